From an optimization exercise on the open Yosys and OpenROAD flow, aimed at small area, a short achievable clock period and few clock cycles per item; shortcuts taken in it are not production practice. Function was checked by simulation only, so behaviour that the tests miss may differ from the original. Runs are listed by start time; runs that overlapped did not see each other's results, and the first one shown may already differ from the original design. Not every run is shown, and edits may drop behaviour that the tests do not exercise. No activity file was given, so power comes from the tool's default toggle rates.

[flow/design.v]
module sha512_core (
    input  wire         clk,
    input  wire         rst,           
    input  wire         word_valid,
    input  wire [63:0]  word,
    input  wire         first,
    output wire         word_ready,
    output reg          digest_valid,
    output wire [511:0] digest
);
    localparam [1:0] S_LOAD  = 2'd0,
                     S_ROUND = 2'd1,
                     S_FINAL = 2'd2;
    reg [1:0]  state;
    reg [6:0]  cnt;          
    reg        use_iv;       
    reg [63:0] w [0:15];     
    reg [63:0] hv [0:7];     
    reg [63:0] a, b, c, d, e, f, g, h;
    localparam [80*64-1:0] K_TABLE = {
        64'h6c44198c4a475817,
        64'h5fcb6fab3ad6faec,
        64'h597f299cfc657e2a,
        64'h4cc5d4becb3e42b6,   
        64'h431d67c49c100d4c,
        64'h3c9ebe0a15c9bebc,
        64'h32caab7b40c72493,
        64'h28db77f523047d84,   
        64'h1b710b35131c471b,
        64'h113f9804bef90dae,
        64'h0a637dc5a2c898a6,
        64'h06f067aa72176fba,   
        64'hf57d4f7fee6ed178,
        64'heada7dd6cde0eb1e,
        64'hd186b8c721c0c207,
        64'hca273eceea26619c,   
        64'hc67178f2e372532b,
        64'hbef9a3f7b2c67915,
        64'ha4506cebde82bde9,
        64'h90befffa23631e28,   
        64'h8cc702081a6439ec,
        64'h84c87814a1f0ab72,
        64'h78a5636f43172f60,
        64'h748f82ee5defb2fc,   
        64'h682e6ff3d6b2b8a3,
        64'h5b9cca4f7763e373,
        64'h4ed8aa4ae3418acb,
        64'h391c0cb3c5c95a63,   
        64'h34b0bcb5e19b48a8,
        64'h2748774cdf8eeb99,
        64'h1e376c085141ab53,
        64'h19a4c116b8d2d0c8,   
        64'h106aa07032bbd1b8,
        64'hf40e35855771202a,
        64'hd69906245565a910,
        64'hd192e819d6ef5218,   
        64'hc76c51a30654be30,
        64'hc24b8b70d0f89791,
        64'ha81a664bbc423001,
        64'ha2bfe8a14cf10364,   
        64'h92722c851482353b,
        64'h81c2c92e47edaee6,
        64'h766a0abb3c77b2a8,
        64'h650a73548baf63de,   
        64'h53380d139d95b3df,
        64'h4d2c6dfc5ac42aed,
        64'h2e1b21385c26c926,
        64'h27b70a8546d22ffc,   
        64'h142929670a0e6e70,
        64'h06ca6351e003826f,
        64'hd5a79147930aa725,
        64'hc6e00bf33da88fc2,   
        64'hbf597fc7beef0ee4,
        64'hb00327c898fb213f,
        64'ha831c66d2db43210,
        64'h983e5152ee66dfab,   
        64'h76f988da831153b5,
        64'h5cb0a9dcbd41fbd4,
        64'h4a7484aa6ea6e483,
        64'h2de92c6f592b0275,   
        64'h240ca1cc77ac9c65,
        64'h0fc19dc68b8cd5b5,
        64'hefbe4786384f25e3,
        64'he49b69c19ef14ad2,   
        64'hc19bf174cf692694,
        64'h9bdc06a725c71235,
        64'h80deb1fe3b1696b1,
        64'h72be5d74f27b896f,   
        64'h550c7dc3d5ffb4e2,
        64'h243185be4ee4b28c,
        64'h12835b0145706fbe,
        64'hd807aa98a3030242,   
        64'hab1c5ed5da6d8118,
        64'h923f82a4af194f9b,
        64'h59f111f1b605d019,
        64'h3956c25bf348b538,   
        64'he9b5dba58189dbbc,
        64'hb5c0fbcfec4d3b2f,
        64'h7137449123ef65cd,
        64'h428a2f98d728ae22   
    };
    localparam [8*64-1:0] H0_TABLE = {
        64'h5be0cd19137e2179,
        64'h1f83d9abfb41bd6b,
        64'h9b05688c2b3e6c1f,
        64'h510e527fade682d1,
        64'ha54ff53a5f1d36f1,
        64'h3c6ef372fe94f82b,
        64'hbb67ae8584caa73b,
        64'h6a09e667f3bcc908
    };
    function [63:0] kconst(input [6:0] t);
        kconst = K_TABLE[64*t +: 64];
    endfunction
    function [63:0] iv(input [2:0] i);
        iv = H0_TABLE[64*i +: 64];
    endfunction
    function [63:0] rotr(input [63:0] x, input integer n);
        rotr = (x >> n) | (x << (64 - n));
    endfunction
    wire [63:0] big_sigma0 = rotr(a, 28) ^ rotr(a, 34) ^ rotr(a, 39);
    wire [63:0] big_sigma1 = rotr(e, 14) ^ rotr(e, 18) ^ rotr(e, 41);
    wire [63:0] ch         = (e & f) ^ (~e & g);
    wire [63:0] maj        = (a & b) ^ (a & c) ^ (b & c);
    wire [63:0] t1         = h + big_sigma1 + ch + kconst(cnt) + w[0];
    wire [63:0] t2         = big_sigma0 + maj;
    wire [63:0] s0    = rotr(w[1], 1) ^ rotr(w[1], 8) ^ (w[1] >> 7);
    wire [63:0] s1    = rotr(w[14], 19) ^ rotr(w[14], 61) ^ (w[14] >> 6);
    wire [63:0] w_new = s1 + w[9] + s0 + w[0];
    wire [63:0] hin [0:7];
    genvar gi;
    generate
        for (gi = 0; gi < 8; gi = gi + 1) begin : g_hin
            assign hin[gi] = use_iv ? iv(gi) : hv[gi];
            assign digest[511 - 64*gi -: 64] = hv[gi];
        end
    endgenerate
    assign word_ready = (state == S_LOAD);
    integer i;
    always @(posedge clk) begin
        if (rst) begin
            state        <= S_LOAD;
            cnt          <= 7'd0;
            use_iv       <= 1'b1;
            digest_valid <= 1'b0;
        end else begin
            digest_valid <= 1'b0;
            case (state)
            S_LOAD: begin
                if (word_valid) begin
                    for (i = 0; i < 15; i = i + 1)
                        w[i] <= w[i+1];
                    w[15] <= word;
                    if (cnt == 7'd0)
                        use_iv <= first;
                    if (cnt == 7'd15) begin
                        cnt   <= 7'd0;
                        state <= S_ROUND;
                        a <= hin[0]; b <= hin[1]; c <= hin[2]; d <= hin[3];
                        e <= hin[4]; f <= hin[5]; g <= hin[6]; h <= hin[7];
                    end else begin
                        cnt <= cnt + 7'd1;
                    end
                end
            end
            S_ROUND: begin
                h <= g;
                g <= f;
                f <= e;
                e <= d + t1;
                d <= c;
                c <= b;
                b <= a;
                a <= t1 + t2;
                for (i = 0; i < 15; i = i + 1)
                    w[i] <= w[i+1];
                w[15] <= w_new;
                if (cnt == 7'd79) begin
                    cnt   <= 7'd0;
                    state <= S_FINAL;
                end else begin
                    cnt <= cnt + 7'd1;
                end
            end
            default: begin  
                hv[0] <= hin[0] + a;
                hv[1] <= hin[1] + b;
                hv[2] <= hin[2] + c;
                hv[3] <= hin[3] + d;
                hv[4] <= hin[4] + e;
                hv[5] <= hin[5] + f;
                hv[6] <= hin[6] + g;
                hv[7] <= hin[7] + h;
                digest_valid <= 1'b1;
                state        <= S_LOAD;
            end
            endcase
        end
    end
endmodule
[flow/run.sh]
#!/bin/bash
# synth_recipe.tcl (not shown) runs the flow's synth.tcl, then flattens the netlist and writes it again
# the make line also repeats each setting of config.mk as NAME=value (left out here)
make -C /OpenROAD-flow-scripts/flow DESIGN_CONFIG=/design/flow/config.mk WORK_HOME=/design/flow/orfs CLKGATE_MAP_FILE= SYNTH_SCRIPT=/design/flow/synth_recipe.tcl finish
[flow/config.mk]
export PLATFORM = sky130hd
export DESIGN_NAME = sha512_core
export DESIGN_NICKNAME = sha512_core
export VERILOG_FILES = /design/flow/design.v
export SDC_FILE = /design/flow/constraint.sdc
export NUM_CORES = 4
export LEC_CHECK = 0
export CAP_MARGIN = 20
export CORE_MARGIN = 2
export CORE_UTILIZATION = 35
export SLEW_MARGIN = 20
export SYNTH_MEMORY_MAX_BITS = 16384
[flow/constraint.sdc]
create_clock -name core_clock -period 12.0 [get_ports {clk}]
set_input_delay 2.4000 -clock core_clock [delete_from_list [all_inputs] [get_ports {clk}]]
set_output_delay 2.4000 -clock core_clock [all_outputs]
set_load 0.01 [all_outputs]
==> summary.txt, run 1 <==
status: no timing/DRC/antenna violations
Post-route DRC: 0
most frequent cells in the layout: 2048 x edfxtp_1, 1191 x nor2_1, 1164 x nand2_1
Setup Skew: 84.0 ps
hold depth: 0
Critical Path RT: 12700 ps
Via Count: 104000
nets: 14600
Synth async-reset ratio: 0%
Synth-to-Final Area Change: 16.5%
max-slew violation count: 0
row count: 226
# hold bufs at CTS: 0
Reg clk slew, reported paths: 70 ps
library cells used by synthesis: 100
die width: 621 um
H-Tree Depth: 4
I/O Pins: 582
Rel. slew slack: 22.8%
Top cell by count, worst path: a21oi_1
ANT nets after route: 0
Crit. End Element: flip-flop
Hold Slack: 375 ps
Pwr Density: 149 nW/um2
post-synthesis mux area share: 0.728%
main combinational cell family by area after synthesis: compound AO/OA/AOI/OAI gates
gr ovfl total: 0
TritonCTS clock tree: built
post-synthesis cell count: 12700
synthesized cell area: 133000 um2
worst r2r dst: a[58]$_DFFE_PP_
DRT Wirelength: 558000 um
Peak VDD IR: 0.000133 V
Initial DRC Count: 12500
post-synthesis compound-gate area fraction: 14.9%
vias in the first global route: 99400
clk sinks: 2059
clock buffer depth: 4
GR Util All Layers: 28.0%
final period demand of the worst path: 11370 ps
Crit Path Max Fanout: 22
RSZ-0062 raised after global routing: no
DRT Pass-1 Iters: 6
Clk pwr share: 31.8%
simple-gate share of the synthesized area: 13.5%
Net Switching: 7.79 mW
DP HPWL: 438000 um
Arr. time, crit path: 12070 ps
reg2reg setup slack: 630 ps
antenna violations before repair: 20
CP Class: flip-flop to flip-flop
WHS Endpoint: w[2][49]$_DFFE_PP_
sequential share of power: 35.4%
Initial Utilization: 35.2%
number of CTS-inserted buffers: 234
postcts setup bufs: 0
pin count of the biggest net entering global routing: 198
Max-Cap Viols: 0
die footprint: 386000 um2
net switching fraction of the power: 33.7%
post-synth net total: 13900
GP Congestion: 1.12
first-pass GRT wire length: 773000 um
Post-synth EDFFs: 2048
beginning of the worst hold path: w[3][49]$_DFFE_PP_
FMAX: 0.0879 GHz
Sum Neg Setup Slack: 0 ps
die height: 621 um
Startpoint Class: flip-flop
core area: 379000 um2
depth of the worst register-to-register path: 40
Avg WL per Cell: 30.0 um
post-cts gate resize count: 0
adder-cell share of the synthesized area: 13.4%
Synth Register Bits: 2059
fillcell total: 36700
Comb pwr share: 32.8%
leakage power: 58.3 nW
Seq/Total Area, Yosys: 46.3%
IO buf count: 581
commonest non-fill, non-tap cell in the layout: edfxtp_1
HP Class: flip-flop to flip-flop
CTS root buf: clkbuf_16
final setup vio count: 0
R2R Path Start: cnt[1]$_SDFFE_PP0P_
worst-margin pin slew: 1140 ps
Vias/cell: 5.61
Fin. Hold Viols: 0
Worst path slowest cell: nor2b_1
area share of xor/xnor cells in the synthesized design: 8.19%
Critical Path Max Stage Delay: 820 ps
Most used DFF post-synth: edfxtp_1
Clk Latency, worst-skew pair: 990 ps
Period Utilization, post-route: 94.8%
fraction of layout cells with a size suffix above 1: 9.88%
Avg Inst Size Synth: 10.5 um2
Yosys warnings: 3
internal power: 15.4 mW
## layer usage
metal / wire length [um] / GRT usage, % / part of all wire [%]
met1: 238000 / 38.9 / 43
met3: 51600 / 6.06 / 9.3
met2: 229000 / 40.2 / 41
met5: 0 / 0 / 0
met4: 38700 / 16.3 / 6.9
## synthesized netlist by cell type, types with 18 or more instances
master       n  share of area (%)
a21boi_0    22               0.12
clkbuf_1   589                1.7
buf_1       38               0.11
o211ai_1    62               0.35
fa_1       387                5.8
xnor2_1    950                6.2
inv_1      449                1.3
o21ai_0    646                2.4
nand2_1   1165                3.3
or3_1       39               0.18
edfxtp_1  2048                 46
and2_1      53               0.25
and3_1      70               0.33
o21bai_1   140               0.79
nand2b_1   125               0.59
o22ai_1     31               0.15
or2_2      303                1.4
nor2b_1    373                1.7
nor2_1    1196                3.4
a221oi_1    26               0.17
o21a_1     102               0.57
a211oi_1   102               0.57
nor4_1      21              0.098
a21oi_1    953                3.6
o221ai_1    18               0.12
xor2_1     297                1.9
ha_1       777                7.3
nand4_1    126               0.59
a311oi_1    33               0.22
maj3_1      38               0.29
a31o_2      23               0.15
nor3_1     132               0.50
a21o_1     530                3.0
a211o_1     27               0.18
mux2_2      66               0.56
o31ai_1     59               0.33
nand3_1    186               0.70
and4_1      18               0.12
a31oi_1    134               0.63
## critical path, delay by kind of cell (launching register included)
family	cells	cell delay, ps
AO/OA/AOI/OAI	18	4050
XOR/XNOR	2	720
adder cells (fa/ha/maj)	6	2540
buffers and inverters	6	890
flip-flops	1	730
multiplexers	1	270
AND/OR/NAND/NOR	7	1860
## logic make-up after synthesis
group / count (synthesis)
and+or+nand+nor: 3865
AOI/OAI and AO/OA: 3134
DFF: 2059
xor gates and xnor gates: 1247
adders and majority gates: 1202
buffers and inverters: 1081
muxes: 85
## power groups by stage
stage / clock network (mW) / registers (mW) / logic [mW]
3_3_place_gp: 0 / 8.33 / 7.44
2_1_floorplan: 0 / 8.34 / 4.64
5_1_grt: 7.76 / 8.19 / 8.24
3_5_place_dp: 0 / 8.33 / 7.37
4_1_cts: 7.51 / 8.18 / 7.45
6_report: 7.36 / 8.18 / 7.60
## final cells by class
cell class	count	area, um2	share of cell area, %
repair buffers	1115	10200	6.54
flip-flops and latches	2059	61700	39.7
diodes	9	22.5	0.0145
well taps	5016	6280	4.04
multi-input cells	9533	67800	43.6
clock buffers	264	5990	3.86
inverters	452	1700	1.09
clock inverters	166	1720	1.11
## registers in the layout, summed over array words and instances (netlist names), 64 cells and up
name  flops
f        64
w      1024
c        64
b        64
e        64
d        64
h        64
a        64
hv      512
g        64
## worst max-delay path by stage
| stage | start | endpoint | slack (ps) |
|---|---|---|---|
| finish | cnt[1]$_SDFFE_PP0P_ | a[58]$_DFFE_PP_ | 630 |
| global route | cnt[1]$_SDFFE_PP0P_ | a[58]$_DFFE_PP_ | 230 |
| CTS | cnt[1]$_SDFFE_PP0P_ | a[58]$_DFFE_PP_ | 940 |
| detailed placement | cnt[1]$_SDFFE_PP0P_ | a[58]$_DFFE_PP_ | 1050 |
| global placement | cnt[1]$_SDFFE_PP0P_ | a[58]$_DFFE_PP_ | 1130 |
| floorplan | word_valid | w[0][0]$_DFFE_PP_ | -6130 |
## stage by stage
| stage | power, mW | util, % | setup WS [ps] | std cells | instance area (um2) |
|---|---|---|---|---|---|
| global route | 24.2 | 41.0 | 233 | 18600 | 155000 |
| finish | 23.1 | 41.0 | 626 | 18600 | 155000 |
| global placement | 15.8 | 38.9 | 1130 | 18200 | 148000 |
| CTS | 23.1 | 40.9 | 936 | 18600 | 155000 |
| floorplan | 13.0 | - | -6130 | 12700 | 133000 |
| detailed placement | 15.7 | 38.9 | 1050 | 18200 | 148000 |
Testbench counts, summed over its fixed seeds: cycles 18,632, blocks 192.
==> run 2: changes to the inputs <==
--- a/flow/design.v
+++ b/flow/design.v
@@ -10,11 +10,2 @@
 );
-    localparam [1:0] S_LOAD  = 2'd0,
-                     S_ROUND = 2'd1,
-                     S_FINAL = 2'd2;
-    reg [1:0]  state;
-    reg [6:0]  cnt;          
-    reg        use_iv;       
-    reg [63:0] w [0:15];     
-    reg [63:0] hv [0:7];     
-    reg [63:0] a, b, c, d, e, f, g, h;
     localparam [80*64-1:0] K_TABLE = {
@@ -120,2 +111,24 @@
     endfunction
+    reg         run;         
+    reg  [6:0]  t;           
+    reg  [4:0]  k;           
+    reg         pend_iv;     
+    reg         cur_iv;      
+    reg         fin;         
+    reg         load;        
+    reg         sched;       
+    reg         late;        
+    reg         hupd;        
+    reg  [3:0]  hs_h, hs_i;  
+    reg  [63:0] w [0:15];    
+    reg  [63:0] hv [0:7];    
+    reg  [63:0] a, b, c, d, e, f, g, h;
+    reg  [63:0] kr;          
+    assign word_ready = late & ~k[4];
+    wire arrive = word_valid & word_ready;
+    wire [4:0] k_inc = k + {4'd0, arrive};
+    wire start  = load & (k_inc == 5'd16);
+    wire       run_n = rst ? 1'b0 : start ? 1'b1 : fin ? 1'b0 : run;
+    wire [6:0] t_n   = rst ? 7'd80 : start ? 7'd0 : (run & ~fin) ? t + 7'd1 : t;
+    wire       civ_n = rst ? 1'b0 : start ? pend_iv : fin ? 1'b0 : cur_iv;
     wire [63:0] big_sigma0 = rotr(a, 28) ^ rotr(a, 34) ^ rotr(a, 39);
@@ -124,4 +137,26 @@
     wire [63:0] maj        = (a & b) ^ (a & c) ^ (b & c);
-    wire [63:0] t1         = h + big_sigma1 + ch + kconst(cnt) + w[0];
-    wire [63:0] t2         = big_sigma0 + maj;
+    function [63:0] csa_s(input [63:0] x, input [63:0] y, input [63:0] z);
+        csa_s = x ^ y ^ z;
+    endfunction
+    function [63:0] csa_c(input [63:0] x, input [63:0] y, input [63:0] z);
+        csa_c = ((x & y) | (x & z) | (y & z)) << 1;
+    endfunction
+    wire [63:0] hk_s  = csa_s(h, kr, w[0]);
+    wire [63:0] hk_c  = csa_c(h, kr, w[0]);
+    wire [63:0] a1_s  = csa_s(big_sigma1, ch, big_sigma0);
+    wire [63:0] a1_c  = csa_c(big_sigma1, ch, big_sigma0);
+    wire [63:0] a2_s  = csa_s(maj, hk_s, hk_c);
+    wire [63:0] a2_c  = csa_c(maj, hk_s, hk_c);
+    wire [63:0] a3_s  = csa_s(a1_s, a1_c, a2_s);
+    wire [63:0] a3_c  = csa_c(a1_s, a1_c, a2_s);
+    wire [63:0] a4_s  = csa_s(a3_s, a3_c, a2_c);
+    wire [63:0] a4_c  = csa_c(a3_s, a3_c, a2_c);
+    wire [63:0] a_new = a4_s + a4_c;
+    wire [63:0] e0_s  = csa_s(hk_s, hk_c, d);
+    wire [63:0] e0_c  = csa_c(hk_s, hk_c, d);
+    wire [63:0] e1_s  = csa_s(big_sigma1, ch, e0_s);
+    wire [63:0] e1_c  = csa_c(big_sigma1, ch, e0_s);
+    wire [63:0] e2_s  = csa_s(e1_s, e1_c, e0_c);
+    wire [63:0] e2_c  = csa_c(e1_s, e1_c, e0_c);
+    wire [63:0] e_new = e2_s + e2_c;
     wire [63:0] s0    = rotr(w[1], 1) ^ rotr(w[1], 8) ^ (w[1] >> 7);
@@ -129,7 +164,24 @@
     wire [63:0] w_new = s1 + w[9] + s0 + w[0];
-    wire [63:0] hin [0:7];
+    wire [63:0] ha_sel = ({64{hs_h[3]}} & hv[3]) | ({64{hs_h[2]}} & hv[2]) |
+                         ({64{hs_h[1]}} & hv[1]) | ({64{hs_h[0]}} & hv[0]) |
+                         ({64{hs_i[3]}} & iv(3)) | ({64{hs_i[2]}} & iv(2)) |
+                         ({64{hs_i[1]}} & iv(1)) | ({64{hs_i[0]}} & iv(0));
+    wire [63:0] he_sel = ({64{hs_h[3]}} & hv[7]) | ({64{hs_h[2]}} & hv[6]) |
+                         ({64{hs_h[1]}} & hv[5]) | ({64{hs_h[0]}} & hv[4]) |
+                         ({64{hs_i[3]}} & iv(7)) | ({64{hs_i[2]}} & iv(6)) |
+                         ({64{hs_i[1]}} & iv(5)) | ({64{hs_i[0]}} & iv(4));
+    wire [63:0] fa_out = ha_sel + (a & {64{run}});
+    wire [63:0] fe_out = he_sel + (e & {64{run}});
+    wire [63:0] ld [0:7];
+    assign ld[0] = pend_iv ? iv(0) : fa_out;
+    assign ld[1] = pend_iv ? iv(1) : hv[1];
+    assign ld[2] = pend_iv ? iv(2) : hv[2];
+    assign ld[3] = pend_iv ? iv(3) : hv[3];
+    assign ld[4] = pend_iv ? iv(4) : fe_out;
+    assign ld[5] = pend_iv ? iv(5) : hv[5];
+    assign ld[6] = pend_iv ? iv(6) : hv[6];
+    assign ld[7] = pend_iv ? iv(7) : hv[7];
     genvar gi;
     generate
-        for (gi = 0; gi < 8; gi = gi + 1) begin : g_hin
-            assign hin[gi] = use_iv ? iv(gi) : hv[gi];
+        for (gi = 0; gi < 8; gi = gi + 1) begin : g_dig
             assign digest[511 - 64*gi -: 64] = hv[gi];
@@ -137,62 +189,50 @@
     endgenerate
-    assign word_ready = (state == S_LOAD);
     integer i;
     always @(posedge clk) begin
+        if (load) begin
+            a <= ld[0]; b <= ld[1]; c <= ld[2]; d <= ld[3];
+            e <= ld[4]; f <= ld[5]; g <= ld[6]; h <= ld[7];
+        end else begin
+            a <= a_new; b <= a; c <= b; d <= c;
+            e <= e_new; f <= e; g <= f; h <= g;
+        end
+        kr <= start ? kconst(7'd0) : kconst(t + 7'd1);
+        for (i = 0; i < 15; i = i + 1)
+            if (arrive | (run & (i + k < 15)))
+                w[i] <= w[i+1];
+        if (sched)
+            w[15] <= w_new;
+        else if (arrive)
+            w[15] <= word;
+        if (hupd) begin
+            if (hs_h[3] | hs_i[3]) begin hv[3] <= fa_out; hv[7] <= fe_out; end
+            if (hs_h[2] | hs_i[2]) begin hv[2] <= fa_out; hv[6] <= fe_out; end
+            if (hs_h[1] | hs_i[1]) begin hv[1] <= fa_out; hv[5] <= fe_out; end
+            if (hs_h[0] | hs_i[0]) begin hv[0] <= fa_out; hv[4] <= fe_out; end
+        end
+        run    <= run_n;
+        t      <= t_n;
+        cur_iv <= civ_n;
+        fin    <= run_n & (t_n == 7'd80);
+        load   <= ~run_n | (t_n == 7'd80);
+        sched  <= run_n & (t_n < 7'd64);
+        late   <= ~run_n | (t_n >= 7'd64);
+        hupd   <= run_n & (t_n >= 7'd77);
+        hs_h[3] <= run_n & (t_n == 7'd77) & ~civ_n;
+        hs_h[2] <= run_n & (t_n == 7'd78) & ~civ_n;
+        hs_h[1] <= run_n & (t_n == 7'd79) & ~civ_n;
+        hs_h[0] <= ~(run_n & (t_n >= 7'd77) & (t_n <= 7'd79)) & ~civ_n;
+        hs_i[3] <= run_n & (t_n == 7'd77) & civ_n;
+        hs_i[2] <= run_n & (t_n == 7'd78) & civ_n;
+        hs_i[1] <= run_n & (t_n == 7'd79) & civ_n;
+        hs_i[0] <= ~(run_n & (t_n >= 7'd77) & (t_n <= 7'd79)) & civ_n;
         if (rst) begin
-            state        <= S_LOAD;
-            cnt          <= 7'd0;
-            use_iv       <= 1'b1;
+            k            <= 5'd0;
+            pend_iv      <= 1'b1;
             digest_valid <= 1'b0;
         end else begin
-            digest_valid <= 1'b0;
-            case (state)
-            S_LOAD: begin
-                if (word_valid) begin
-                    for (i = 0; i < 15; i = i + 1)
-                        w[i] <= w[i+1];
-                    w[15] <= word;
-                    if (cnt == 7'd0)
-                        use_iv <= first;
-                    if (cnt == 7'd15) begin
-                        cnt   <= 7'd0;
-                        state <= S_ROUND;
-                        a <= hin[0]; b <= hin[1]; c <= hin[2]; d <= hin[3];
-                        e <= hin[4]; f <= hin[5]; g <= hin[6]; h <= hin[7];
-                    end else begin
-                        cnt <= cnt + 7'd1;
-                    end
-                end
-            end
-            S_ROUND: begin
-                h <= g;
-                g <= f;
-                f <= e;
-                e <= d + t1;
-                d <= c;
-                c <= b;
-                b <= a;
-                a <= t1 + t2;
-                for (i = 0; i < 15; i = i + 1)
-                    w[i] <= w[i+1];
-                w[15] <= w_new;
-                if (cnt == 7'd79) begin
-                    cnt   <= 7'd0;
-                    state <= S_FINAL;
-                end else begin
-                    cnt <= cnt + 7'd1;
-                end
-            end
-            default: begin  
-                hv[0] <= hin[0] + a;
-                hv[1] <= hin[1] + b;
-                hv[2] <= hin[2] + c;
-                hv[3] <= hin[3] + d;
-                hv[4] <= hin[4] + e;
-                hv[5] <= hin[5] + f;
-                hv[6] <= hin[6] + g;
-                hv[7] <= hin[7] + h;
-                digest_valid <= 1'b1;
-                state        <= S_LOAD;
-            end
-            endcase
+            digest_valid <= fin;
+            if (arrive & (k == 5'd0))
+                pend_iv <= first;
+            k <= start ? 5'd0 : k_inc;
         end
--- a/flow/config.mk
+++ b/flow/config.mk
@@ -9,3 +9,4 @@
 export CORE_MARGIN = 2
-export CORE_UTILIZATION = 35
+export CORE_UTILIZATION = 55
+export SETUP_SLACK_MARGIN = 5
 export SLEW_MARGIN = 20
==> run 2 against run 1 <==
Synthesized area shrank 13%. Power grew 25%. Core utilization grew 22 points. Flip-flop and latch count grew 82. Sequential share of layout area grew 4.2 points. Clock power shrank 5.0%. Clock-buffer cell count grew 25. Via count shrank 13%. Sequential power grew 4.6%. Critical path type unchanged. Largest cell class is now sequential cells.
==> summary.txt, run 2 <==
Most used DFF post-synth: edfxtp_1
Pwr Density: 218 nW/um2
Synth-to-Final Area Change: 13.7%
Comb pwr share: 46.1%
Peak VDD IR: 0.000212 V
RSZ-0062 raised after global routing: yes
Synth async-reset ratio: 0%
Net Switching: 12.0 mW
post-synthesis cell count: 10400
Startpoint Class: flip-flop
post-synth top area share: 39.5%
R2R Path Start: w[14][8]$_DFFE_PP_
DRT Wirelength: 502000 um
Via Count: 90600
placed instance area: 125000 um2
synth cell count leaders: 1536 x edfxtp_1, 832 x a21oi_1, 812 x nor2_1
Seq/Total Area, Yosys: 49.9%
CP Class: flip-flop to flip-flop
ANT nets after route: 0
Yosys warnings: 3
antenna violations before repair: 37
vias in the first global route: 88200
nets: 11700
hold depth: 0
DP HPWL: 384000 um
max reg flops: 1024
Max-Cap Viols: 0
worst r2r dst: w[15][56]$_DFFE_PP_
Initial Utilization: 55.2%
Fin. Hold Viols: 0
Post-synth EDFFs: 1536
commonest non-fill, non-tap cell in the layout: edfxtp_1
# hold bufs at CTS: 0
clk sinks: 2141
largest register by flop count: w
most frequent cell after synthesis: edfxtp_1
Avg WL per Cell: 36.7 um
beginning of the worst hold path: w[8][46]$_DFFE_PP_
Crit Path Max Fanout: 4
Sum Neg Setup Slack: 0 ps
depth of the worst register-to-register path: 19
Post-route DRC: 0
die width: 464 um
H-Tree Depth: 4
status: no timing/DRC/antenna violations
die height: 464 um
largest registers: w x1024, hv x512
Hold Slack: 323 ps
final period demand of the worst path: 7030 ps
Initial DRC Count: 12900
Crit. End Element: flip-flop
top post-synthesis cells by area: edfxtp_1 40%, dfxtp_1 10%, fa_1 9.8%
final setup vio count: 0
number of CTS-inserted buffers: 211
Avg Inst Size Synth: 11.3 um2
fraction of layout cells with a size suffix above 1: 8.11%
leakage power: 51.2 nW
Arr. time, crit path: 7640 ps
HP Class: flip-flop to flip-flop
most frequent cells in the layout: 1536 x edfxtp_1, 830 x a21oi_1, 805 x nor2_1
Synth Register Bits: 2141
sequential share of power: 29.7%
synthesized cell area: 117000 um2
die footprint: 216000 um2
Vias/cell: 6.62
IO buf count: 581
Final Instance Area: 133000 um2
WHS Endpoint: w[7][46]$_DFFE_PP_
pin count of the biggest net entering global routing: 166
row count: 169
I/O Pins: 582
GP Congestion: 1.10
final worst setup slack: 4970 ps
Period Utilization, post-route: 58.6%
max-slew violation count: 0
Setup Skew: 123 ps
first-pass GRT wire length: 685000 um
internal power: 16.9 mW
reg2reg setup slack: 4970 ps
post-synth net total: 11400
worst-margin pin slew: 1320 ps
gr ovfl total: 0
GR Util All Layers: 45.6%
Rel. slew slack: 10.8%
DRT Pass-1 Iters: 8
Clk Latency, worst-skew pair: 980 ps
clock buffer depth: 3
DP Worst Slack: 5100 ps
net switching fraction of the power: 41.6%
CTS root buf: clkbuf_16
Reg clk slew, reported paths: 70 ps
Clk pwr share: 24.2%
FMAX: 0.142 GHz
area leader, netlist: edfxtp_1
Critical Path RT: 12610 ps
TritonCTS clock tree: built
library cells used by synthesis: 93
core area: 211000 um2
## run 2: logic make-up (layout without fill, tap and decap cells)
group	count (synthesis)	after routing	synth area share [%]
buffers and inverters	1443	1933	4.66
xor gates and xnor gates	889	889	6.68
DFF	2141	2141	49.9
and+or+nand+nor	2177	2177	8.64
AOI/OAI and AO/OA	2589	2589	14.6
adders and majority gates	1004	1004	14.4
muxes	119	119	1.14
other	0	20	0
## run 2: metrics by stage
step	instances	utilization (%)	total power [mW]
after floorplan	10400	-	17.2
after global placement	13300	59.2	21.4
after detailed placement	13300	59.2	21.4
after CTS	13700	62.7	28.5
after global routing	13700	62.7	29.9
final	13700	62.7	28.9
## run 2: layout make-up
type | count | area, um2
Antenna cell | 20 | 50.0
Clock buffer | 289 | 5940
Clock inverter | 106 | 1390
Fill cell | 16300 | 78800
Inverter | 803 | 3020
Multi-Input combinational cell | 6778 | 53400
Sequential cell | 2141 | 58300
Tap cell | 2821 | 3530
Timing Repair Buffer | 735 | 7100
## run 2: metal layers
layer | up-vias | share of wire (%) | global-route usage [%]
met5 | - | 0.036 | 0
met4 | 30 | 10 | 37.3
met3 | 1853 | 11 | 12.1
met2 | 6711 | 46 | 72.0
met1 | 44800 | 33 | 52.3
li1 | 37200 | - | -
## run 2: power groups by stage
stage	registers (mW)	logic [mW]	clock network [mW]
final	8.56	13.3	6.99
after CTS	8.55	12.9	7.00
after global placement	8.68	12.7	0
after global routing	8.57	14.1	7.26
after floorplan	8.50	8.68	0
after detailed placement	8.70	12.7	0
## run 2: how the worst max path moves through the flow
stage,from,endpoint,slack (ps),depth (start not counted)
6_report,w[14][8]$_DFFE_PP_,w[15][56]$_DFFE_PP_,4970,19
4_1_cts,w[0][20]$_DFFE_PP_,a[63]$_DFF_P_,5010,21
3_5_place_dp,word_valid,hs_i[3]$_DFF_P_,5100,15
3_3_place_gp,word_valid,hs_i[3]$_DFF_P_,4800,15
5_1_grt,w[0][20]$_DFFE_PP_,a[63]$_DFF_P_,4980,21
2_1_floorplan,k[2]$_SDFF_PP0_,w[6][0]$_DFFE_PP_,5400,9
## run 2: what timing repair did
| action | CTS | global route |
|---|---|---|
| endpoints found under the setup margin | 0 | 12 |
| setup buffers | 0 | 1 |
| resized for setup | 0 | 3 |
## run 2: worst max-delay path, stage by stage, from the launching register on
cell and delay [ps]:
edfxtp_1 570, xnor2_1 520, xnor2_1 330, fa_1 670
inv_1 90, fa_1 500, inv_1 80, ha_1 300
a211oi_1 410, o211ai_1 260, a211oi_2 420, o21ai_1 170
a221o_1 460, a21o_1 300, a311oi_1 630, o31a_1 320
nor3_1 80, nor2_1 130, xnor2_1 140, mux2_2 290
Testbench counts for the RTL of run 2, summed over its fixed seeds: cycles 15,688, blocks 192.
==> run 3: changes to the inputs <==
--- a/flow/design.v
+++ b/flow/design.v
@@ -111,2 +111,27 @@
     endfunction
+    function [63:0] csa_s(input [63:0] x, input [63:0] y, input [63:0] z);
+        csa_s = x ^ y ^ z;
+    endfunction
+    function [63:0] csa_c(input [63:0] x, input [63:0] y, input [63:0] z);
+        csa_c = ((x & y) | (x & z) | (y & z)) << 1;
+    endfunction
+    function [63:0] add_bk(input [63:0] x, input [63:0] y);
+        reg [63:0] gg, pp;
+        integer l, j;
+        begin
+            gg = x & y;
+            pp = x ^ y;
+            for (l = 0; l < 6; l = l + 1)
+                for (j = (2 << l) - 1; j < 64; j = j + (2 << l)) begin
+                    gg[j] = gg[j] | (pp[j] & gg[j - (1 << l)]);
+                    pp[j] = pp[j] & pp[j - (1 << l)];
+                end
+            for (l = 4; l >= 0; l = l - 1)
+                for (j = 3 * (1 << l) - 1; j < 64; j = j + (2 << l)) begin
+                    gg[j] = gg[j] | (pp[j] & gg[j - (1 << l)]);
+                    pp[j] = pp[j] & pp[j - (1 << l)];
+                end
+            add_bk = x ^ y ^ {gg[62:0], 1'b0};
+        end
+    endfunction
     reg         run;         
@@ -122,2 +147,5 @@
     reg  [3:0]  hs_h, hs_i;  
+    reg         ib_v;
+    reg  [63:0] ib_w;
+    reg         ib_f;
     reg  [63:0] w [0:15];    
@@ -126,5 +154,11 @@
     reg  [63:0] kr;          
-    assign word_ready = late & ~k[4];
-    wire arrive = word_valid & word_ready;
-    wire [4:0] k_inc = k + {4'd0, arrive};
+    reg  [63:0] p;           
+    reg  [63:0] y;           
+    reg  [14:0] wen;         
+    reg  [6:0]  tk;          
+    wire space  = late & ~k[4] & (~(k[3] & k[2] & k[1] & k[0]) | load);
+    assign word_ready = ~ib_v | space;
+    wire take   = ib_v & space;                  
+    wire in_acc = word_valid & word_ready;
+    wire [4:0] k_inc = k + {4'd0, take};
     wire start  = load & (k_inc == 5'd16);
@@ -132,2 +166,7 @@
     wire [6:0] t_n   = rst ? 7'd80 : start ? 7'd0 : (run & ~fin) ? t + 7'd1 : t;
+    wire       load_n = ~run_n | (t_n == 7'd80);
+    wire       ib_v_n = ~rst & (in_acc | (ib_v & ~take));
+    wire [4:0] k_n    = (rst | start) ? 5'd0 : k_inc;
+    wire       late_n = ~run_n | (t_n >= 7'd64);
+    wire       take_n = ib_v_n & late_n & ~k_n[4] & ((k_n != 5'd15) | load_n);
     wire       civ_n = rst ? 1'b0 : start ? pend_iv : fin ? 1'b0 : cur_iv;
@@ -137,29 +176,16 @@
     wire [63:0] maj        = (a & b) ^ (a & c) ^ (b & c);
-    function [63:0] csa_s(input [63:0] x, input [63:0] y, input [63:0] z);
-        csa_s = x ^ y ^ z;
-    endfunction
-    function [63:0] csa_c(input [63:0] x, input [63:0] y, input [63:0] z);
-        csa_c = ((x & y) | (x & z) | (y & z)) << 1;
-    endfunction
-    wire [63:0] hk_s  = csa_s(h, kr, w[0]);
-    wire [63:0] hk_c  = csa_c(h, kr, w[0]);
-    wire [63:0] a1_s  = csa_s(big_sigma1, ch, big_sigma0);
-    wire [63:0] a1_c  = csa_c(big_sigma1, ch, big_sigma0);
-    wire [63:0] a2_s  = csa_s(maj, hk_s, hk_c);
-    wire [63:0] a2_c  = csa_c(maj, hk_s, hk_c);
-    wire [63:0] a3_s  = csa_s(a1_s, a1_c, a2_s);
-    wire [63:0] a3_c  = csa_c(a1_s, a1_c, a2_s);
-    wire [63:0] a4_s  = csa_s(a3_s, a3_c, a2_c);
-    wire [63:0] a4_c  = csa_c(a3_s, a3_c, a2_c);
-    wire [63:0] a_new = a4_s + a4_c;
-    wire [63:0] e0_s  = csa_s(hk_s, hk_c, d);
-    wire [63:0] e0_c  = csa_c(hk_s, hk_c, d);
-    wire [63:0] e1_s  = csa_s(big_sigma1, ch, e0_s);
-    wire [63:0] e1_c  = csa_c(big_sigma1, ch, e0_s);
-    wire [63:0] e2_s  = csa_s(e1_s, e1_c, e0_c);
-    wire [63:0] e2_c  = csa_c(e1_s, e1_c, e0_c);
-    wire [63:0] e_new = e2_s + e2_c;
-    wire [63:0] s0    = rotr(w[1], 1) ^ rotr(w[1], 8) ^ (w[1] >> 7);
+    wire [63:0] t1_s  = csa_s(big_sigma1, ch, p);
+    wire [63:0] t1_c  = csa_c(big_sigma1, ch, p);
+    wire [63:0] a1_s  = csa_s(t1_s, t1_c, big_sigma0);
+    wire [63:0] a1_c  = csa_c(t1_s, t1_c, big_sigma0);
+    wire [63:0] a2_s  = csa_s(a1_s, a1_c, maj);
+    wire [63:0] a2_c  = csa_c(a1_s, a1_c, maj);
+    wire [63:0] a_new = a2_s + a2_c;
+    wire [63:0] e1_s  = csa_s(t1_s, t1_c, d);
+    wire [63:0] e1_c  = csa_c(t1_s, t1_c, d);
+    wire [63:0] e_new = e1_s + e1_c;
+    wire [63:0] s0    = rotr(w[2], 1) ^ rotr(w[2], 8) ^ (w[2] >> 7);
     wire [63:0] s1    = rotr(w[14], 19) ^ rotr(w[14], 61) ^ (w[14] >> 6);
-    wire [63:0] w_new = s1 + w[9] + s0 + w[0];
+    wire [63:0] y_new = add_bk(csa_s(w[10], s0, w[1]), csa_c(w[10], s0, w[1]));
+    wire [63:0] w_new = s1 + y;
     wire [63:0] ha_sel = ({64{hs_h[3]}} & hv[3]) | ({64{hs_h[2]}} & hv[2]) |
@@ -172,4 +198,4 @@
                          ({64{hs_i[1]}} & iv(5)) | ({64{hs_i[0]}} & iv(4));
-    wire [63:0] fa_out = ha_sel + (a & {64{run}});
-    wire [63:0] fe_out = he_sel + (e & {64{run}});
+    wire [63:0] fa_out = add_bk(ha_sel, a & {64{run}});
+    wire [63:0] fe_out = add_bk(he_sel, e & {64{run}});
     wire [63:0] ld [0:7];
@@ -183,2 +209,4 @@
     assign ld[7] = pend_iv ? iv(7) : hv[7];
+    wire [63:0] hn    = load ? ld[7] : g;
+    wire [63:0] p_new = hn + kr + w[1];
     genvar gi;
@@ -198,10 +226,15 @@
         end
-        kr <= start ? kconst(7'd0) : kconst(t + 7'd1);
+        p <= p_new;
+        y <= y_new;
+        kr <= start ? kconst(7'd1) : load_n ? kconst(7'd0) : kconst(tk);
+        tk <= t_n + 7'd2;
         for (i = 0; i < 15; i = i + 1)
-            if (arrive | (run & (i + k < 15)))
+            if (wen[i])
                 w[i] <= w[i+1];
+        for (i = 0; i < 15; i = i + 1)
+            wen[i] <= take_n | (run_n & (i + k_n < 15));
         if (sched)
             w[15] <= w_new;
-        else if (arrive)
-            w[15] <= word;
+        else if (take)
+            w[15] <= ib_w;
         if (hupd) begin
@@ -212,2 +245,6 @@
         end
+        if (in_acc) begin
+            ib_w <= word;
+            ib_f <= first;
+        end
         run    <= run_n;
@@ -216,5 +253,5 @@
         fin    <= run_n & (t_n == 7'd80);
-        load   <= ~run_n | (t_n == 7'd80);
+        load   <= load_n;
         sched  <= run_n & (t_n < 7'd64);
-        late   <= ~run_n | (t_n >= 7'd64);
+        late   <= late_n;
         hupd   <= run_n & (t_n >= 7'd77);
@@ -228,4 +265,5 @@
         hs_i[0] <= ~(run_n & (t_n >= 7'd77) & (t_n <= 7'd79)) & civ_n;
+        ib_v   <= ib_v_n;
+        k      <= k_n;
         if (rst) begin
-            k            <= 5'd0;
             pend_iv      <= 1'b1;
@@ -234,5 +272,4 @@
             digest_valid <= fin;
-            if (arrive & (k == 5'd0))
-                pend_iv <= first;
-            k <= start ? 5'd0 : k_inc;
+            if (take & (k == 5'd0))
+                pend_iv <= ib_f;
         end
==> flow/flow/run.sh (new file) <==
#!/bin/bash
set -u
cp config.mk config_my.mk.txt
grep -v '^export SETUP_SLACK_MARGIN' config_my.mk.txt > config.mk
echo 'export SETUP_SLACK_MARGIN = 7' >> config.mk
bash standard.sh > standard.log 2>&1
==> flow/standard.sh (new file) <==
#!/bin/bash
# synth_recipe.tcl (not shown) runs the flow's synth.tcl, then flattens the netlist and writes it again
# the make line also repeats each setting of config.mk as NAME=value (left out here)
make -C /OpenROAD-flow-scripts/flow DESIGN_CONFIG=/design/flow/config.mk WORK_HOME=/design/flow/orfs CLKGATE_MAP_FILE= SYNTH_SCRIPT=/design/flow/synth_recipe.tcl "${@:-finish}"
--- a/flow/config.mk
+++ b/flow/config.mk
@@ -10,4 +10,6 @@
 export CORE_UTILIZATION = 55
-export SETUP_SLACK_MARGIN = 5
+export CTS_CLUSTER_DIAMETER = 80
+export CTS_CLUSTER_SIZE = 30
 export SLEW_MARGIN = 20
 export SYNTH_MEMORY_MAX_BITS = 16384
+export SETUP_SLACK_MARGIN = 7
removed: flow/run.sh
==> run 3 against run 2 <==
Power is 21% lower. Sequential share of layout area is 1.1 points higher. Via count is 4.9% lower. Non-clock buffer count is 218 higher. Core utilization is 1.8 points higher. Critical path depth stayed put. Final cell count is 4.2% lower. Synthesized area is 1.7% lower. Largest cell class unchanged.
==> summary.txt, run 3 <==
status: no timing/DRC/antenna violations
synth cell count leaders: 1537 x edfxtp_1, 844 x inv_1, 690 x dfxtp_1
worst setup path end: a[55]$_DFF_P_
most frequent cells in the layout: 1537 x edfxtp_1, 812 x inv_1, 606 x dfxtp_1
Initial Utilization: 55.3%
die footprint: 212000 um2
Initial DRC Count: 12900
Reg clk slew, reported paths: 120 ps
post-synthesis cell count: 9643
IO buf count: 581
Crit Path Max Fanout: 6
Vias/cell: 6.57
CTS root buf: clkbuf_16
top post-synthesis cells by area: edfxtp_1 40%, dfxtp_1 12%, fa_1 8.3%
Avg WL per Cell: 36.1 um
Synth async-reset ratio: 0%
ANT nets after route: 0
Via Count: 86200
core area: 207000 um2
max-slew violation count: 0
Post-synth EDFFs: 1537
Fin. Hold Viols: 0
HP Class: flip-flop to flip-flop
Rel. slew slack: 17.6%
most frequent cell after synthesis: edfxtp_1
Clk Latency, worst-skew pair: 870 ps
Arr. time, crit path: 6400 ps
GP Congestion: 1.07
Yosys warnings: 3
pin count of the biggest net entering global routing: 135
final period demand of the worst path: 5630 ps
GR Util All Layers: 43.8%
Pwr Density: 172 nW/um2
Startpoint Class: flip-flop
library cells used by synthesis: 104
CP Class: flip-flop to flip-flop
final worst setup slack: 6370 ps
leakage power: 51.5 nW
TritonCTS clock tree: built
worst r2r dst: a[55]$_DFF_P_
max reg flops: 960
first-pass GRT wire length: 647000 um
Synth-to-Final Area Change: 16.7%
final setup vio count: 0
DP Worst Slack: 4920 ps
die height: 460 um
commonest non-fill, non-tap cell in the layout: edfxtp_1
area leader, netlist: edfxtp_1
worst-margin pin slew: 1220 ps
Max-Cap Viols: 0
DRT Pass-1 Iters: 7
post-synth net total: 10700
fraction of layout cells with a size suffix above 1: 11.6%
post-synth top area share: 40.3%
DRT Wirelength: 473000 um
antenna violations before repair: 29
vias in the first global route: 83600
DP HPWL: 347000 um
Synth Register Bits: 2227
Crit. End Element: flip-flop
synthesized cell area: 115000 um2
fillcell total: 15400
row count: 167
Post-route DRC: 0
largest registers: w x960, hv x512
clk sinks: 2227
reg2reg setup slack: 6370 ps
clock buffer depth: 3
# hold bufs at CTS: 0
Avg Inst Size Synth: 11.9 um2
Critical Path RT: 12760 ps
RSZ-0062 raised after global routing: yes
H-Tree Depth: 3
Seq/Total Area, Yosys: 52.3%
Peak VDD IR: 0.000185 V
nets: 11200
gr ovfl total: 0
Most used DFF post-synth: edfxtp_1
R2R Path Start: e[58]$_DFF_P_
Setup Skew: 56.5 ps
FMAX: 0.178 GHz
Period Utilization, post-route: 46.9%
largest register by flop count: w
Setup crit start: e[58]$_DFF_P_
depth of the worst register-to-register path: 19
die width: 460 um
Sum Neg Setup Slack: 0 ps
I/O Pins: 582
number of CTS-inserted buffers: 115
[run 3: cell count changes in the layout (fill, tap and decap cells not counted), moves of 50 or more]
| cell | delta |
|---|---|
| nor2_1 | -440 |
| a21oi_1 | -294 |
| o22a_1 | +179 |
| a31o_2 | -173 |
| nor2b_1 | -172 |
| xnor2_1 | -137 |
| buf_4 | +125 |
| fa_1 | -114 |
| a22o_1 | +109 |
| clkbuf_16 | -97 |
| mux2i_1 | +59 |
| mux2_2 | -56 |
| xnor2_2 | +55 |
| o21ai_0 | -50 |
[run 3: worst min-delay path by stage]
stage	from	end	slack [ps]	cells past startpoint
2_1_floorplan	w[11][0]$_DFFE_PP_	w[10][0]$_DFFE_PP_	400	0
3_3_place_gp	w[8][6]$_DFFE_PP_	w[7][6]$_DFFE_PP_	400	0
3_5_place_dp	w[11][44]$_DFFE_PP_	w[10][44]$_DFFE_PP_	400	0
4_1_cts	w[5][61]$_DFFE_PP_	w[4][61]$_DFFE_PP_	420	0
5_1_grt	w[3][6]$_DFFE_PP_	w[2][6]$_DFFE_PP_	410	0
6_report	w[3][24]$_DFFE_PP_	w[2][24]$_DFFE_PP_	420	0
[run 3: repair_timing]
| item | in CTS | in global routing |
|---|---|---|
| endpoints found under the setup margin | 544 | 232 |
| cloned | 17 | 1 |
| pin swaps | 121 | 160 |
| endpoints found under the hold margin | 0 | 0 |
| resized for setup | 430 | 323 |
| setup buffers | 126 | 106 |
[run 3: final cells by class]
class	count	area, um2	share of cell area, %
tap	2788	3490	2.61
timing repair inverter	2	17.5	0.0131
clock buffer	146	3030	2.27
inverter	851	3240	2.42
antenna	17	42.5	0.0318
multi-input combinational	6057	52700	39.4
sequential	2227	60200	45.0
timing repair buffer	953	9730	7.27
clock inverter	74	1290	0.965
[run 3: critical path: stages, from the launching register on]
cell and delay (ps):
dfxtp_4 500, xor2_1 150, xnor2_2 520, fa_1 570, inv_1 130, fa_1 440
fa_1 380, ha_2 320, a21oi_2 160, o31ai_1 90, a221o_1 390, a31o_4 270
o21ai_4 320, o21ai_4 120, a41oi_4 260, buf_4 150, buf_6 120, nor3_4 60
or3_1 330, a32o_1 250
[run 3: layer usage]
layer	share of wire [%]	global-route usage, %	vias up
met4	11	36.6	22
met5	0.033	0	-
met2	45	68.7	6162
li1	-	-	35700
met3	9.8	8.84	1691
met1	34	52.0	42700
[run 3: where the power goes]
part / switching (mW) / internal, mW / total [mW] / leakage [nW]
Sequential: 0.331 / 8.51 / 8.84 / 19.9
Combinational: 5.48 / 3.65 / 9.13 / 29.6
Clock: 2.93 / 2.05 / 4.98 / 2.04
Total: 8.74 / 14.2 / 22.9 / 51.5
[run 3: cell families after synthesis]
logic type | Yosys count | synth area share, %
fa+ha+maj | 1024 | 14.2
simple gates | 1588 | 6.56
mux | 135 | 1.31
xor+xnor | 863 | 6.59
flops | 2227 | 52.3
compound gates | 2445 | 14.6
buf+inv | 1361 | 4.47
[run 3: metrics by stage]
step           hold WS [ps]  instance area [um2]  utilization [%]  cells  total power [mW]
2_1_floorplan           400               115000                -   9643              14.1
3_3_place_gp            400               123000             59.5  12600              16.5
3_5_place_dp            405               123000             59.5  12600              16.5
4_1_cts                 416               131000             63.4  13000              22.0
5_1_grt                 415               134000             64.6  13100              23.7
6_report                415               134000             64.6  13100              22.9
Testbench counts for the RTL of run 3, summed over its fixed seeds: cycles 15,696, blocks 192.
==> run 4: changes to the inputs <==
--- a/flow/design.v
+++ b/flow/design.v
@@ -147,5 +147,2 @@
     reg  [3:0]  hs_h, hs_i;  
-    reg         ib_v;
-    reg  [63:0] ib_w;
-    reg         ib_f;
     reg  [63:0] w [0:15];    
@@ -156,8 +153,7 @@
     reg  [63:0] y;           
-    reg  [14:0] wen;         
+    reg  [14:0] wrun;        
     reg  [6:0]  tk;          
     wire space  = late & ~k[4] & (~(k[3] & k[2] & k[1] & k[0]) | load);
-    assign word_ready = ~ib_v | space;
-    wire take   = ib_v & space;                  
-    wire in_acc = word_valid & word_ready;
+    assign word_ready = space;
+    wire take   = word_valid & space;            
     wire [4:0] k_inc = k + {4'd0, take};
@@ -167,6 +163,4 @@
     wire       load_n = ~run_n | (t_n == 7'd80);
-    wire       ib_v_n = ~rst & (in_acc | (ib_v & ~take));
     wire [4:0] k_n    = (rst | start) ? 5'd0 : k_inc;
     wire       late_n = ~run_n | (t_n >= 7'd64);
-    wire       take_n = ib_v_n & late_n & ~k_n[4] & ((k_n != 5'd15) | load_n);
     wire       civ_n = rst ? 1'b0 : start ? pend_iv : fin ? 1'b0 : cur_iv;
@@ -231,6 +225,6 @@
         for (i = 0; i < 15; i = i + 1)
-            if (wen[i])
+            if (take | wrun[i])
                 w[i] <= w[i+1];
         for (i = 0; i < 15; i = i + 1)
-            wen[i] <= take_n | (run_n & (i + k_n < 15));
+            wrun[i] <= run_n & (i + k_n < 15);
         if (sched)
@@ -238,3 +232,3 @@
         else if (take)
-            w[15] <= ib_w;
+            w[15] <= word;
         if (hupd) begin
@@ -244,6 +238,2 @@
             if (hs_h[0] | hs_i[0]) begin hv[0] <= fa_out; hv[4] <= fe_out; end
-        end
-        if (in_acc) begin
-            ib_w <= word;
-            ib_f <= first;
         end
@@ -265,3 +255,2 @@
         hs_i[0] <= ~(run_n & (t_n >= 7'd77) & (t_n <= 7'd79)) & civ_n;
-        ib_v   <= ib_v_n;
         k      <= k_n;
@@ -273,3 +262,3 @@
             if (take & (k == 5'd0))
-                pend_iv <= ib_f;
+                pend_iv <= first;
         end
--- a/flow/config.mk
+++ b/flow/config.mk
@@ -10,4 +10,2 @@
 export CORE_UTILIZATION = 55
-export CTS_CLUSTER_DIAMETER = 80
-export CTS_CLUSTER_SIZE = 30
 export SLEW_MARGIN = 20
==> run 4 against run 3 <==
Worst setup slack improved by 320 ps. Via count increased by 1.4%. Largest cell class unchanged. Final area grew 1.1%.
==> summary.txt, run 4 <==
worst-margin pin slew: 1200 ps
library cells used by synthesis: 96
Avg Inst Size Synth: 11.7 um2
HP Class: flip-flop to flip-flop
simple-gate share of the synthesized area: 6.73%
die footprint: 209000 um2
Setup crit start: e[56]$_DFF_P_
synthesized cell area: 113000 um2
core area: 205000 um2
row count: 166
gr ovfl total: 0
ANT nets after route: 0
Via Count: 87400
Seq/Total Area, Yosys: 51.3%
die width: 457 um
Vias/cell: 6.61
post-synthesis cell count: 9694
Worst path slowest cell: fa_1
TritonCTS clock tree: built
Synth-to-Final Area Change: 19.5%
largest register by flop count: w
Crit Path Max Fanout: 6
largest registers: w x960, hv x512
most frequent cell after synthesis: edfxtp_1
Arr. time, crit path: 6070 ps
Period Utilization, post-route: 44.3%
die height: 457 um
DRT Wirelength: 480000 um
Setup Skew: 86.7 ps
fraction of layout cells with a size suffix above 1: 13.1%
synth cell count leaders: 1472 x edfxtp_1, 817 x inv_1, 689 x dfxtp_1
DRT Pass-1 Iters: 9
post-synthesis compound-gate area fraction: 15.2%
post-synth net total: 10700
Rel. slew slack: 19.2%
area leader, netlist: edfxtp_1
DP HPWL: 349000 um
Buf/Inv on CP: 2
Synth async-reset ratio: 0%
fillcell total: 14800
Avg WL per Cell: 36.3 um
worst setup path end: e[53]$_DFF_P_
DP Worst Slack: 4840 ps
Clk Latency, worst-skew pair: 920 ps
FF+latch area: 58200 um2
Max-Cap Viols: 0
first-pass GRT wire length: 658000 um
Post-synth EDFFs: 1472
Non-Filler Instances: 13200
final core utilization: 66.1%
clk sinks: 2161
Peak VDD IR: 0.000185 V
status: no timing/DRC/antenna violations
IO buf count: 581
Inst Count DP: 12500
final period demand of the worst path: 5310 ps
Sum Neg Setup Slack: 0 ps
worst r2r dst: e[53]$_DFF_P_
post-synth top area share: 39.1%
CP Class: flip-flop to flip-flop
area share of xor/xnor cells in the synthesized design: 6.68%
clock buffer depth: 3
number of CTS-inserted buffers: 218
main combinational cell family by area after synthesis: compound AO/OA/AOI/OAI gates
Most used DFF post-synth: edfxtp_1
I/O Pins: 582
Synth Register Bits: 2161
antenna violations before repair: 31
Critical Path RT: 12760 ps
RSZ-0062 raised after global routing: yes
commonest non-fill, non-tap cell in the layout: edfxtp_1
Pwr Density: 200 nW/um2
Post-route DRC: 0
area of the multi-input gates: 53400 um2
leakage power: 51.3 nW
top post-synthesis cells by area: edfxtp_1 39%, dfxtp_1 12%, fa_1 8.5%
Crit. End Element: flip-flop
GP Congestion: 1.07
crit-path cells: xor2_4 > xnor2_4 > fa_1 > inv_2 > fa_1 > ha_4 > and3_4 > and3_4 > or4_4 > a221o_1 > o31ai_4 > o21ai_4 > buf_6 > a31oi_4 > o21ai_4 > a311oi_2 > xor2_2 > o21ai_1
H-Tree Depth: 4
FMAX: 0.188 GHz
vias in the first global route: 85900
final setup vio count: 0
depth of the worst register-to-register path: 18
Initial DRC Count: 13300
placed instance area: 122000 um2
# hold bufs at CTS: 0
max-slew violation count: 0
reg2reg setup slack: 6690 ps
Critical Path Max Stage Delay: 570 ps
post-synthesis mux area share: 1.20%
GR Util All Layers: 44.7%
family with the most delay on the worst path: compound AO/OA/AOI/OAI gates
nets: 11300
Crit. path cell count: 18
Startpoint Class: flip-flop
Final Instance Area: 135000 um2
adder-cell share of the synthesized area: 14.3%
pin count of the biggest net entering global routing: 99
Initial Utilization: 55.3%
most frequent cells in the layout: 1472 x edfxtp_1, 787 x inv_1, 614 x dfxtp_1
R2R Path Start: e[56]$_DFF_P_
Reg clk slew, reported paths: 70 ps
max reg flops: 960
final worst setup slack: 6690 ps
CTS root buf: clkbuf_16
Fin. Hold Viols: 0
Yosys warnings: 3
run 4: changes by cell type after synthesis, sizes merged, moves of 19 or more:
cell    delta
edfxtp    -65
a21o      +44
clkbuf    +34
nor3      +27
a21oi     +25
inv       -23
nor2b     +22
xnor2     -20
xor2      +19
run 4: metal layers:
metal / track usage (%) / vias up / share of wire, %
li1: - / 36000 / -
met1: 52.8 / 43100 / 34
met2: 68.9 / 6512 / 44
met3: 10.5 / 1755 / 10
met4: 38.8 / 26 / 11
met5: 0 / - / 0.039
run 4: logic make-up after synthesis:
group	after synthesis
muxes	125
buffers and inverters	1391
DFF	2161
and+or+nand+nor	1613
adders and majority gates	1019
AOI/OAI and AO/OA	2523
xor gates and xnor gates	862
run 4: worst min path at each step:
stage / start / end / slack [ps] / cells after the start
final: w[5][44]$_DFFE_PP_ / w[4][44]$_DFFE_PP_ / 370 / 0
after detailed placement: w[11][13]$_DFFE_PP_ / w[10][13]$_DFFE_PP_ / 400 / 0
after CTS: w[5][44]$_DFFE_PP_ / w[4][44]$_DFFE_PP_ / 370 / 0
after global placement: w[15][49]$_DFFE_PP_ / w[14][49]$_DFFE_PP_ / 400 / 0
after global routing: w[6][43]$_DFFE_PP_ / w[5][43]$_DFFE_PP_ / 370 / 0
after floorplan: w[11][0]$_DFFE_PP_ / w[10][0]$_DFFE_PP_ / 400 / 0
run 4: timing repair:
item | in CTS | in global routing
pin swaps | 142 | 194
cloned | 6 | 2
endpoints found under the setup margin | 554 | 193
resized for setup | 515 | 288
setup buffers | 155 | 76
run 4: final cells by class:
type | instances | area share (%)
Antenna cell | 22 | 0.0407
Timing Repair inverter | 1 | 0.00648
Multi-Input combinational cell | 6144 | 39.5
Tap cell | 2688 | 2.49
Clock buffer | 281 | 4.40
Clock inverter | 137 | 1.20
Timing Repair Buffer | 964 | 6.97
Sequential cell | 2161 | 43.1
Inverter | 829 | 2.33
run 4: power breakdown:
part / internal [mW] / leakage (nW) / switching (mW)
clock network: 4.03 / 3.66 / 3.19
logic: 4.89 / 29.8 / 6.70
registers: 8.07 / 17.9 / 0.211
total: 17.0 / 51.3 / 10.1
run 4: per-stage QoR:
| stage | total power [mW] | hold WS [ps] |
|---|---|---|
| after global placement | 17.2 | 400 |
| final | 27.1 | 373 |
| after floorplan | 14.6 | 400 |
| after CTS | 25.5 | 370 |
| after global routing | 28.0 | 374 |
| after detailed placement | 17.2 | 405 |
Testbench counts for the RTL of run 4, summed over its fixed seeds: cycles 15,688, blocks 192.
==> run 5: changes to the inputs <==
--- a/flow/design.v
+++ b/flow/design.v
@@ -183,3 +183,3 @@
     wire [63:0] y_new = add_bk(csa_s(w[10], s0, w[1]), csa_c(w[10], s0, w[1]));
-    wire [63:0] w_new = s1 + y;
+    wire [63:0] w_new = add_bk(s1, y);
     wire [63:0] ha_sel = ({64{hs_h[3]}} & hv[3]) | ({64{hs_h[2]}} & hv[2]) |
@@ -204,3 +204,3 @@
     wire [63:0] hn    = load ? ld[7] : g;
-    wire [63:0] p_new = hn + kr + w[1];
+    wire [63:0] p_new = add_bk(csa_s(hn, kr, w[1]), csa_c(hn, kr, w[1]));
     genvar gi;
==> run 5 against run 4 <==
Combinational power grew 16%. Routed wire length grew 6.8%. Final cell count shrank 2.9%. Worst setup slack lost 43 ps. Clock-buffer cell count shrank 18. Global-route usage grew 3.7 points. Fmax shrank 0.80%. Synthesized area shrank 1.9%. Die area shrank 1.9%. Via count shrank 0.26%. Final area shrank 0.71%. Flip-flop and latch count is the same.
==> summary.txt, run 5 <==
post-synth net total: 10300
library cells used by synthesis: 91
ANT nets after route: 0
Rel. slew slack: 16.5%
Reg clk slew, reported paths: 70 ps
DRT Pass-1 Iters: 9
sequential share of power: 29.8%
Post-synth EDFFs: 1472
net switching fraction of the power: 40.5%
fillcell total: 13900
Clk pwr share: 24.8%
nets: 11100
die footprint: 205000 um2
Setup Skew: 105 ps
HP Class: flip-flop to flip-flop
Crit. End Element: flip-flop
Sum Neg Setup Slack: 0 ps
status: no timing/DRC/antenna violations
Crit Path Max Fanout: 4
Fin. Hold Viols: 0
Pwr Density: 220 nW/um2
commonest non-fill, non-tap cell in the layout: edfxtp_1
core area: 200000 um2
die width: 453 um
synth cell count leaders: 1472 x edfxtp_1, 890 x inv_1, 689 x dfxtp_1
CP Class: flip-flop to flip-flop
Worst path slowest cell: fa_1
placed instance area: 120000 um2
Most used DFF post-synth: edfxtp_1
largest register by flop count: w
pin count of the biggest net entering global routing: 168
Avg Inst Size Synth: 12.0 um2
global-route met2 utilization: 71.2%
gr ovfl total: 0
Vias/cell: 6.79
post-synthesis compound-gate area fraction: 13.6%
RSZ-0062 raised after global routing: yes
number of CTS-inserted buffers: 214
post-synthesis cell count: 9237
GR Util All Layers: 48.4%
vias in the first global route: 84900
Yosys warnings: 3
Initial Utilization: 55.5%
Post-route DRC: 0
crit-path cells: xor2_1 > xnor2_1 > fa_1 > inv_1 > ha_1 > a211oi_1 > o21bai_2 > o2111ai_2 > buf_4 > nand4_1 > nand2_4 > o21ai_4 > a2111oi_4 > o31ai_4 > nand3_1 > nand2_1 > fa_1 > xnor2_1 > xnor2_1
area leader, netlist: edfxtp_1
grt peak-use layer: met2
I/O Pins: 582
Seq/Total Area, Yosys: 52.3%
Net Switching: 12.0 mW
adder-cell share of the synthesized area: 15.7%
TritonCTS clock tree: built
simple-gate share of the synthesized area: 6.24%
internal power: 17.6 mW
Top cell by count, worst path: xnor2_1
GP Congestion: 1.09
Startpoint Class: flip-flop
DP HPWL: 368000 um
row count: 164
met1 GRT Util: 57.4%
first-pass GRT wire length: 683000 um
final period demand of the worst path: 5360 ps
die height: 453 um
synthesized cell area: 111000 um2
clk sinks: 2161
worst-margin pin slew: 1250 ps
main combinational cell family by area after synthesis: adder cells
FMAX: 0.187 GHz
Clk Latency, worst-skew pair: 940 ps
max reg flops: 960
Buf/Inv on CP: 2
H-Tree Depth: 4
Initial DRC Count: 14600
top post-synthesis cells by area: edfxtp_1 40%, dfxtp_1 12%, fa_1 9.7%
IO buf count: 581
Synth Register Bits: 2161
Arr. time, crit path: 6210 ps
most frequent cell after synthesis: edfxtp_1
CTS root buf: clkbuf_16
Period Utilization, post-route: 44.6%
fraction of layout cells with a size suffix above 1: 14.7%
clock buffer depth: 3
Via Count: 87200
DRT Wirelength: 513000 um
Critical Path Max Stage Delay: 590 ps
final setup vio count: 0
largest registers: w x960, hv x512
post-synthesis mux area share: 1.10%
Synth-to-Final Area Change: 21.0%
Peak VDD IR: 0.000245 V
leakage power: 52.9 nW
# hold bufs at CTS: 0
Max-Cap Viols: 0
antenna violations before repair: 47
Synth async-reset ratio: 0%
most frequent cells in the layout: 1472 x edfxtp_1, 865 x inv_1, 619 x dfxtp_1
Avg WL per Cell: 39.9 um
post-synth top area share: 39.8%
Critical Path RT: 12850 ps
Final Instance Area: 134000 um2
Hold Slack: 372 ps
GR Util met3: 17.4%
Comb pwr share: 45.4%
area share of xor/xnor cells in the synthesized design: 6.35%
max-slew violation count: 0
family with the most delay on the worst path: compound AO/OA/AOI/OAI gates
==> run 5: cell count changes after synthesis, moves of 49 or more <==
cell / before / now
clkbuf_1: 484 / 433
fa_1: 478 / 539
xnor2_1: 578 / 529
o21ai_1: 118 / 25
a21o_1: 301 / 198
a21oi_1: 603 / 518
inv_1: 817 / 890
==> run 5: cells by family after synthesis <==
group / Yosys count
AOI/OAI and AO/OA: 2206
xor gates and xnor gates: 804
DFF: 2161
adders and majority gates: 1081
and+or+nand+nor: 1472
buffers and inverters: 1400
muxes: 113
==> run 5: power groups by stage <==
stage | clock network [mW] | registers, mW | logic, mW
6_report | 7.32 | 8.79 | 13.4
5_1_grt | 7.55 | 8.78 | 14.1
4_1_cts | 7.26 | 8.75 | 11.8
3_5_place_dp | 0 | 8.90 | 10.8
3_3_place_gp | 0 | 8.89 | 10.7
2_1_floorplan | 0 | 8.67 | 7.26
==> run 5: worst paths after layout <==
path / from / endpoint / slack (ps) / depth (start not counted)
max: w[2][9]$_DFFE_PP_ / y[63]$_DFF_P_ / 6640 / 19
min: w[6][55]$_DFFE_PP_ / w[5][55]$_DFFE_PP_ / 370 / 0
max reg2reg: w[2][9]$_DFFE_PP_ / y[63]$_DFF_P_ / 6640 / 19
min reg2reg: w[6][55]$_DFFE_PP_ / w[5][55]$_DFFE_PP_ / 370 / 0
==> run 5: cell type report <==
class                           count  area [um2]  area share (%)
Multi-Input combinational cell   5680       51200            38.2
Timing Repair inverter              2        17.5          0.0131
Sequential cell                  2161       58200            43.4
Antenna cell                       19        47.5          0.0354
Clock inverter                    146        1880            1.40
Tap cell                         2656        3320            2.48
Inverter                          898        3410            2.54
Clock buffer                      263        5750            4.29
Timing Repair Buffer             1019       10300            7.69
==> run 5: worst register-to-register path: stages, from the launching register on <==
cell       delay (ps)
edfxtp_1          510
xor2_1            360
xnor2_1           180
fa_1              590
inv_1              90
ha_1              280
a211oi_1          430
o21bai_2          250
o2111ai_2         230
buf_4             190
nand4_1           210
nand2_4           230
o21ai_4           140
a2111oi_4         460
o31ai_4           160
nand3_1           110
nand2_1            80
fa_1              430
xnor2_1           190
xnor2_1           150
==> run 5: routing by layer <==
layer	part of all wire [%]	up-vias
li1	-	34400
met1	33	42800
met2	43	7618
met3	14	2320
met4	11	50
met5	0.069	-
==> run 5: repair_timing <==
action | CTS | global route
endpoints found under the hold margin | 0 | 0
gates resized for setup | 543 | 335
pin swaps | 114 | 158
endpoints found under the setup margin | 596 | 226
setup buffers | 155 | 116
cloned | 18 | 7
==> run 5: stage by stage <==
step	power [mW]	setup slack (ps)	util [%]	std cells
floorplan	15.9	6690	-	9237
global placement	19.6	5070	59.8	12100
detailed placement	19.7	5020	59.8	12100
finish	29.5	6640	67.1	12800
CTS	27.8	6850	65.7	12700
global route	30.4	6550	67.1	12800
Testbench counts for the RTL of run 5, summed over its fixed seeds: cycles 15,688, blocks 192.
==> run 6: changes to the inputs <==
==> flow/run.sh (new file) <==
#!/bin/bash
# synth_recipe.tcl (not shown) runs the flow's synth.tcl, then flattens the netlist and writes it again
# the make line also repeats each setting of config.mk as NAME=value (left out here)
make -C /OpenROAD-flow-scripts/flow DESIGN_CONFIG=/design/flow/config.mk WORK_HOME=/design/flow/orfs CLKGATE_MAP_FILE= SYNTH_SCRIPT=/design/flow/synth_recipe.tcl finish
--- a/flow/config.mk
+++ b/flow/config.mk
@@ -10,4 +10,4 @@
 export CORE_UTILIZATION = 55
+export SETUP_SLACK_MARGIN = 5
 export SLEW_MARGIN = 20
 export SYNTH_MEMORY_MAX_BITS = 16384
-export SETUP_SLACK_MARGIN = 7
removed: flow/flow/run.sh
removed: flow/standard.sh
==> run 6 against run 5 <==
Largest cell class unchanged. First-iteration DRC count down 9.1%. Final cell count down 2.4%. Global-route usage down 3.4 points. Worst setup slack worse by 1600 ps. Die area unchanged. Clock skew down 7.3 ps. Routed wire length down 8.4%.
==> summary.txt, run 6 <==
status: no timing/DRC/antenna violations
most frequent cell after synthesis: edfxtp_1
post-synth net total: 10300
beginning of the worst hold path: w[6][54]$_DFFE_PP_
most frequent cells in the layout: 1472 x edfxtp_1, 887 x inv_1, 675 x dfxtp_1
DRT Wirelength: 469000 um
TritonCTS clock tree: built
Post-route DRC: 0
simple-gate share of the synthesized area: 6.24%
RSZ-0062 raised after global routing: yes
clock buffer depth: 3
CTS root buf: clkbuf_16
synthesized cell area: 111000 um2
library cells used by synthesis: 91
DP HPWL: 360000 um
die height: 453 um
Initial Utilization: 55.5%
ANT nets after route: 0
largest registers: w x960, hv x512
Yosys warnings: 3
Via Count: 83500
core area: 200000 um2
Synth async-reset ratio: 0%
max reg flops: 960
pin count of the biggest net entering global routing: 133
GP Congestion: 1.07
Clk Latency, worst-skew pair: 930 ps
synth cell count leaders: 1472 x edfxtp_1, 890 x inv_1, 689 x dfxtp_1
Non-Filler Instances: 12500
Arr. time, crit path: 7740 ps
area share of xor/xnor cells in the synthesized design: 6.35%
Max-Cap Viols: 0
row count: 164
Avg WL per Cell: 37.4 um
post-synthesis cell count: 9237
post-synth top area share: 39.8%
die width: 453 um
FMAX: 0.144 GHz
Synth-to-Final Area Change: 14.5%
H-Tree Depth: 4
hold depth: 0
reg2reg setup slack: 5050 ps
antenna violations before repair: 42
Synth Register Bits: 2161
top post-synthesis cells by area: edfxtp_1 40%, dfxtp_1 12%, fa_1 9.7%
number of CTS-inserted buffers: 215
HP Class: flip-flop to flip-flop
Critical Path RT: 12780 ps
Period Utilization, post-route: 57.9%
Avg Inst Size Synth: 12.0 um2
WHS Endpoint: w[5][54]$_DFFE_PP_
Hold Slack: 389 ps
post-synthesis compound-gate area fraction: 13.6%
Setup Skew: 97.2 ps
Rel. slew slack: 14.3%
worst r2r dst: a[63]$_DFF_P_
Post-synth EDFFs: 1472
Fin. Hold Viols: 0
Vias/cell: 6.66
Seq/Total Area, Yosys: 52.3%
I/O Pins: 582
fraction of layout cells with a size suffix above 1: 6.50%
max-slew violation count: 0
main combinational cell family by area after synthesis: adder cells
Tot Pwr: 27.3 mW
largest register by flop count: w
R2R Path Start: hs_i[3]$_DFF_P_
Crit. End Element: flip-flop
first-pass GRT wire length: 641000 um
commonest non-fill, non-tap cell in the layout: edfxtp_1
depth of the worst register-to-register path: 22
DRT Pass-1 Iters: 9
nets: 10800
post-synthesis mux area share: 1.10%
Most used DFF post-synth: edfxtp_1
Initial DRC Count: 13300
Peak VDD IR: 0.000168 V
Reg clk slew, reported paths: 60 ps
IO buf count: 581
worst-margin pin slew: 1280 ps
die footprint: 205000 um2
gr ovfl total: 0
final period demand of the worst path: 6950 ps
area leader, netlist: edfxtp_1
CP Class: flip-flop to flip-flop
final core utilization: 63.5%
Startpoint Class: flip-flop
final setup vio count: 0
Inst Count DP: 12100
leakage power: 50.3 nW
vias in the first global route: 81300
GR Util All Layers: 45.1%
Pwr Density: 215 nW/um2
clk sinks: 2161
adder-cell share of the synthesized area: 15.7%
Sum Neg Setup Slack: 0 ps
Crit Path Max Fanout: 15
[run 6: area by class of cell]
class,instances,area (um2)
fill,14800,73000
sequential,2161,58000
multi-input combinational,5676,47800
timing repair buffer,714,6890
clock buffer,262,5650
inverter,898,3380
tap,2656,3320
clock inverter,148,1880
antenna,27,67.6
[run 6: logic make-up (layout without fill, tap and decap cells)]
| group | count (synthesis) | count (layout) |
|---|---|---|
| simple gates | 1472 | 1472 |
| buf+inv | 1400 | 2022 |
| compound gates | 2206 | 2206 |
| mux | 113 | 113 |
| fa+ha+maj | 1081 | 1081 |
| flops | 2161 | 2161 |
| xor+xnor | 804 | 804 |
| other cells | 0 | 27 |
[run 6: what timing repair did]
item                       4_1_cts  5_1_grt
cloned                           0        0
resized for setup                2        7
setup endpoints to repair        8       29
pin swaps                        0        1
setup buffers                    0        2
hold buffers                     0        0
[run 6: how the worst max path moves through the flow]
stage / from / to / slack [ps]
floorplan: load$_DFF_P_ / p[63]$_DFF_P_ / 6340
global placement: word_valid / kr[36]$_SDFF_PP1_ / 4430
detailed placement: word_valid / kr[36]$_SDFF_PP1_ / 4280
finish: hs_i[3]$_DFF_P_ / a[63]$_DFF_P_ / 5050
global route: load$_DFF_P_ / p[63]$_DFF_P_ / 4910
CTS: hs_i[3]$_DFF_P_ / a[62]$_DFF_P_ / 5030
[run 6: stage by stage]
stage	worst slack, ps	area, um2
after floorplan	6340	111000
after global placement	4430	119000
after detailed placement	4280	119000
after CTS	5030	127000
after global routing	4910	127000
final	5050	127000
[run 6: per-layer routing]
metal	global-route usage, %	share of wire (%)	vias to the layer above
li1	-	-	33800
met2	67.4	43	6780
met5	0	0.028	-
met3	11.5	12	1664
met1	56.6	35	41300
met4	33.8	9.5	20
[run 6: report_power, final]
part	switching [mW]	internal, mW
Combinational	7.26	4.05
Sequential	0.423	8.38
Clock	3.17	4.01
Total	10.8	16.4
[run 6: worst max-delay path: stages, from the launching register on]
cell and delay (ps):
dfxtp_2 310, buf_4 320, nor3_2 300, buf_8 380, nand3_1 150, ha_1 240
fa_1 640, a211o_1 340, a21oi_1 240, a22oi_1 210, a311o_1 460, a21oi_2 370
o41a_1 420, inv_1 200, a21oi_2 330, o21ai_1 300, a221o_1 420, a31oi_1 260
fa_1 230, xor2_1 190, xor2_1 380, nand2_1 90, o21ai_0 80
==> run 7: changes to the inputs <==
==> flow/flow/run.sh (new file) <==
#!/bin/bash
set -u
cp config.mk config_my.mk.txt
grep -v '^export SETUP_SLACK_MARGIN' config_my.mk.txt > config.mk
echo 'export SETUP_SLACK_MARGIN = 7' >> config.mk
bash standard.sh > standard.log 2>&1
==> flow/standard.sh (new file) <==
#!/bin/bash
# synth_recipe.tcl (not shown) runs the flow's synth.tcl, then flattens the netlist and writes it again
# the make line also repeats each setting of config.mk as NAME=value (left out here)
make -C /OpenROAD-flow-scripts/flow DESIGN_CONFIG=/design/flow/config.mk WORK_HOME=/design/flow/orfs CLKGATE_MAP_FILE= SYNTH_SCRIPT=/design/flow/synth_recipe.tcl "${@:-finish}"
--- a/flow/config.mk
+++ b/flow/config.mk
@@ -10,4 +10,6 @@
 export CORE_UTILIZATION = 55
-export SETUP_SLACK_MARGIN = 5
+export CTS_CLUSTER_DIAMETER = 80
+export CTS_CLUSTER_SIZE = 20
 export SLEW_MARGIN = 20
 export SYNTH_MEMORY_MAX_BITS = 16384
+export SETUP_SLACK_MARGIN = 7
removed: flow/run.sh
==> run 7 against run 6 <==
Still clean. Via count grew 3.5%. Sequential power hardly changed. Final cell count rose by 1.5%. Clock skew decreased by 25 ps. First-iteration DRC count rose by 10%. Routed wire length is 7.0% higher. Hold slack improved by 10 ps. Register-to-register slack better by 1600 ps. Highest routed layer unchanged. Critical path type unchanged. Non-clock buffer count is 328 higher. Flip-flop and latch count is the same. Final area is 3.4% higher.
==> summary.txt, run 7 <==
Crit Path Max Fanout: 17
R2R Path Start: hs_i[0]$_DFF_P_
Setup Skew: 72.1 ps
ANT nets after route: 0
grt peak-use layer: met2
internal power: 15.9 mW
GR Util met3: 15.7%
Peak VDD IR: 0.000255 V
Critical Path RT: 12600 ps
DP HPWL: 368000 um
Yosys warnings: 3
gr ovfl total: 0
most frequent cell after synthesis: edfxtp_1
# hold bufs at CTS: 0
die height: 453 um
clock buffer depth: 3
post-synthesis cell count: 9237
depth of the worst register-to-register path: 20
Via Count: 86400
vias in the first global route: 83000
Synth async-reset ratio: 0%
Startpoint Class: flip-flop
max-slew violation count: 0
die width: 453 um
pin count of the biggest net entering global routing: 168
Sum Neg Setup Slack: 0 ps
largest registers: w x960, hv x512
Buf/Inv on CP: 4
sequential share of power: 31.9%
row count: 164
Synth-to-Final Area Change: 18.5%
GR Util All Layers: 47.6%
IO buf count: 581
fraction of layout cells with a size suffix above 1: 13.6%
commonest non-fill, non-tap cell in the layout: edfxtp_1
global-route met2 utilization: 69.7%
worst-margin pin slew: 1220 ps
Initial Utilization: 55.5%
Avg WL per Cell: 39.5 um
Hold Slack: 399 ps
Rel. slew slack: 19.0%
post-synth top area share: 39.8%
core area: 200000 um2
clk sinks: 2161
family with the most delay on the worst path: compound AO/OA/AOI/OAI gates
Arr. time, crit path: 5930 ps
reg2reg setup slack: 6680 ps
first-pass GRT wire length: 670000 um
worst r2r dst: hv[0][63]$_DFFE_PP_
Comb pwr share: 49.1%
FMAX: 0.188 GHz
Clk pwr share: 18.9%
Critical Path Max Stage Delay: 430 ps
synthesized cell area: 111000 um2
met1 GRT Util: 57.3%
Avg Inst Size Synth: 12.0 um2
Net Switching: 11.5 mW
most frequent cells in the layout: 1472 x edfxtp_1, 859 x inv_1, 618 x dfxtp_1
leakage power: 51.5 nW
Reg clk slew, reported paths: 80 ps
Vias/cell: 6.79
number of CTS-inserted buffers: 139
Max-Cap Viols: 0
DRT Pass-1 Iters: 12
post-synth net total: 10300
Clk Latency, worst-skew pair: 880 ps
crit-path cells: buf_6 > nor2_4 > buf_6 > nand4_1 > ha_1 > a21o_1 > a21oi_1 > nor2b_1 > a311o_2 > a21oi_4 > o41a_1 > inv_2 > a21oi_4 > o21ai_4 > a221o_1 > a31oi_4 > fa_2 > xor2_2 > xor2_2 > buf_4
nets: 11000
CP Class: flip-flop to flip-flop
final setup vio count: 0
Post-route DRC: 0
GP Congestion: 1.09
RSZ-0062 raised after global routing: yes
hold depth: 0
WHS Endpoint: w[3][51]$_DFFE_PP_
H-Tree Depth: 4
antenna violations before repair: 43
Initial DRC Count: 14600
Pwr Density: 209 nW/um2
Fin. Hold Viols: 0
area leader, netlist: edfxtp_1
Post-synth EDFFs: 1472
max reg flops: 960
synth cell count leaders: 1472 x edfxtp_1, 890 x inv_1, 689 x dfxtp_1
Most used DFF post-synth: edfxtp_1
net switching fraction of the power: 41.9%
library cells used by synthesis: 91
Period Utilization, post-route: 44.4%
Setup crit start: hs_i[0]$_DFF_P_
fillcell total: 14400
DRT Wirelength: 502000 um
largest register by flop count: w
Crit. End Element: flip-flop
Worst path slowest cell: a311o_2
TritonCTS clock tree: built
beginning of the worst hold path: w[4][51]$_DFFE_PP_
top post-synthesis cells by area: edfxtp_1 40%, dfxtp_1 12%, fa_1 9.7%
status: no timing/DRC/antenna violations
HP Class: flip-flop to flip-flop
final period demand of the worst path: 5320 ps
die footprint: 205000 um2
CTS root buf: clkbuf_16
Seq/Total Area, Yosys: 52.3%
Synth Register Bits: 2161
I/O Pins: 582
run 7: cell counts after synthesis:
Identical to the previous run, type by type.
run 7: cell families after synthesis:
family	Yosys count	share of synthesized area (%)
AOI/OAI and AO/OA	2206	13.6
DFF	2161	52.3
and+or+nand+nor	1472	6.24
muxes	113	1.10
xor gates and xnor gates	804	6.35
adders and majority gates	1081	15.7
buffers and inverters	1400	4.78
run 7: metrics by stage:
step                instance area (um2)  utilization (%)  instances  setup slack [ps]  power, mW
global route                     131000             65.7      12700              6690       28.3
finish                           131000             65.7      12700              6680       27.4
detailed placement               120000             59.8      12100              5020       19.7
CTS                              128000             64.0      12500              6800       25.8
global placement                 120000             59.8      12100              5070       19.6
floorplan                        111000                -       9237              6690       15.9
run 7: timing repair:
action	CTS	global route
endpoints found under the setup margin	589	262
resized for setup	533	379
setup buffers	137	158
pin swaps	116	225
gates cloned	16	8
run 7: power groups by stage:
stage          clock (mW)  combinational (mW)  sequential, mW
2_1_floorplan           0                7.26            8.67
5_1_grt              5.41                14.1            8.77
6_report             5.20                13.5            8.77
4_1_cts              5.15                11.9            8.74
3_5_place_dp            0                10.8            8.90
3_3_place_gp            0                10.7            8.89
run 7: worst max path at each step:
stage                          end  slack (ps)  cells past startpoint
2_1_floorplan    kr[23]$_SDFF_PP1_        6690                     17
3_3_place_gp       hs_h[3]$_DFF_P_        5070                     13
3_5_place_dp     kr[36]$_SDFF_PP1_        5020                     17
4_1_cts              p[63]$_DFF_P_        6800                     20
5_1_grt              a[62]$_DFF_P_        6690                     20
6_report       hv[0][63]$_DFFE_PP_        6680                     20
run 7: cell type report:
cell class	instances	area, um2	area share [%]
flip-flops and latches	2161	58200	44.3
multi-input cells	5680	51500	39.2
repair buffers	1042	10300	7.85
clock buffers	215	3790	2.89
inverters	898	3430	2.61
well taps	2656	3320	2.53
clock inverters	45	766	0.583
diodes	26	65.1	0.0495
repair inverters	2	17.5	0.0133
run 7: layer usage:
layer / wire, um / part of all wire (%) / vias up
met5: 295 / 0.059 / -
li1: - / - / 34200
met3: 67800 / 14 / 2127
met2: 213000 / 42 / 7479
met1: 167000 / 33 / 42500
met4: 54000 / 11 / 42
==> run 8: changes to the inputs <==
--- a/flow/design.v
+++ b/flow/design.v
@@ -136,2 +136,18 @@
     endfunction
+    function [63:0] add_sk(input [63:0] x, input [63:0] y);
+        reg [63:0] gg, pp;
+        integer l, j, m;
+        begin
+            gg = x & y;
+            pp = x ^ y;
+            for (l = 0; l < 6; l = l + 1)
+                for (j = 63; j >= 0; j = j - 1)
+                    if (j[l]) begin
+                        m = ((j >> l) << l) - 1;
+                        gg[j] = gg[j] | (pp[j] & gg[m]);
+                        pp[j] = pp[j] & pp[m];
+                    end
+            add_sk = x ^ y ^ {gg[62:0], 1'b0};
+        end
+    endfunction
     reg         run;         
@@ -176,6 +192,6 @@
     wire [63:0] a2_c  = csa_c(a1_s, a1_c, maj);
-    wire [63:0] a_new = a2_s + a2_c;
+    wire [63:0] a_new = add_sk(a2_s, a2_c);
     wire [63:0] e1_s  = csa_s(t1_s, t1_c, d);
     wire [63:0] e1_c  = csa_c(t1_s, t1_c, d);
-    wire [63:0] e_new = e1_s + e1_c;
+    wire [63:0] e_new = add_sk(e1_s, e1_c);
     wire [63:0] s0    = rotr(w[2], 1) ^ rotr(w[2], 8) ^ (w[2] >> 7);
==> run 8 against run 7 <==
Critical path type unchanged. Still clean. Final area shrank 1.7%. Final cell count fell by 2.4%. Largest power group unchanged. Power fell by 2.8%. Critical path depth shrank 1. Sequential power grew 0.9%. Routed wire length is 9.6% lower. Non-clock buffer count decreased by 25. Fmax decreased by 3.0%.
==> summary.txt, run 8 <==
status: no timing/DRC/antenna violations
RSZ-0062 raised after global routing: yes
crit-path cells: xor2_1 > xnor2_1 > fa_1 > inv_1 > ha_1 > nand4_1 > nor2_1 > a211o_1 > a21o_1 > a21o_1 > a31o_4 > a221o_2 > a31o_4 > a211o_1 > a41oi_4 > a21oi_2 > fa_2 > xnor2_2 > xnor2_2
Final Instance Area: 129000 um2
Synth Register Bits: 2161
Initial Utilization: 55.3%
DRT Pass-1 Iters: 7
Setup Skew: 38.4 ps
Seq/Total Area, Yosys: 53.1%
fraction of layout cells with a size suffix above 1: 12.7%
most frequent cell after synthesis: edfxtp_1
HP Class: flip-flop to flip-flop
Crit. End Element: flip-flop
post-synthesis compound-gate area fraction: 13.2%
Buf/Inv on CP: 1
worst-margin pin slew: 1190 ps
most frequent cells in the layout: 1472 x edfxtp_1, 955 x inv_1, 615 x dfxtp_1
Rel. slew slack: 20.1%
vias in the first global route: 78300
R2R Path Start: w[2][12]$_DFFE_PP_
post-synth net total: 10100
DP HPWL: 328000 um
post-synthesis mux area share: 1.10%
commonest non-fill, non-tap cell in the layout: edfxtp_1
Worst path slowest cell: edfxtp_1
Yosys warnings: 3
synth cell count leaders: 1472 x edfxtp_1, 978 x inv_1, 689 x dfxtp_1
Peak VDD IR: 0.000213 V
core area: 197000 um2
GR Util All Layers: 43.3%
Via Count: 80500
worst r2r dst: y[63]$_DFF_P_
Most used DFF post-synth: edfxtp_1
Avg WL per Cell: 36.6 um
Setup crit start: w[2][12]$_DFFE_PP_
depth of the worst register-to-register path: 19
family with the most delay on the worst path: compound AO/OA/AOI/OAI gates
worst setup path end: y[63]$_DFF_P_
DRT Wirelength: 454000 um
Clk Latency, worst-skew pair: 870 ps
final period demand of the worst path: 5490 ps
die height: 450 um
Tot Pwr: 26.7 mW
# hold bufs at CTS: 0
largest registers: w x960, hv x512
Fin. Hold Viols: 0
top post-synthesis cells by area: edfxtp_1 40%, dfxtp_1 13%, fa_1 10%
leakage power: 49.9 nW
gr ovfl total: 0
library cells used by synthesis: 92
Period Utilization, post-route: 45.7%
Synth async-reset ratio: 0%
simple-gate share of the synthesized area: 5.66%
clock buffer depth: 3
clk sinks: 2161
Clk pwr share: 18.6%
Non-Filler Instances: 12400
max-slew violation count: 0
Startpoint Class: flip-flop
Sum Neg Setup Slack: 0 ps
largest register by flop count: w
post-synthesis cell count: 8963
Comb pwr share: 48.2%
max reg flops: 960
adder-cell share of the synthesized area: 15.5%
IO buf count: 581
sequential share of power: 33.2%
Pwr Density: 206 nW/um2
Initial DRC Count: 11000
row count: 163
CP Class: flip-flop to flip-flop
antenna violations before repair: 20
DP Worst Slack: 5390 ps
H-Tree Depth: 4
number of CTS-inserted buffers: 137
Net Switching: 10.3 mW
final setup vio count: 0
Arr. time, crit path: 6250 ps
Max-Cap Viols: 0
final worst setup slack: 6510 ps
net switching fraction of the power: 38.6%
ANT nets after route: 0
nets: 10700
Crit. path cell count: 19
main combinational cell family by area after synthesis: adder cells
reg2reg setup slack: 6510 ps
Synth-to-Final Area Change: 18.3%
Critical Path Max Stage Delay: 530 ps
Post-synth EDFFs: 1472
Avg Inst Size Synth: 12.2 um2
synthesized cell area: 109000 um2
Crit Path Max Fanout: 4
post-synth top area share: 40.5%
FMAX: 0.182 GHz
placed instance area: 118000 um2
area share of xor/xnor cells in the synthesized design: 6.40%
Critical Path RT: 12770 ps
die footprint: 202000 um2
internal power: 16.4 mW
Inst Count DP: 11900
fillcell total: 14500
die width: 450 um
Hold Slack: 402 ps
first-pass GRT wire length: 611000 um
I/O Pins: 582
Vias/cell: 6.48
area leader, netlist: edfxtp_1
TritonCTS clock tree: built
GP Congestion: 1.07
final core utilization: 65.5%
pin count of the biggest net entering global routing: 103
CTS root buf: clkbuf_16
Reg clk slew, reported paths: 90 ps
Post-route DRC: 0
## run 8: cell type report
type	instances	area [um2]	area share (%)
diodes	17	42.5	0.0329
clock buffers	207	3800	2.94
clock inverters	43	510	0.395
inverters	986	3740	2.90
multi-input cells	5349	49200	38.1
flip-flops and latches	2161	58200	45.0
well taps	2640	3300	2.56
repair buffers	1017	10400	8.05
repair inverters	3	28.8	0.0223
## run 8: worst min-delay path by stage
stage | start | end | slack [ps] | depth (start not counted)
3_3_place_gp | w[8][7]$_DFFE_PP_ | w[7][7]$_DFFE_PP_ | 400 | 0
4_1_cts | w[13][36]$_DFFE_PP_ | w[12][36]$_DFFE_PP_ | 400 | 0
5_1_grt | w[11][38]$_DFFE_PP_ | w[10][38]$_DFFE_PP_ | 410 | 0
6_report | w[11][38]$_DFFE_PP_ | w[10][38]$_DFFE_PP_ | 400 | 0
2_1_floorplan | w[11][0]$_DFFE_PP_ | w[10][0]$_DFFE_PP_ | 400 | 0
3_5_place_dp | w[11][10]$_DFFE_PP_ | w[10][10]$_DFFE_PP_ | 400 | 0
## run 8: metal layers
layer,vias to the layer above,wire (um),GRT usage (%)
li1,33000,-,-
met1,40200,157000,52.7
met2,5731,202000,67.1
met3,1550,44700,8.25
met4,6,50100,36.1
met5,-,36,0
## run 8: cells by family after synthesis
logic type | Yosys count
mux | 111
buf+inv | 1457
fa+ha+maj | 1028
flops | 2161
compound gates | 2103
xor+xnor | 798
simple gates | 1305
## run 8: power by group through the flow
stage	sequential, mW	clock, mW	combinational [mW]
2_1_floorplan	8.69	0	7.00
3_3_place_gp	8.99	0	9.45
3_5_place_dp	9.00	0	9.69
4_1_cts	8.83	4.97	11.1
5_1_grt	8.85	5.21	13.7
6_report	8.85	4.96	12.9
## run 8: what timing repair did
item,CTS,global route
pin swaps,145,228
endpoints found under the setup margin,528,255
gates cloned,14,18
endpoints found under the hold margin,0,0
setup buffers,128,138
resized for setup,424,375
Testbench counts for the RTL of run 8, summed over its fixed seeds: cycles 15,688, blocks 192.
==> run 9: changes to the inputs <==
--- a/flow/design.v
+++ b/flow/design.v
@@ -136,18 +136,2 @@
     endfunction
-    function [63:0] add_sk(input [63:0] x, input [63:0] y);
-        reg [63:0] gg, pp;
-        integer l, j, m;
-        begin
-            gg = x & y;
-            pp = x ^ y;
-            for (l = 0; l < 6; l = l + 1)
-                for (j = 63; j >= 0; j = j - 1)
-                    if (j[l]) begin
-                        m = ((j >> l) << l) - 1;
-                        gg[j] = gg[j] | (pp[j] & gg[m]);
-                        pp[j] = pp[j] & pp[m];
-                    end
-            add_sk = x ^ y ^ {gg[62:0], 1'b0};
-        end
-    endfunction
     reg         run;         
@@ -192,6 +176,6 @@
     wire [63:0] a2_c  = csa_c(a1_s, a1_c, maj);
-    wire [63:0] a_new = add_sk(a2_s, a2_c);
+    wire [63:0] a_new = a2_s + a2_c;
     wire [63:0] e1_s  = csa_s(t1_s, t1_c, d);
     wire [63:0] e1_c  = csa_c(t1_s, t1_c, d);
-    wire [63:0] e_new = add_sk(e1_s, e1_c);
+    wire [63:0] e_new = e1_s + e1_c;
     wire [63:0] s0    = rotr(w[2], 1) ^ rotr(w[2], 8) ^ (w[2] >> 7);
==> flow/run.sh (new file) <==
#!/bin/bash
# synth_recipe.tcl (not shown) runs the flow's synth.tcl, then flattens the netlist and writes it again
# the make line also repeats each setting of config.mk as NAME=value (left out here)
make -C /OpenROAD-flow-scripts/flow DESIGN_CONFIG=/design/flow/config.mk WORK_HOME=/design/flow/orfs CLKGATE_MAP_FILE= SYNTH_SCRIPT=/design/flow/synth_recipe.tcl finish
--- a/flow/config.mk
+++ b/flow/config.mk
@@ -12,4 +12,4 @@
 export CTS_CLUSTER_SIZE = 20
+export SETUP_SLACK_MARGIN = 5
 export SLEW_MARGIN = 20
 export SYNTH_MEMORY_MAX_BITS = 16384
-export SETUP_SLACK_MARGIN = 7
removed: flow/flow/run.sh
removed: flow/standard.sh
==> run 9 against run 8 <==
Combinational power fell by 12%. Sequential share of layout area grew 1.7 points. Final area down 3.9%. Highest routed layer unchanged. Synthesized area is 1.6% higher. Final cell count is 0.31% lower. Register-to-register slack worse by 1400 ps. Flip-flop and latch count unchanged. Fmax down 21%. Synthesized cell count rose by 3.1%. First-iteration DRC count rose by 23%.
==> summary.txt, run 9 <==
Critical Path RT: 12790 ps
nets: 10700
crit-path cells: buf_4 > nor3_2 > buf_8 > nand3_1 > ha_1 > fa_1 > a211o_1 > a21oi_1 > a22oi_1 > a311o_1 > a21oi_2 > o41a_1 > inv_1 > a21oi_2 > o21ai_1 > a221o_1 > a31oi_1 > fa_1 > xor2_1 > xor2_1 > nand2_1 > o21ai_0
Avg Inst Size Synth: 12.0 um2
Seq/Total Area, Yosys: 52.3%
Most used DFF post-synth: edfxtp_1
Vias/cell: 6.67
FF+latch area: 58000 um2
antenna violations before repair: 34
Tot Pwr: 25.3 mW
library cells used by synthesis: 91
met1 wire length: 163000 um
Critical Path Max Stage Delay: 620 ps
first-pass GRT wire length: 635000 um
max reg flops: 960
Arr. time, crit path: 7730 ps
Synth async-reset ratio: 0%
largest registers: w x960, hv x512
area of the multi-input gates: 47800 um2
Pwr Density: 204 nW/um2
final period demand of the worst path: 6940 ps
die width: 453 um
largest register by flop count: w
Clk Latency, worst-skew pair: 900 ps
max-slew violation count: 0
vias in the first global route: 79900
Hold Slack: 380 ps
number of CTS-inserted buffers: 142
leakage power: 48.9 nW
pin count of the biggest net entering global routing: 133
row count: 164
routed length on met3: 54500 um
hold depth: 0
HP Class: flip-flop to flip-flop
Crit Path Max Fanout: 16
Synth-to-Final Area Change: 12.0%
worst r2r dst: a[63]$_DFF_P_
Avg WL per Cell: 37.5 um
GP Congestion: 1.07
H-Tree Depth: 4
FMAX: 0.144 GHz
reg2reg setup slack: 5060 ps
RSZ-0062 raised after global routing: yes
worst-margin pin slew: 1220 ps
core area: 200000 um2
CP Class: flip-flop to flip-flop
gr ovfl total: 0
die footprint: 205000 um2
synthesized cell area: 111000 um2
Yosys warnings: 3
fillcell total: 15200
depth of the worst register-to-register path: 22
clk sinks: 2161
Initial DRC Count: 13600
die height: 453 um
TritonCTS clock tree: built
final setup vio count: 0
Post-route DRC: 0
CTS root buf: clkbuf_16
ANT nets after route: 0
most frequent cell after synthesis: edfxtp_1
Peak VDD IR: 0.000179 V
most frequent cells in the layout: 1472 x edfxtp_1, 887 x inv_1, 675 x dfxtp_1
status: no timing/DRC/antenna violations
Sum Neg Setup Slack: 0 ps
Setup Skew: 80.9 ps
post-synth net total: 10300
I/O Pins: 582
WL met2: 203000 um
# hold bufs at CTS: 0
commonest non-fill, non-tap cell in the layout: edfxtp_1
DP HPWL: 360000 um
Crit. End Element: flip-flop
fraction of layout cells with a size suffix above 1: 4.98%
GR Util All Layers: 44.7%
clock buffer depth: 3
placed instance area: 119000 um2
Period Utilization, post-route: 57.8%
DRT Pass-1 Iters: 10
Final Instance Area: 124000 um2
DRT Wirelength: 464000 um
Reg clk slew, reported paths: 90 ps
Rel. slew slack: 18.4%
Worst path slowest cell: fa_1
IO buf count: 581
Initial Utilization: 55.5%
top post-synthesis cells by area: edfxtp_1 40%, dfxtp_1 12%, fa_1 9.7%
Max-Cap Viols: 0
Post-synth EDFFs: 1472
R2R Path Start: hs_i[3]$_DFF_P_
Synth Register Bits: 2161
beginning of the worst hold path: w[6][9]$_DFFE_PP_
synth cell count leaders: 1472 x edfxtp_1, 890 x inv_1, 689 x dfxtp_1
Highest Signal Layer: met5
Via Count: 82600
post-synth top area share: 39.8%
WHS Endpoint: w[5][9]$_DFFE_PP_
area leader, netlist: edfxtp_1
Fin. Hold Viols: 0
post-synthesis cell count: 9237
Startpoint Class: flip-flop
==> run 9: changes by cell type after synthesis, sizes merged, moves of 22 or more <==
cell / previous run / this run
xor2: 352 / 275
a21oi: 444 / 529
a211oi: 37 / 59
a21o: 240 / 198
nor3: 75 / 99
nor2: 319 / 363
o21bai: 28 / 54
maj3: 3 / 64
nand2: 393 / 455
xnor2: 446 / 529
inv: 981 / 892
==> run 9: worst max-delay path by stage <==
stage	startpoint	end	slack, ps
after floorplan	load$_DFF_P_	p[63]$_DFF_P_	6340
after global placement	word_valid	kr[36]$_SDFF_PP1_	4430
after detailed placement	word_valid	kr[36]$_SDFF_PP1_	4280
after CTS	hs_i[3]$_DFF_P_	a[62]$_DFF_P_	5040
after global routing	pend_iv$_SDFFE_PP1P_	p[63]$_DFF_P_	4900
final	hs_i[3]$_DFF_P_	a[63]$_DFF_P_	5060
==> run 9: logic make-up (layout without fill, tap and decap cells) <==
family / Yosys count / after routing / share of synthesized area (%)
compound gates: 2206 / 2206 / 13.6
flops: 2161 / 2161 / 52.3
simple gates: 1472 / 1472 / 6.24
buf+inv: 1400 / 1873 / 4.78
fa+ha+maj: 1081 / 1081 / 15.7
xor+xnor: 804 / 804 / 6.35
mux: 113 / 113 / 1.10
other cells: 0 / 19 / 0
==> run 9: critical path, delay by kind of cell (launching register included) <==
kind / cells / cell delay, ps
XOR/XNOR: 2 / 560
flip-flops: 1 / 320
AO/OA/AOI/OAI: 11 / 3440
AND/OR/NAND/NOR: 3 / 530
adder cells (fa/ha/maj): 3 / 1090
buffers and inverters: 3 / 880
==> run 9: repair_timing <==
action                                  CTS  global route
resized for setup                         2             6
setup buffers                             0             1
endpoints found under the setup margin    8            28
==> run 9: report_power, final <==
group,internal [mW],switching (mW),total (mW)
clock,2.41,2.83,5.24
combinational,4.05,7.22,11.3
sequential,8.37,0.420,8.79
==> run 9: cell type report <==
| cell class | count | area share, % |
|---|---|---|
| sequential | 2161 | 46.7 |
| multi-input combinational | 5676 | 38.5 |
| timing repair buffer | 713 | 5.54 |
| clock buffer | 211 | 3.11 |
| inverter | 898 | 2.72 |
| tap | 2656 | 2.67 |
| clock inverter | 51 | 0.708 |
| antenna | 19 | 0.0383 |
==> run 9: through the flow <==
step / util [%] / setup slack [ps] / cells
5_1_grt: 62.1 / 4900 / 12400
3_5_place_dp: 59.7 / 4280 / 12100
2_1_floorplan: - / 6340 / 9237
4_1_cts: 62.1 / 5040 / 12400
6_report: 62.1 / 5060 / 12400
3_3_place_gp: 59.7 / 4430 / 12100
==> run 9: layer usage <==
metal / track usage [%] / vias to the layer above
met4: 32.8 / 20
met3: 10.7 / 1588
met1: 56.5 / 41000
li1: - / 33500
met5: 0 / -
met2: 67.3 / 6561
Testbench counts for the RTL of run 9, summed over its fixed seeds: cycles 15,688, blocks 192.

re-timing with driven ports:
No port has a modelled driver above. Below, the same layouts with a new extraction and two added sets of constraints. Step 1 assumes that a clkbuf_16 drives the clock port and a buf_2 every other input. Step 2 also shifts input and output timing later by t, the mid clock arrival at the registers, as if the neighbouring blocks saw the same clock. a / b / c = no drivers / after step 1 / after step 2; a / b = the first two.
| run | t (ns) | slack for setup (ns) | worst setup path after step 2 | cell pins on the clock port's net |
|---|---|---|---|---|
| run 1 | 1.054 | 0.626 / 0.626 / 0.626 | register to register | 1 |
| run 2 | 1.024 | 4.969 / 4.969 / 4.814 | input to register | 1 |
| run 3 | 0.943 | 6.370 / 6.370 / 6.177 | input to register | 1 |
| run 4 | 0.980 | 6.688 / 6.688 / 6.400 | input to register | 1 |
| run 5 | 0.993 | 6.645 / 6.645 / 6.169 | input to register | 1 |
| run 6 | 0.977 | 5.047 / 5.047 / 4.495 | input to register | 1 |
| run 7 | 0.945 | 6.677 / 6.677 / 6.182 | input to register | 1 |
| run 8 | 0.955 | 6.513 / 6.513 / 6.290 | input to register | 1 |
| run 9 | 0.970 | 5.065 / 5.065 / 4.509 | input to register | 1 |
After both steps every run listed still meets setup and hold. The setup slack of run 9, which loses most, moves by 0.000 ns with the drivers and by -0.556 ns with both steps.
